What follows belongs to an exercise in optimizing a design on an open flow for small area, a short achievable clock period and few clock cycles; a production flow would make more cautious choices. Only simulation tests tie the RTL to the original design; equivalence was not proved. Runs are listed by start time; runs that overlapped did not see each other's results, and the first one shown may already differ from the original design. The series may have gaps, and a smaller design here may also do less where the tests do not look. Power figures rest on the tool's default switching activity, not on a simulated workload.

<file path="flow/design.v">
module sfsr (
    input  wire        clk,
    input  wire        rst,           
    input  wire        bus_valid,
    input  wire        bus_write,
    input  wire [1:0]  bus_size,      
    input  wire [14:0] bus_addr,
    input  wire [31:0] bus_wdata,
    output wire        bus_ready,
    output reg         bus_err,
    output reg  [31:0] bus_rdata
);
    localparam ACC_CAP     = 16;
    localparam Q_DEPTH     = 4;
    localparam Q_FRAME_MAX = 12;
    localparam PBUF_SIZE   = 16;
    localparam RBUF_SIZE   = 16;
    localparam TX_SIZE     = 16;
    localparam RX_SIZE     = 16;
    localparam [7:0] READY_BYTE = 8'hA5;
    localparam [7:0] BUSY_BYTE  = 8'h5A;
    localparam [7:0] POLL_BYTE  = 8'hC3;
    localparam [7:0] REQ_HDR  = 8'hAA;
    localparam [7:0] REQ_TAIL = 8'h55;
    localparam [7:0] RSP_HDR  = 8'hAB;
    localparam [7:0] RSP_TAIL = 8'h54;
    localparam [2:0] RC_OK = 3'd0, RC_ARG = 3'd1, RC_FRAME = 3'd2,
                     RC_ALLOC = 3'd3, RC_RANGE = 3'd4, RC_PARITY = 3'd5;
    localparam [7:0] OP_FEED = 8'h10, OP_ACK = 8'h11,
                     OP_PUSH = 8'h20, OP_POP = 8'h21, OP_COUNT = 8'h22,
                     OP_CSTATUS = 8'h30, OP_PREPARE = 8'h31, OP_PREPARE_RSP = 8'h32,
                     OP_VALREQ = 8'h40, OP_VALRSP = 8'h41,
                     OP_PCALC_BYTE = 8'h50, OP_PCHK_BYTE = 8'h51, OP_PSET_BYTE = 8'h52,
                     OP_PCALC_BIT = 8'h54, OP_PCHK_BIT = 8'h55, OP_PSET_BIT = 8'h56,
                     OP_PCALC_NONE = 8'h58, OP_PCHK_NONE = 8'h59, OP_PSET_NONE = 8'h5A,
                     OP_GET16 = 8'h60, OP_GET32 = 8'h61, OP_PUT16 = 8'h62, OP_PUT32 = 8'h63;
    localparam [2:0] S_IDLE = 3'd0, S_RESP = 3'd1, S_FEED = 3'd2, S_PUSH = 3'd3,
                     S_POP = 3'd4, S_PREP = 3'd5, S_PAR = 3'd6;
    reg [8*ACC_CAP-1:0]           acc;
    reg [8*RX_SIZE-1:0]           rxbuf;
    reg [8*PBUF_SIZE-1:0]         pbuf;
    reg [8*RBUF_SIZE-1:0]         rbuf;
    reg [8*TX_SIZE-1:0]           txbuf;
    reg [8*Q_DEPTH*Q_FRAME_MAX-1:0] qdata;
    reg [5*Q_DEPTH-1:0]           qlen;       
    reg [1:0]                     q_head;
    reg [2:0]                     q_count;    
    reg        phase;                         
    reg [4:0]  acc_len;                       
    reg [5:0]  feed_pos, feed_end;            
    reg [7:0]  dsp_type;
    reg [4:0]  dsp_len;
    reg [15:1] hen;                           
    reg [5:0]  rx_off;
    reg [5:0]  pbuf_len;
    reg [5:0]  rsp_len;
    reg [5:0]  tx_len;
    reg [31:0] result;
    reg [2:0]  rc;
    reg        seqerr, illcmd;
    reg [31:0] data_reg;
    reg [2:0]  state;
    reg [7:0]  c_op;
    reg [7:0]  c_b;
    reg [15:0] c_n;
    reg [5:0]  idx;         
    reg [5:0]  cnt;         
    reg [1:0]  slot;        
    reg [7:0]  par_x;       
    reg [7:0]  fill_s;      
    reg        fill_rsp;    
    reg [8:0]  fill_res;    
    function [7:0] acc_byte(input [4:0] i);
        acc_byte = acc[i[3:0]*8 +: 8];
    endfunction
    function [7:0] rx_byte(input [5:0] i);
        rx_byte = rxbuf[i[3:0]*8 +: 8];
    endfunction
    function [7:0] pb_byte(input [15:0] i);
        pb_byte = pbuf[i[3:0]*8 +: 8];
    endfunction
    function [7:0] rb_byte(input [5:0] i);
        rb_byte = rbuf[i[3:0]*8 +: 8];
    endfunction
    function [7:0] tx_byte(input [5:0] i);
        tx_byte = txbuf[i[3:0]*8 +: 8];
    endfunction
    function [7:0] q_byte(input [1:0] s, input [5:0] i);
        q_byte = qdata[(s*Q_FRAME_MAX + i[3:0])*8 +: 8];
    endfunction
    function [4:0] q_len(input [1:0] s);
        q_len = qlen[s*5 +: 5];
    endfunction
    function routable(input [7:0] t);
        routable = (t >= 8'd1) && (t <= 8'd15) && hen[t[3:0]];
    endfunction
    function legal_op(input [7:0] op);
        case (op)
            OP_FEED, OP_ACK, OP_PUSH, OP_POP, OP_COUNT, OP_CSTATUS, OP_PREPARE,
            OP_PREPARE_RSP, OP_VALREQ, OP_VALRSP, OP_PCALC_BYTE, OP_PCHK_BYTE,
            OP_PSET_BYTE, OP_PCALC_BIT, OP_PCHK_BIT, OP_PSET_BIT, OP_PCALC_NONE,
            OP_PCHK_NONE, OP_PSET_NONE, OP_GET16, OP_GET32, OP_PUT16, OP_PUT32:
                legal_op = 1'b1;
            default: legal_op = 1'b0;
        endcase
    endfunction
    wire [11:0] woff   = bus_addr[11:0];
    wire        is_csr_region = (bus_addr[14:8] == 7'd0);
    wire [7:0]  csr_off = bus_addr[7:0];
    wire        csr_reserved = (csr_off == 8'h3C) || (csr_off >= 8'h74);
    reg admitted;
    always @(*) begin
        admitted = 1'b0;
        if (is_csr_region)
            admitted = (bus_size == 2'd2) && (csr_off[1:0] == 2'b00) && !csr_reserved;
        else if (bus_size == 2'd0) begin
            case (bus_addr[14:12])
                3'd1: admitted = (woff < PBUF_SIZE);
                3'd2: admitted = (woff < RBUF_SIZE);
                3'd3: admitted = (woff < TX_SIZE);
                3'd4: admitted = (woff < RX_SIZE);
                3'd5: admitted = (woff < ACC_CAP);
                3'd6: admitted = 1'b1;
                default: admitted = 1'b0;
            endcase
        end
    end
    reg [31:0] csr_rd;
    always @(*) begin
        case (csr_off)
            8'h00: csr_rd = 32'd0;
            8'h04: csr_rd = result;
            8'h08: csr_rd = {22'd0, illcmd, seqerr, 3'd0, phase, 1'b0, rc};
            8'h0C: csr_rd = {29'd0, q_count};
            8'h10: csr_rd = {27'd0, acc_len};
            8'h14: csr_rd = {26'd0, pbuf_len};
            8'h18: csr_rd = {26'd0, rsp_len};
            8'h1C: csr_rd = {26'd0, tx_len};
            8'h20: csr_rd = data_reg;
            8'h24: csr_rd = {26'd0, rx_off};
            8'h28: csr_rd = {26'd0, feed_pos};
            8'h2C: csr_rd = {26'd0, feed_end};
            8'h30: csr_rd = {24'd0, dsp_type};
            8'h34: csr_rd = {27'd0, dsp_len};
            8'h38: csr_rd = 32'd0;                        
            8'h40: csr_rd = {16'd0, hen, 1'b0};
            8'h60: csr_rd = {Q_DEPTH[15:0], ACC_CAP[15:0]};
            8'h64: csr_rd = {15'd0, 1'b0, Q_FRAME_MAX[15:0]};
            8'h68: csr_rd = {8'd0, POLL_BYTE, BUSY_BYTE, READY_BYTE};
            8'h6C: csr_rd = {RBUF_SIZE[15:0], PBUF_SIZE[15:0]};
            8'h70: csr_rd = {RX_SIZE[15:0], TX_SIZE[15:0]};
            default: csr_rd = 32'd0;                      
        endcase
    end
    reg [7:0] win_rd;
    always @(*) begin
        case (bus_addr[14:12])
            3'd1: win_rd = pbuf[woff[3:0]*8 +: 8];
            3'd2: win_rd = rbuf[woff[3:0]*8 +: 8];
            3'd3: win_rd = txbuf[woff[3:0]*8 +: 8];
            3'd4: win_rd = rxbuf[woff[3:0]*8 +: 8];
            3'd5: win_rd = acc[woff[3:0]*8 +: 8];
            3'd6: win_rd = (phase && (woff < {7'd0, dsp_len})) ? acc[woff[3:0]*8 +: 8] : 8'd0;
            default: win_rd = 8'd0;
        endcase
    end
    wire [7:0]  w_op = bus_wdata[31:24];
    wire [7:0]  w_b  = bus_wdata[23:16];
    wire [15:0] w_n  = bus_wdata[15:0];
    wire [16:0] feed_sum  = {11'd0, rx_off} + {1'b0, w_n};
    wire [16:0] n_plus1   = {1'b0, w_n} + 17'd1;
    wire [16:0] n_plus2   = {1'b0, w_n} + 17'd2;
    wire [16:0] n_plus4   = {1'b0, w_n} + 17'd4;
    wire        par_ok    = (w_b >= 8'd1) && (w_n > {8'd0, w_b}) && (n_plus1 < {11'd0, pbuf_len});
    wire [1:0]  push_slot = q_head + q_count[1:0];
    wire [4:0]  head_len  = q_len(q_head);
    wire        b_valid   = (w_b == READY_BYTE) || (w_b == BUSY_BYTE);
    wire        prep_rp   = (w_op == OP_PREPARE_RSP) && (rsp_len != 6'd0);
    wire        prep_unrec = (w_n == 16'd0) || (w_n > TX_SIZE) || !b_valid ||
                             (prep_rp && ({10'd0, rsp_len} > w_n));
    wire [5:0]  prep_n    = (w_n > TX_SIZE) ? TX_SIZE[5:0] : w_n[5:0];
    wire [8:0]  prep_res  = prep_unrec ? 9'h003 :
                            prep_rp    ? 9'h102 :
                            (w_b == READY_BYTE) ? 9'h000 : 9'h001;
    wire [7:0] feed_b     = rx_byte(feed_pos);
    wire       feed_more  = (feed_pos != feed_end);
    wire       fb_resync  = (acc_len == 5'd0) && (feed_b != REQ_HDR);
    wire       fb_tail    = (acc_len >= 5'd3) && (feed_b == REQ_TAIL);
    wire [7:0] fb_type    = acc_byte(5'd1);
    wire       fb_disp    = fb_tail && routable(fb_type);
    wire       fb_full    = (acc_len == ACC_CAP - 1);
    assign bus_ready = (state == S_RESP);
    integer i;
    always @(posedge clk) begin
        if (rst) begin
            acc       <= 0;
            rxbuf     <= 0;
            pbuf      <= 0;
            rbuf      <= 0;
            txbuf     <= 0;
            qdata     <= 0;
            qlen      <= 0;
            q_head    <= 0;
            q_count   <= 0;
            phase     <= 0;
            acc_len   <= 0;
            feed_pos  <= 0;
            feed_end  <= 0;
            dsp_type  <= 0;
            dsp_len   <= 0;
            hen       <= 0;
            rx_off    <= 0;
            pbuf_len  <= 0;
            rsp_len   <= 0;
            tx_len    <= 0;
            result    <= 0;
            rc        <= 0;
            seqerr    <= 0;
            illcmd    <= 0;
            data_reg  <= 0;
            state     <= S_IDLE;
            c_op      <= 0;
            c_b       <= 0;
            c_n       <= 0;
            idx       <= 0;
            cnt       <= 0;
            slot      <= 0;
            par_x     <= 0;
            fill_s    <= 0;
            fill_rsp  <= 0;
            fill_res  <= 0;
            bus_err   <= 0;
            bus_rdata <= 0;
        end else begin
            case (state)
            S_IDLE: if (bus_valid) begin
                bus_err   <= !admitted;
                bus_rdata <= 32'd0;
                state     <= S_RESP;
                if (admitted && !bus_write) begin
                    bus_rdata <= (bus_size == 2'd2) ? csr_rd : {24'd0, win_rd};
                end else if (admitted && bus_write && bus_size == 2'd0) begin
                    case (bus_addr[14:12])
                        3'd1: pbuf [woff[3:0]*8 +: 8] <= bus_wdata[7:0];
                        3'd2: rbuf [woff[3:0]*8 +: 8] <= bus_wdata[7:0];
                        3'd4: rxbuf[woff[3:0]*8 +: 8] <= bus_wdata[7:0];
                        default: ;
                    endcase
                end else if (admitted && bus_write) begin
                    case (csr_off)
                        8'h08: begin
                            if (bus_wdata[8]) seqerr <= 1'b0;
                            if (bus_wdata[9]) illcmd <= 1'b0;
                        end
                        8'h14: pbuf_len <= (bus_wdata[15:0] > PBUF_SIZE) ? PBUF_SIZE[5:0] : bus_wdata[5:0];
                        8'h18: rsp_len  <= (bus_wdata[15:0] > RBUF_SIZE) ? RBUF_SIZE[5:0] : bus_wdata[5:0];
                        8'h20: data_reg <= bus_wdata;
                        8'h24: rx_off   <= (bus_wdata[15:0] > RX_SIZE) ? RX_SIZE[5:0] : bus_wdata[5:0];
                        8'h40: hen      <= bus_wdata[15:1];
                        8'h00: begin
                            c_op <= w_op;
                            c_b  <= w_b;
                            c_n  <= w_n;
                            if (!legal_op(w_op)) begin
                                illcmd <= 1'b1;
                            end else if ((phase && (w_op == OP_FEED || w_op == OP_POP ||
                                                    w_op == OP_PREPARE || w_op == OP_PREPARE_RSP)) ||
                                         (!phase && w_op == OP_ACK)) begin
                                seqerr <= 1'b1;
                            end else begin
                                rc     <= RC_OK;
                                result <= 32'd0;
                                case (w_op)
                                OP_FEED: begin
                                    if (feed_sum > RX_SIZE) begin
                                        rc <= RC_ARG;
                                    end else begin
                                        feed_pos <= rx_off;
                                        feed_end <= feed_sum[5:0];
                                        state    <= S_FEED;
                                    end
                                end
                                OP_ACK: begin
                                    phase   <= 1'b0;
                                    acc_len <= 5'd0;
                                    state   <= S_FEED;
                                end
                                OP_PUSH: begin
                                    if (pbuf_len == 6'd0)
                                        rc <= RC_ARG;
                                    else if (q_count == Q_DEPTH || pbuf_len > Q_FRAME_MAX)
                                        rc <= RC_ALLOC;
                                    else begin
                                        slot  <= push_slot;
                                        idx   <= 6'd0;
                                        cnt   <= pbuf_len - 6'd1;
                                        state <= S_PUSH;
                                    end
                                end
                                OP_POP: begin
                                    if (w_n > RBUF_SIZE)
                                        rc <= RC_ARG;
                                    else if (q_count == 3'd0)
                                        rsp_len <= 6'd0;
                                    else if ({11'd0, head_len} > w_n) begin
                                        rsp_len <= 6'd0;
                                        rc      <= RC_RANGE;
                                    end else begin
                                        slot  <= q_head;
                                        idx   <= 6'd0;
                                        cnt   <= {1'b0, head_len} - 6'd1;
                                        state <= S_POP;
                                    end
                                end
                                OP_COUNT:   result <= {29'd0, q_count};
                                OP_CSTATUS: result <= ({13'd0, q_count} >= w_n) ? {24'd0, BUSY_BYTE}
                                                                              : {24'd0, READY_BYTE};
                                OP_PREPARE, OP_PREPARE_RSP: begin
                                    fill_s   <= w_b;
                                    fill_rsp <= prep_rp && !prep_unrec;
                                    fill_res <= prep_res;
                                    if (prep_n == 6'd0) begin
                                        tx_len <= 6'd0;
                                        result <= {23'd0, prep_res};
                                    end else begin
                                        idx   <= 6'd0;
                                        cnt   <= prep_n - 6'd1;
                                        state <= S_PREP;
                                    end
                                end
                                OP_VALREQ, OP_VALRSP: begin
                                    if (w_n < 16'd4 || {10'd0, pbuf_len} < w_n)
                                        rc <= RC_ARG;
                                    else if (pb_byte(16'd0) != ((w_op == OP_VALREQ) ? REQ_HDR : RSP_HDR) ||
                                             pb_byte(16'd1) != w_b ||
                                             pb_byte(w_n - 16'd1) != ((w_op == OP_VALREQ) ? REQ_TAIL : RSP_TAIL))
                                        rc <= RC_FRAME;
                                end
                                OP_PCALC_BYTE, OP_PCHK_BYTE, OP_PSET_BYTE,
                                OP_PCALC_BIT, OP_PCHK_BIT, OP_PSET_BIT: begin
                                    if (!par_ok)
                                        rc <= RC_ARG;
                                    else begin
                                        idx   <= 6'd1;
                                        cnt   <= w_b[5:0];
                                        par_x <= 8'd0;
                                        state <= S_PAR;
                                    end
                                end
                                OP_PCALC_NONE, OP_PCHK_NONE, OP_PSET_NONE: ;
                                OP_GET16: begin
                                    if (n_plus2 > {11'd0, pbuf_len}) rc <= RC_ARG;
                                    else result <= {16'd0, pb_byte(w_n), pb_byte(w_n + 16'd1)};
                                end
                                OP_GET32: begin
                                    if (n_plus4 > {11'd0, pbuf_len}) rc <= RC_ARG;
                                    else result <= {pb_byte(w_n), pb_byte(w_n + 16'd1),
                                                    pb_byte(w_n + 16'd2), pb_byte(w_n + 16'd3)};
                                end
                                OP_PUT16: begin
                                    if (n_plus2 > {11'd0, pbuf_len}) rc <= RC_ARG;
                                    else begin
                                        pbuf[w_n[3:0]*8 +: 8]            <= data_reg[15:8];
                                        pbuf[(w_n[3:0] + 4'd1)*8 +: 8]   <= data_reg[7:0];
                                    end
                                end
                                OP_PUT32: begin
                                    if (n_plus4 > {11'd0, pbuf_len}) rc <= RC_ARG;
                                    else begin
                                        pbuf[w_n[3:0]*8 +: 8]            <= data_reg[31:24];
                                        pbuf[(w_n[3:0] + 4'd1)*8 +: 8]   <= data_reg[23:16];
                                        pbuf[(w_n[3:0] + 4'd2)*8 +: 8]   <= data_reg[15:8];
                                        pbuf[(w_n[3:0] + 4'd3)*8 +: 8]   <= data_reg[7:0];
                                    end
                                end
                                default: ;
                                endcase
                            end
                        end
                        default: ;
                    endcase
                end
            end
            S_RESP: state <= S_IDLE;
            S_FEED: begin
                if (!feed_more) begin
                    rc     <= RC_OK;
                    result <= 32'd0;
                    state  <= S_RESP;
                end else begin
                    feed_pos <= feed_pos + 6'd1;
                    acc[acc_len[3:0]*8 +: 8] <= feed_b;
                    if (fb_resync)
                        acc_len <= 5'd0;
                    else if (fb_tail) begin
                        if (fb_disp) begin
                            dsp_type <= fb_type;
                            dsp_len  <= acc_len + 5'd1;
                            phase    <= 1'b1;
                            acc_len  <= acc_len + 5'd1;
                            rc       <= RC_OK;
                            result   <= 32'd1;
                            state    <= S_RESP;
                        end else
                            acc_len <= 5'd0;
                    end else if (fb_full)
                        acc_len <= 5'd0;
                    else
                        acc_len <= acc_len + 5'd1;
                end
            end
            S_PUSH: begin
                qdata[(slot*Q_FRAME_MAX + idx[3:0])*8 +: 8] <= pb_byte({10'd0, idx});
                idx <= idx + 6'd1;
                if (idx == cnt) begin
                    qlen[slot*5 +: 5] <= pbuf_len[4:0];
                    q_count <= q_count + 3'd1;
                    result  <= {29'd0, q_count + 3'd1};
                    state   <= S_RESP;
                end
            end
            S_POP: begin
                rbuf[idx[3:0]*8 +: 8] <= q_byte(slot, idx);
                idx <= idx + 6'd1;
                if (idx == cnt) begin
                    rsp_len <= cnt + 6'd1;
                    q_head  <= q_head + 2'd1;
                    q_count <= q_count - 3'd1;
                    result  <= {26'd0, cnt + 6'd1};
                    state   <= S_RESP;
                end
            end
            S_PREP: begin
                txbuf[idx[3:0]*8 +: 8] <= (fill_rsp && (idx < rsp_len)) ? rb_byte(idx) : fill_s;
                idx <= idx + 6'd1;
                if (idx == cnt) begin
                    tx_len <= cnt + 6'd1;
                    result <= {23'd0, fill_res};
                    state  <= S_RESP;
                end
            end
            S_PAR: begin
                par_x <= par_x ^ pb_byte({10'd0, idx});
                idx   <= idx + 6'd1;
                if (idx == cnt) begin : par_done
                    reg [7:0] x;
                    reg       p;
                    reg [7:0] pb;
                    x  = par_x ^ pb_byte({10'd0, idx});
                    p  = ^x;
                    pb = pb_byte(c_n);
                    state <= S_RESP;
                    case (c_op)
                        OP_PCALC_BYTE: result <= {24'd0, x};
                        OP_PCHK_BYTE:
                            if (pb == x) result <= {24'd0, x};
                            else rc <= RC_PARITY;
                        OP_PSET_BYTE: begin
                            pbuf[c_n[3:0]*8 +: 8] <= x;
                            result <= {24'd0, x};
                        end
                        OP_PCALC_BIT: result <= {31'd0, p};
                        OP_PCHK_BIT:
                            if (pb[0] == p) result <= {31'd0, p};
                            else rc <= RC_PARITY;
                        default: begin    
                            pbuf[c_n[3:0]*8 +: 8] <= {pb[7:1], p};
                            result <= {31'd0, p};
                        end
                    endcase
                end
            end
            default: state <= S_IDLE;
            endcase
        end
    end
endmodule
</file>
<file path="flow/run.sh">
#!/bin/bash
# synth_recipe.tcl (not shown) runs the flow's synth.tcl, then flattens the netlist and writes it again
# the make line also repeats each setting of config.mk as NAME=value (left out here)
make -C /OpenROAD-flow-scripts/flow DESIGN_CONFIG=/design/flow/config.mk WORK_HOME=/design/flow/orfs CLKGATE_MAP_FILE= SYNTH_SCRIPT=/design/flow/synth_recipe.tcl finish
</file>
<file path="flow/config.mk">
export PLATFORM = sky130hd
export DESIGN_NAME = sfsr
export DESIGN_NICKNAME = sfsr
export VERILOG_FILES = /design/flow/design.v
export SDC_FILE = /design/flow/constraint.sdc
export NUM_CORES = 4
export LEC_CHECK = 0
export CAP_MARGIN = 20
export CELL_PAD_IN_SITES_DETAIL_PLACEMENT = 2
export CELL_PAD_IN_SITES_GLOBAL_PLACEMENT = 4
export CORE_MARGIN = 2
export CORE_UTILIZATION = 30
export GPL_ROUTABILITY_DRIVEN = 1
export SLEW_MARGIN = 20
</file>
<file path="flow/constraint.sdc">
create_clock -name core_clock -period 8.0 [get_ports {clk}]
set_input_delay 1.6000 -clock core_clock [delete_from_list [all_inputs] [get_ports {clk}]]
set_output_delay 1.6000 -clock core_clock [all_outputs]
set_load 0.01 [all_outputs]
</file>
==> results of run 1 <==
==> per-layer routing <==
layer	global-route usage, %	vias to the layer above	wire length [µm]	part of all wire [%]
met2	58.48	5364	247700	41
met4	22.50	30	39120	6.5
met1	55.06	48780	255900	42
met3	11.95	1270	60740	10
met5	0.4892	-	376	0.062
li1	-	36750	-	-
==> worst paths after layout <==
| kind | start | end | slack (ps) | cells past startpoint |
|---|---|---|---|---|
| hold / removal | qlen[2] | qlen[2] | 460 | 2 |
| setup reg to reg | slot[0] | qdata[164] | 1020 | 13 |
| setup / recovery | slot[0] | qdata[164] | 1020 | 13 |
| hold reg to reg | qlen[2] | qlen[2] | 460 | 2 |
==> critical path, cell delays in order (launching register included) <==
cell	delay, ps
dfxtp_1	1020
inv_1	230
ha_1	900
inv_1	650
fa_2	1020
nor2b_1	240
nand3_1	170
xor2_1	400
and4_1	700
nand2_1	630
nor2_1	250
buf_4	280
mux2i_1	250
nor2_1	60
==> where the power goes <==
part / switching [µW] / internal, µW / total, µW
Clock: 3380 / 4580 / 7970
Sequential: 7.23 / 6320 / 6330
Combinational: 1200 / 338 / 1540
Total: 4590 / 11200 / 15800
==> kinds of logic (layout without fill, tap and decap cells) <==
| family | after synthesis | count (layout) | synth area share [%] |
|---|---|---|---|
| AND/OR/NAND/NOR | 3141 | 3141 | 16.26 |
| AO/OA/AOI/OAI | 2876 | 2876 | 23.58 |
| flip-flops | 1269 | 1269 | 30.31 |
| multiplexers | 1191 | 1191 | 21.55 |
| buffers and inverters | 1160 | 1043 | 5.348 |
| adder cells (fa/ha/maj) | 117 | 117 | 1.764 |
| XOR/XNOR | 109 | 109 | 1.188 |
| other | 0 | 35 | 0 |
==> Yosys cell counts (24+ instances only) <==
master        n
a211oi_1    205
a21oi_1     636
a221o_1      51
a221oi_1    233
a22o_1       52
a22oi_1     479
a31oi_1      86
a32o_1       24
a32oi_1      42
and2_1       60
and3_1       61
buf_1        98
buf_2        34
clkbuf_1    911
dfxtp_1    1269
ha_1        115
inv_1        87
mux2_2       79
mux2i_1     629
mux4_2      483
nand2_1     897
nand2b_1     45
nand3_1     193
nand4_1      42
nor2_1     1464
nor2b_1      59
nor3_1      135
nor4_1       39
o211ai_1     67
o21ai_0     311
o221ai_1    129
o22ai_1     310
o2bb2ai_1    29
o31ai_1      24
xnor2_1      70
xor2_1       35
==> layout make-up <==
cell class | count | area share, %
Antenna cell | 35 | 0.09122
Multi-Input combinational cell | 7434 | 56.91
Clock inverter | 50 | 0.6190
Clock buffer | 249 | 5.192
Timing Repair Buffer | 645 | 5.468
Inverter | 99 | 0.3870
Tap cell | 3724 | 4.853
Sequential cell | 1269 | 26.48
==> stage by stage <==
step / setup WS [ps] / instances / hold slack [ps] / power, µW
finish: 1018 / 13510 / 456.9 / 15830
global route: 977.5 / 13480 / 483.9 / 16230
floorplan: 1537 / 9863 / 426.6 / 7193
CTS: 1341 / 13470 / 456.4 / 15900
detailed placement: 827.8 / 13170 / 450.0 / 7935
global placement: 685.8 / 13160 / 435.9 / 7921
==> results.json, run 1 <==
{
  "clkLatencyLatePin_ps": 910,
  "cts_tree": "built",
  "die_h_um": 532.6,
  "wl_per_cell_um": 44.72,
  "avgSynthCellArea_um2": 8.499,
  "syn_to_final_growth_pct": 14.54,
  "regArea_um2": 25420,
  "synthArstFlopShare_pct": 0,
  "synth_top_area_share_pct": 30.31,
  "initial_core_util_pct": 30.08,
  "fin_skew_ps": 89.30,
  "dp_hpwl_um": 435900,
  "grtUsageTotal_pct": 41.00,
  "crit_path_end_kind": "register",
  "fp.coreArea_um2": 278700,
  "synthTopCellsByArea": "dfxtp_1 30%, mux4_2 13%, mux2i_1 7.5%",
  "cts_inserted_buffers": 170,
  "finalSetupViolCount": 0,
  "status": "no timing/DRC/antenna violations",
  "worstMarginPinSlew_ps": 1320,
  "htreeDepth": 4,
  "critPathLaunchType": "register",
  "fillers": 30990,
  "yosysWarnings": 1,
  "max_freq_ghz": 0.1432,
  "cp_data_arrival_time_ps": 7690,
  "hold_class": "reg2reg",
  "grt_pass1_vias": 90840,
  "clkTransAtPathRegs_ps": 60,
  "finalHoldViolations": 0,
  "slew_violations": 0,
  "antenna_found_initial": 68,
  "ant_nets": 0,
  "design_area_um2": 96010,
  "slew_headroom_pct": 11.40,
  "synthCells": 9863,
  "layout_commonest_cell": "nor2_1",
  "drtIter0Drc": 12240,
  "postPlaceCellArea_um2": 90250,
  "peakVddDrop_mv": 0.1539,
  "syn_area_um2": 83830,
  "synth_area_leader_cell": "dfxtp_1",
  "fin_nets": 9789,
  "portBuffers": 86,
  "fp-row-count": 194,
  "cts_setup_buffers": 0,
  "synth_ff_type": "dfxtp_1",
  "syn_nets": 10030,
  "cts_hold_buf": 0,
  "grt_max_degree": 187,
  "rsz0062_at_grt": "false",
  "critPathKind": "reg2reg",
  "synth-edff-count": 0,
  "top_register": "qdata",
  "drc": 0,
  "ys_types": 100,
  "cts_buffer_depth": 4,
  "drv_cap": 0,
  "cts.sinks": 1269,
  "die_w_um": 532.6,
  "period_share_pct": 87.27,
  "finalWeightedCongestion": 1.018,
  "critPathRequiredTime_ps": 8710,
  "ys_ff_latch": 1269,
  "firstDrtPassIters": 9,
  "grt-ovfl-total": 0,
  "fin_setup_tns_ps": 0,
  "largest_reg_flops": 384,
  "ctsResizeCount": 0,
  "synth_seq_area_share_pct": 30.31,
  "p_leak_uw": 0.03178,
  "postRouteWirelength_um": 603900,
  "cts-root-buf": "clkbuf_16",
  "path_max_fanout": 8,
  "multi_input_area_um2": 54640,
  "final_layout_size_suffix_gt1_share_pct": 16.47,
  "pin_count": 87,
  "power_per_cell_area_nw_per_um2": 164.9,
  "fin_crit_ps": 6982,
  "post-route-util_pct": 34.46,
  "mostFrequentLayoutCells": "1442 x nor2_1, 1260 x dfxtp_1, 886 x nand2_1",
  "die_area_um2": 283700,
  "grt_pass1_wl_um": 815300,
  "viasPerCell": 6.827,
  "vias": 92190
}
Testbench counts, summed over its fixed seeds: cycles 50,576.
==> run 2, diff against run 1 <==
==> flow/design.v (replaced) <==
module sfsr (
    input  wire        clk,
    input  wire        rst,           
    input  wire        bus_valid,
    input  wire        bus_write,
    input  wire [1:0]  bus_size,      
    input  wire [14:0] bus_addr,
    input  wire [31:0] bus_wdata,
    output wire        bus_ready,
    output wire        bus_err,
    output wire [31:0] bus_rdata
);
    localparam ACC_CAP     = 16;
    localparam Q_DEPTH     = 4;
    localparam Q_FRAME_MAX = 12;
    localparam PBUF_SIZE   = 16;
    localparam RBUF_SIZE   = 16;
    localparam TX_SIZE     = 16;
    localparam RX_SIZE     = 16;
    localparam [7:0] READY_BYTE = 8'hA5;
    localparam [7:0] BUSY_BYTE  = 8'h5A;
    localparam [7:0] POLL_BYTE  = 8'hC3;
    localparam [7:0] REQ_HDR  = 8'hAA;
    localparam [7:0] REQ_TAIL = 8'h55;
    localparam [7:0] RSP_HDR  = 8'hAB;
    localparam [7:0] RSP_TAIL = 8'h54;
    localparam FK = 2;                        
    localparam [2:0] RC_OK = 3'd0, RC_ARG = 3'd1, RC_FRAME = 3'd2,
                     RC_ALLOC = 3'd3, RC_RANGE = 3'd4, RC_PARITY = 3'd5;
    localparam [7:0] OP_FEED = 8'h10, OP_ACK = 8'h11,
                     OP_PUSH = 8'h20, OP_POP = 8'h21, OP_COUNT = 8'h22,
                     OP_CSTATUS = 8'h30, OP_PREPARE = 8'h31, OP_PREPARE_RSP = 8'h32,
                     OP_VALREQ = 8'h40, OP_VALRSP = 8'h41,
                     OP_PCALC_BYTE = 8'h50, OP_PCHK_BYTE = 8'h51, OP_PSET_BYTE = 8'h52,
                     OP_PCALC_BIT = 8'h54, OP_PCHK_BIT = 8'h55, OP_PSET_BIT = 8'h56,
                     OP_PCALC_NONE = 8'h58, OP_PCHK_NONE = 8'h59, OP_PSET_NONE = 8'h5A,
                     OP_GET16 = 8'h60, OP_GET32 = 8'h61, OP_PUT16 = 8'h62, OP_PUT32 = 8'h63;
    reg [8*ACC_CAP-1:0]             acc;
    reg [8*RX_SIZE-1:0]             rxbuf;
    reg [8*PBUF_SIZE-1:0]           pbuf;
    reg [8*RBUF_SIZE-1:0]           rbuf;
    reg [8*TX_SIZE-1:0]             txbuf;
    reg [8*Q_DEPTH*Q_FRAME_MAX-1:0] qdata;      
    reg [4*Q_DEPTH-1:0]             qlen;       
    reg [1:0]                       q_head;
    reg [2:0]                       q_count;    
    reg        phase;                           
    reg [4:0]  acc_len;                         
    reg [4:0]  feed_pos, feed_end;              
    reg [3:0]  dsp_type;                        
    reg [4:0]  dsp_len;
    reg [15:1] hen;                             
    reg [4:0]  rx_off;
    reg [4:0]  pbuf_len;
    reg [4:0]  rsp_len;
    reg [4:0]  tx_len;
    reg [31:0] result;
    reg [2:0]  rc;
    reg        seqerr, illcmd;
    reg [31:0] data_reg;
    reg        busy;                            
    reg        done_q;                          
    function [7:0] byte16(input [127:0] buf16, input [3:0] i);
        byte16 = buf16[i*8 +: 8];
    endfunction
    function legal_op(input [7:0] op);
        case (op)
            OP_FEED, OP_ACK, OP_PUSH, OP_POP, OP_COUNT, OP_CSTATUS, OP_PREPARE,
            OP_PREPARE_RSP, OP_VALREQ, OP_VALRSP, OP_PCALC_BYTE, OP_PCHK_BYTE,
            OP_PSET_BYTE, OP_PCALC_BIT, OP_PCHK_BIT, OP_PSET_BIT, OP_PCALC_NONE,
            OP_PCHK_NONE, OP_PSET_NONE, OP_GET16, OP_GET32, OP_PUT16, OP_PUT32:
                legal_op = 1'b1;
            default: legal_op = 1'b0;
        endcase
    endfunction
    function [4:0] clamp16(input [15:0] w);
        clamp16 = (w > 16'd16) ? 5'd16 : w[4:0];
    endfunction
    wire [11:0] woff    = bus_addr[11:0];
    wire [3:0]  wi      = bus_addr[3:0];
    wire [2:0]  region  = bus_addr[14:12];
    wire        win_in  = (woff[11:4] == 8'd0);
    wire        is_csr_region = (bus_addr[14:8] == 7'd0);
    wire [7:0]  csr_off = bus_addr[7:0];
    wire        csr_reserved = (csr_off == 8'h3C) || (csr_off >= 8'h74);
    reg admitted;
    always @(*) begin
        admitted = 1'b0;
        if (is_csr_region)
            admitted = (bus_size == 2'd2) && (csr_off[1:0] == 2'b00) && !csr_reserved;
        else if (bus_size == 2'd0) begin
            case (region)
                3'd1, 3'd2, 3'd3, 3'd4, 3'd5: admitted = win_in;
                3'd6: admitted = 1'b1;
                default: admitted = 1'b0;
            endcase
        end
    end
    reg [31:0] csr_rd;
    always @(*) begin
        case (csr_off[6:2])
            5'd1:  csr_rd = result;
            5'd2:  csr_rd = {22'd0, illcmd, seqerr, 3'd0, phase, 1'b0, rc};
            5'd3:  csr_rd = {29'd0, q_count};
            5'd4:  csr_rd = {27'd0, acc_len};
            5'd5:  csr_rd = {27'd0, pbuf_len};
            5'd6:  csr_rd = {27'd0, rsp_len};
            5'd7:  csr_rd = {27'd0, tx_len};
            5'd8:  csr_rd = data_reg;
            5'd9:  csr_rd = {27'd0, rx_off};
            5'd10: csr_rd = {27'd0, feed_pos};
            5'd11: csr_rd = {27'd0, feed_end};
            5'd12: csr_rd = {28'd0, dsp_type};
            5'd13: csr_rd = {27'd0, dsp_len};
            5'd16: csr_rd = {16'd0, hen, 1'b0};
            5'd24: csr_rd = {Q_DEPTH[15:0], ACC_CAP[15:0]};
            5'd25: csr_rd = {15'd0, 1'b0, Q_FRAME_MAX[15:0]};
            5'd26: csr_rd = {8'd0, POLL_BYTE, BUSY_BYTE, READY_BYTE};
            5'd27: csr_rd = {RBUF_SIZE[15:0], PBUF_SIZE[15:0]};
            5'd28: csr_rd = {RX_SIZE[15:0], TX_SIZE[15:0]};
            default: csr_rd = 32'd0;    
        endcase
    end
    wire       dfr_ok = phase && win_in && ({1'b0, wi} < dsp_len);
    reg [7:0]  win_rd;
    always @(*) begin
        case (region)
            3'd1: win_rd = byte16(pbuf, wi);
            3'd2: win_rd = byte16(rbuf, wi);
            3'd3: win_rd = byte16(txbuf, wi);
            3'd4: win_rd = byte16(rxbuf, wi);
            3'd5: win_rd = byte16(acc, wi);
            3'd6: win_rd = dfr_ok ? byte16(acc, wi) : 8'd0;
            default: win_rd = 8'd0;
        endcase
    end
    assign bus_err   = !admitted;
    assign bus_rdata = (region == 3'd0) ? csr_rd : {24'd0, win_rd};
    wire        go      = bus_valid && !busy && admitted;
    wire        go_wr   = go && bus_write;
    wire        csr_wr  = go_wr && (region == 3'd0);
    wire [4:0]  csr_i   = csr_off[6:2];
    wire        win_wr  = go_wr && (region != 3'd0) && win_in;
    wire [7:0]  w_op = bus_wdata[31:24];
    wire [7:0]  w_b  = bus_wdata[23:16];
    wire [15:0] w_n  = bus_wdata[15:0];
    wire        cmd      = csr_wr && (csr_i == 5'd0);
    wire        legal    = legal_op(w_op);
    wire        refused  = phase ? (w_op == OP_FEED || w_op == OP_POP ||
                                    w_op == OP_PREPARE || w_op == OP_PREPARE_RSP)
                                 : (w_op == OP_ACK);
    wire        ex       = cmd && legal && !refused;
    wire        op_feed  = (w_op == OP_FEED);
    wire        op_ack   = (w_op == OP_ACK);
    wire        op_push  = (w_op == OP_PUSH);
    wire        op_pop   = (w_op == OP_POP);
    wire        op_prep  = (w_op == OP_PREPARE) || (w_op == OP_PREPARE_RSP);
    wire        op_val   = (w_op == OP_VALREQ) || (w_op == OP_VALRSP);
    wire        op_par   = (w_op[7:4] == 4'h5) && (w_op[3:2] != 2'b11) && (w_op[1:0] != 2'b11);
    wire        op_get   = (w_op == OP_GET16) || (w_op == OP_GET32);
    wire        op_put   = (w_op == OP_PUT16) || (w_op == OP_PUT32);
    wire        op_w32   = w_op[0];            
    wire        n_hi0    = (w_n[15:5] == 11'd0);
    wire [5:0]  n_lo     = {1'b0, w_n[4:0]};
    wire [5:0]  feed_sum = {1'b0, rx_off} + n_lo;
    wire        feed_fit = n_hi0 && (feed_sum <= 6'd16);
    wire        loop_go  = busy || (go && cmd && ex && ((op_feed && feed_fit) || op_ack));
    wire        from_pos = busy || phase;
    wire [4:0]  c_pos    = from_pos ? feed_pos : rx_off;
    wire [4:0]  c_len0   = (!busy && phase) ? 5'd0 : acc_len;
    function routable(input [7:0] t);
        routable = (t[7:4] == 4'd0) && (t[3:0] != 4'd0) && hen[t[3:0]];
    endfunction
    wire [3:0]  c_pos1  = c_pos[3:0] + 4'd1;
    wire [7:0]  rx_odd  = byte16(rxbuf, {c_pos[3:1], 1'b1});
    wire [7:0]  rx_even = byte16(rxbuf, {c_pos1[3:1], 1'b0});
    reg [FK:0]  c_v;                  
    reg [7:0]   c_b   [0:FK-1];
    reg [4:0]   c_lenj[0:FK];         
    reg [FK:0]  c_stop;               
    reg         c_r1;
    reg [127:0] acc_nx;
    reg [4:0]   c_cnt;                
    reg [4:0]   c_lenf;               
    integer j, k;
    always @(*) begin
        for (j = 0; j <= FK; j = j + 1)
            c_v[j] = from_pos ? ({1'b0, feed_pos} + j < {1'b0, feed_end})
                              : (!n_hi0 || (n_lo > j));
        c_r1      = routable(byte16(acc, 4'd1));
        c_lenj[0] = c_len0;
        c_stop[0] = 1'b0;
        acc_nx    = acc;
        c_cnt     = 5'd0;
        for (j = 0; j < FK; j = j + 1) begin
            c_b[j]      = (c_pos[0] ^ j[0]) ? rx_odd : rx_even;
            c_lenj[j+1] = c_lenj[j];
            c_stop[j+1] = c_stop[j];
            if (c_v[j] && !c_stop[j]) begin
                c_cnt = j + 1;
                for (k = 0; k < 16; k = k + 1)
                    if (c_lenj[j][3:0] == k) acc_nx[k*8 +: 8] = c_b[j];
                if (c_lenj[j] == 5'd1) c_r1 = routable(c_b[j]);
                if (c_lenj[j] == 5'd0)
                    c_lenj[j+1] = (c_b[j] == REQ_HDR) ? 5'd1 : 5'd0;
                else if (c_lenj[j] >= 5'd3 && c_b[j] == REQ_TAIL) begin
                    if (c_r1) begin
                        c_stop[j+1] = 1'b1;
                        c_lenj[j+1] = c_lenj[j] + 5'd1;
                    end else
                        c_lenj[j+1] = 5'd0;
                end else if (c_lenj[j] == 5'd15)
                    c_lenj[j+1] = 5'd0;
                else
                    c_lenj[j+1] = c_lenj[j] + 5'd1;
            end
        end
        c_lenf = c_lenj[FK];
    end
    wire c_disp = c_stop[FK];
    wire c_all  = !c_v[FK];           
    wire c_done = c_disp || c_all;
    wire   ack_all   = ({1'b0, feed_pos} + FK >= {1'b0, feed_end});
    wire   cmd_addr  = bus_write && (bus_addr == 15'd0) && (bus_size == 2'd2);
    wire   feed_wait = (w_op == OP_FEED) && !phase && !(n_hi0 && (n_lo <= FK));
    wire   ack_wait  = (w_op == OP_ACK) && phase && !ack_all;
    assign bus_ready = busy ? (done_q || c_all) : !(cmd_addr && (feed_wait || ack_wait));
    wire [16:0] n_plus1 = {1'b0, w_n} + 17'd1;
    wire [16:0] n_plus2 = {1'b0, w_n} + 17'd2;
    wire [16:0] n_plus4 = {1'b0, w_n} + 17'd4;
    wire [3:0]  n4      = w_n[3:0];
    wire [1:0]  push_slot = q_head + q_count[1:0];
    wire [3:0]  head_len  = qlen[q_head*4 +: 4];
    wire        push_arg  = (pbuf_len == 5'd0);
    wire        push_ok   = !push_arg && !(q_count == 3'd4 || pbuf_len > 5'd12);
    wire        pop_arg   = (w_n > 16'd16);
    wire        pop_empty = (q_count == 3'd0);
    wire        pop_range = ({12'd0, head_len} > w_n);
    wire        pop_ok    = !pop_arg && !pop_empty && !pop_range;
    wire [95:0] head_data = qdata[q_head*96 +: 96];
    wire        b_valid    = (w_b == READY_BYTE) || (w_b == BUSY_BYTE);
    wire        prep_rp    = (w_op == OP_PREPARE_RSP) && (rsp_len != 5'd0);
    wire        prep_unrec = (w_n == 16'd0) || (w_n > 16'd16) || !b_valid ||
                             (prep_rp && ({11'd0, rsp_len} > w_n));
    wire [4:0]  prep_n     = (w_n > 16'd16) ? 5'd16 : w_n[4:0];
    wire        fill_rsp   = prep_rp && !prep_unrec;
    wire [8:0]  prep_res   = prep_unrec ? 9'h003 :
                             prep_rp    ? 9'h102 :
                             (w_b == READY_BYTE) ? 9'h000 : 9'h001;
    wire        val_arg  = (w_n < 16'd4) || ({11'd0, pbuf_len} < w_n);
    wire        val_req  = (w_op == OP_VALREQ);
    wire [3:0]  n_m1     = n4 - 4'd1;
    reg  [15:0] tail_eq;
    always @(*)
        for (j = 0; j < 16; j = j + 1)
            tail_eq[j] = (pbuf[j*8+1 +: 7] == 7'h2A) && (pbuf[j*8] == val_req);
    wire        val_bad  = (byte16(pbuf, 4'd0) != (val_req ? REQ_HDR : RSP_HDR)) ||
                           (byte16(pbuf, 4'd1) != w_b) ||
                           !tail_eq[n_m1];
    wire        par_ok = (w_b != 8'd0) && (w_n > {8'd0, w_b}) && (n_plus1 < {12'd0, pbuf_len});
    reg [7:0]   par_x;
    always @(*) begin
        par_x = 8'd0;
        for (j = 1; j < 14; j = j + 1)
            if (w_b[3:0] >= j) par_x = par_x ^ byte16(pbuf, j[3:0]);
    end
    wire        par_p   = ^par_x;
    reg  [7:0]  lane_b [0:3];
    reg  [1:0]  lane_m;
    always @(*)
        for (j = 0; j < 4; j = j + 1) begin
            lane_m    = n4[3:2] + ((j < n4[1:0]) ? 2'd1 : 2'd0);
            lane_b[j] = byte16(pbuf, {lane_m, j[1:0]});
        end
    wire [7:0]  pb_n    = lane_b[n4[1:0]];
    wire [7:0]  pb_n1   = lane_b[n4[1:0] + 2'd1];
    wire [7:0]  pb_n2   = lane_b[n4[1:0] + 2'd2];
    wire [7:0]  pb_n3   = lane_b[n4[1:0] + 2'd3];
    wire [1:0]  par_kind = w_op[3:2];           
    wire [1:0]  par_act  = w_op[1:0];           
    wire        par_bad  = (par_act == 2'd1) &&
                           ((par_kind == 2'd0) ? (pb_n != par_x) : (pb_n[0] != par_p));
    wire [7:0]  par_val  = (par_kind == 2'd0) ? par_x : {7'd0, par_p};
    wire        gp_arg = op_w32 ? (n_plus4 > {12'd0, pbuf_len}) : (n_plus2 > {12'd0, pbuf_len});
    wire [31:0] get_v  = op_w32 ? {pb_n, pb_n1, pb_n2, pb_n3} : {16'd0, pb_n, pb_n1};
    wire [3:0]  put_base = op_w32 ? n4 : (n4 - 4'd2);
    wire wr_pb = win_wr && (region == 3'd1);
    wire wr_rb = win_wr && (region == 3'd2);
    wire wr_rx = win_wr && (region == 3'd4);
    wire ex_put  = ex && op_put && !gp_arg;
    wire ex_pset = ex && op_par && par_ok && (par_act == 2'd2) && (par_kind != 2'd2);
    wire ex_pop  = ex && op_pop && pop_ok;
    wire ex_push = ex && op_push && push_ok;
    wire ex_prep = ex && op_prep;
    reg  [7:0]  pb_lane [0:3];
    reg  [1:0]  dl;
    wire [7:0]  pset_v = (par_kind == 2'd0) ? par_x : {pb_n[7:1], par_p};
    always @(*)
        for (j = 0; j < 4; j = j + 1) begin
            dl = j[1:0] - put_base[1:0];
            pb_lane[j] = wr_pb  ? bus_wdata[7:0] :
                         ex_put ? data_reg[(3 - dl)*8 +: 8] : pset_v;
        end
    reg [127:0] pbuf_nx, rbuf_nx, txbuf_nx, rxbuf_nx;
    reg [3:0]   d;
    always @(*) begin
        pbuf_nx  = pbuf;
        rbuf_nx  = rbuf;
        txbuf_nx = txbuf;
        rxbuf_nx = rxbuf;
        for (j = 0; j < 16; j = j + 1) begin
            d = j[3:0] - put_base;
            if ((wr_pb && wi == j) || (ex_put && (d[3:2] == 2'b00) && (op_w32 || d[1])) ||
                (ex_pset && n4 == j))
                pbuf_nx[j*8 +: 8] = pb_lane[j % 4];
            if (wr_rb && wi == j)
                rbuf_nx[j*8 +: 8] = bus_wdata[7:0];
            else if (j < 12 && ex_pop && j < head_len)
                rbuf_nx[j*8 +: 8] = head_data[(j % 12)*8 +: 8];
            if (ex_prep && j < prep_n)
                txbuf_nx[j*8 +: 8] = (fill_rsp && j < rsp_len) ? rbuf[j*8 +: 8] : w_b;
            if (wr_rx && wi == j)
                rxbuf_nx[j*8 +: 8] = bus_wdata[7:0];
        end
    end
    always @(posedge clk) begin
        if (rst) begin
            acc       <= 0;
            rxbuf     <= 0;
            pbuf      <= 0;
            rbuf      <= 0;
            txbuf     <= 0;
            qdata     <= 0;
            qlen      <= 0;
            q_head    <= 0;
            q_count   <= 0;
            phase     <= 0;
            acc_len   <= 0;
            feed_pos  <= 0;
            feed_end  <= 0;
            dsp_type  <= 0;
            dsp_len   <= 0;
            hen       <= 0;
            rx_off    <= 0;
            pbuf_len  <= 0;
            rsp_len   <= 0;
            tx_len    <= 0;
            result    <= 0;
            rc        <= 0;
            seqerr    <= 0;
            illcmd    <= 0;
            data_reg  <= 0;
            busy      <= 0;
            done_q    <= 0;
        end else begin
            pbuf  <= pbuf_nx;
            rbuf  <= rbuf_nx;
            txbuf <= txbuf_nx;
            rxbuf <= rxbuf_nx;
            if (ex_push) begin
                qdata[push_slot*96 +: 96] <= pbuf[95:0];
                qlen[push_slot*4 +: 4]    <= pbuf_len[3:0];
            end
            if (busy && done_q) begin
                busy     <= 1'b0;
                done_q   <= 1'b0;
            end else if (ex && op_feed && !feed_fit && !(n_hi0 && (n_lo <= FK))) begin
                busy     <= 1'b1;
                done_q   <= 1'b1;
            end else if (loop_go) begin
                done_q   <= c_disp && !c_all;
                acc      <= acc_nx;
                feed_pos <= c_pos + c_cnt;
                if (!from_pos) feed_end <= feed_sum[4:0];
                acc_len  <= c_lenf;
                phase    <= c_disp;
                busy     <= !c_all;
                rc       <= RC_OK;
                result   <= {31'd0, c_disp};
                if (c_disp) begin
                    dsp_type <= acc_nx[11:8];
                    dsp_len  <= c_lenf;
                end
            end
            if (csr_wr) begin
                case (csr_i)
                    5'd2: begin
                        if (bus_wdata[8]) seqerr <= 1'b0;
                        if (bus_wdata[9]) illcmd <= 1'b0;
                    end
                    5'd5:  pbuf_len <= clamp16(bus_wdata[15:0]);
                    5'd6:  rsp_len  <= clamp16(bus_wdata[15:0]);
                    5'd8:  data_reg <= bus_wdata;
                    5'd9:  rx_off   <= clamp16(bus_wdata[15:0]);
                    5'd16: hen      <= bus_wdata[15:1];
                    5'd0: begin
                        if (!legal)
                            illcmd <= 1'b1;
                        else if (refused)
                            seqerr <= 1'b1;
                        else if (!(op_feed && feed_fit) && !op_ack) begin
                            rc     <= RC_OK;
                            result <= 32'd0;
                            if (op_feed)
                                rc <= RC_ARG;
                            else if (op_push) begin
                                if (push_arg)      rc <= RC_ARG;
                                else if (!push_ok) rc <= RC_ALLOC;
                                else begin
                                    q_count <= q_count + 3'd1;
                                    result  <= {29'd0, q_count + 3'd1};
                                end
                            end else if (op_pop) begin
                                if (pop_arg)
                                    rc <= RC_ARG;
                                else if (pop_empty)
                                    rsp_len <= 5'd0;
                                else if (pop_range) begin
                                    rsp_len <= 5'd0;
                                    rc      <= RC_RANGE;
                                end else begin
                                    rsp_len <= {1'b0, head_len};
                                    q_head  <= q_head + 2'd1;
                                    q_count <= q_count - 3'd1;
                                    result  <= {28'd0, head_len};
                                end
                            end else if (w_op == OP_COUNT)
                                result <= {29'd0, q_count};
                            else if (w_op == OP_CSTATUS)
                                result <= ({13'd0, q_count} >= w_n) ? {24'd0, BUSY_BYTE}
                                                                   : {24'd0, READY_BYTE};
                            else if (op_prep) begin
                                tx_len <= prep_n;
                                result <= {23'd0, prep_res};
                            end else if (op_val) begin
                                if (val_arg)      rc <= RC_ARG;
                                else if (val_bad) rc <= RC_FRAME;
                            end else if (op_par) begin
                                if (par_kind != 2'd2) begin
                                    if (!par_ok)      rc <= RC_ARG;
                                    else if (par_bad) rc <= RC_PARITY;
                                    else              result <= {24'd0, par_val};
                                end
                            end else if (op_get) begin
                                if (gp_arg) rc <= RC_ARG;
                                else        result <= get_v;
                            end else if (op_put) begin
                                if (gp_arg) rc <= RC_ARG;
                            end
                        end
                    end
                    default: ;
                endcase
            end
        end
    end
endmodule
==> flow/config.mk (replaced) <==
export PLATFORM = sky130hd
export DESIGN_NAME = sfsr
export DESIGN_NICKNAME = sfsr
export VERILOG_FILES = /design/flow/design.v
export SDC_FILE = /design/flow/constraint.sdc
export NUM_CORES = 4
export LEC_CHECK = 0
export CAP_MARGIN = 20
export CELL_PAD_IN_SITES_DETAIL_PLACEMENT = 1
export CELL_PAD_IN_SITES_GLOBAL_PLACEMENT = 2
export CORE_MARGIN = 2
export CORE_UTILIZATION = 45
export GPL_ROUTABILITY_DRIVEN = 1
export SETUP_SLACK_MARGIN = 3.0
export SLEW_MARGIN = 20
==> run 2 against run 1 <==
Still clean on timing, DRC and antenna. Fmax grew 23%. Register-to-register slack better by 1300 ps. Global-route usage up 7.3 points. Wire length shrank 29%. Clock skew is 36 ps lower. Non-clock buffer count is 184 higher. Clock power down 13%. Clock-buffer cell count down 49. Core utilization is 23 points higher. Total power is 11% lower. Combinational power down 18%. Cell count decreased by 18%. Critical path type unchanged.
==> results.json, run 2 <==
{
  "hold_class": "reg2reg",
  "die_area_um2": 160600,
  "design_area_um2": 89550,
  "max_freq_ghz": 0.1767,
  "slew_violations": 0,
  "period_share_pct": 70.76,
  "power_per_cell_area_nw_per_um2": 157.1,
  "syn_area_um2": 70830,
  "grtUsageTotal_pct": 48.25,
  "cp_slowest_stage_delay_ps": 630,
  "pin_count": 87,
  "slew_headroom_pct": 24.45,
  "die_w_um": 400.7,
  "reg2reg_slack_ps": 2340,
  "cts_hold_buf": 0,
  "avgSynthCellArea_um2": 8.148,
  "peakVddDrop_mv": 0.2234,
  "fp.coreArea_um2": 156200,
  "syn_to_final_growth_pct": 26.42,
  "slowest_stage": "mux4_2",
  "fp-row-count": 145,
  "crit_chain": "o21a_4 -> nor2_4 -> clkinvlp_4 -> ha_4 -> buf_12 -> buf_4 -> mux4_2 -> o221a_4 -> a2111o_1 -> or3_4 -> o211ai_1 -> a21boi_2 -> a21oi_4 -> inv_4 -> ha_4 -> a2111oi_4 -> a21oi_4 -> mux2i_4 -> nand2_2 -> o21a_1 -> a221oi_2",
  "synth_seq_area_share_pct": 33.24,
  "min_path_cells": 2,
  "wl_per_cell_um": 38.73,
  "drtIter0Drc": 11790,
  "mostFrequentLayoutCells": "1532 x nor2_1, 1167 x dfxtp_1, 670 x a21oi_1",
  "yosysWarnings": 5,
  "yosys.cell_count.top_type": "nor2_1",
  "synthArstFlopShare_pct": 0,
  "viasPerCell": 7.273,
  "clkLatencyLatePin_ps": 820,
  "finalSetupViolCount": 0,
  "synth.top_cells.by_count": "1611 x nor2_1, 1176 x dfxtp_1, 794 x a21oi_1",
  "clkTransAtPathRegs_ps": 60,
  "cts_inserted_buffers": 143,
  "ys_ff_latch": 1176,
  "final_layout_size_suffix_gt1_share_pct": 24.33,
  "initial_core_util_pct": 45.35,
  "crit_path_end_kind": "register",
  "largest_reg_flops": 384,
  "fin_setup_tns_ps": 0,
  "htreeDepth": 4,
  "ys_types": 108,
  "firstDrtPassIters": 11,
  "stdcell_count": 11030,
  "multi_input_area_um2": 49320,
  "grt_pass1_vias": 74880,
  "grt-ovfl-total": 0,
  "p_leak_uw": 0.03254,
  "dp_hpwl_um": 276400,
  "fillers": 17550,
  "worstReg2RegEnd": "dsp_len[0]",
  "postPlaceCellArea_um2": 74880,
  "drc": 0,
  "min-delay-start": "feed_end[4]",
  "layout_commonest_cell": "nor2_1",
  "antenna_found_initial": 47,
  "cts-root-buf": "clkbuf_16",
  "fin_crit_ps": 5661,
  "cts.sinks": 1176,
  "synth_top_area_share_pct": 33.24,
  "postRouteWirelength_um": 427400,
  "ant_nets": 0,
  "synthCells": 8693,
  "synth-edff-count": 0,
  "grt_pass1_wl_um": 565100,
  "synth_ff_type": "dfxtp_1",
  "grt_max_degree": 223,
  "fin_nets": 9019,
  "cp_data_arrival_time_ps": 6360,
  "portBuffers": 86,
  "finalHoldViolations": 0,
  "regArea_um2": 23570,
  "path_max_fanout": 8,
  "die_h_um": 400.7,
  "cts_buffer_depth": 3,
  "cts_tree": "built",
  "syn_nets": 8869,
  "reg2reg_depth": 21,
  "finalWeightedCongestion": 1.004,
  "fin_skew_ps": 53.19,
  "critPathRequiredTime_ps": 8690,
  "vias": 80250,
  "timing.rr.start": "phase",
  "worstMarginPinSlew_ps": 1133,
  "top_register": "qdata",
  "status": "no timing/DRC/antenna violations",
  "holdPathEnd": "feed_end[4]",
  "drv_cap": 0,
  "rsz0062_at_grt": "true",
  "critPathLaunchType": "register",
  "synthTopCellsByArea": "dfxtp_1 33%, mux2i_1 9.0%, nor2_1 8.5%",
  "dp.cells": 10300,
  "critPathKind": "reg2reg",
  "synth_area_leader_cell": "dfxtp_1"
}
==> run 2: cell types whose count changed after synthesis, sizes merged, moves of 38 or more <==
cell	delta
a21oi	+165
a221o	-44
a221oi	-186
buf	-38
clkbuf	-171
dfxtp	-93
mux2	-43
mux4	-242
nand2	-275
nor2	+154
o211ai	-44
o221ai	-114
o22ai	-174
==> run 2: worst max-delay path by stage <==
stage	startpoint	to	slack [ps]	cells past startpoint
finish	phase	dsp_len[0]	2340	21
global route	phase	dsp_len[0]	2310	25
CTS	bus_addr[14]	bus_rdata[0]	2390	12
detailed placement	bus_addr[13]	bus_rdata[3]	-200	11
global placement	bus_addr[13]	bus_rdata[3]	-170	11
floorplan	phase	dsp_type[3]	1980	32
==> run 2: stage by stage <==
| step | setup WS [ps] | hold slack, ps | utilization, % | total power [µW] |
|---|---|---|---|---|
| floorplan | 1982 | 425.5 | - | 6517 |
| global placement | -172.9 | 448.7 | 47.92 | 6893 |
| detailed placement | -200.8 | 454.3 | 47.94 | 6902 |
| CTS | 2390 | 461.9 | 53.50 | 13840 |
| global route | 2308 | 482.1 | 57.30 | 14270 |
| finish | 2339 | 464.3 | 57.33 | 14070 |
==> run 2: where the power goes <==
part | switching [µW] | internal (µW) | total [µW]
Clock | 2980 | 3980 | 6960
Combinational | 869 | 394 | 1260
Sequential | 0.0288 | 5850 | 5850
Total | 3850 | 10200 | 14100
==> run 2: critical path: cells and delay by family (launching register included) <==
family                     cells  cell delay, ps
AOI/OAI and AO/OA             10            2410
muxes                          2             940
and+or+nand+nor                3             660
adders and majority gates      2             570
buffers and inverters          4             550
DFF                            1             400
==> run 2: cell type report <==
cell class | instances | area share, %
clock buffer | 200 | 4.587
tap | 2058 | 2.876
timing repair buffer | 829 | 9.768
inverter | 100 | 0.4653
clock inverter | 57 | 0.8579
antenna | 20 | 0.05589
multi-input combinational | 6593 | 55.07
sequential | 1176 | 26.32
==> run 2: what timing repair did <==
| item | in CTS | in global routing |
|---|---|---|
| setup buffers | 172 | 227 |
| pin swaps | 99 | 258 |
| resized for setup | 583 | 795 |
| endpoints found under the setup margin | 1199 | 1118 |
| cloned | 24 | 36 |
==> run 2: logic make-up after synthesis <==
group                      Yosys count  synth area share (%)
AOI/OAI and AO/OA                 2420                 22.24
xor gates and xnor gates           144                 1.948
adders and majority gates          123                 2.194
buffers and inverters              952                 5.116
DFF                               1176                 33.24
muxes                              915                 17.26
and+or+nand+nor                   2963                 18.01
==> run 2: routing by layer <==
layer | GRT usage (%) | vias to the layer above | part of all wire, %
met5 | 0 | - | 0.12
met4 | 34.70 | 54 | 9.3
met3 | 13.33 | 1960 | 13
met2 | 71.31 | 6053 | 41
met1 | 60.46 | 40150 | 36
li1 | - | 32030 | -
Testbench counts for the RTL of run 2, summed over its fixed seeds: cycles 20,713.
==> run 3, diff against run 2 <==
--- a/flow/design.v
+++ b/flow/design.v
@@ -60,6 +60,9 @@
     reg [31:0] data_reg;
     reg        busy;                            
     reg        done_q;                          
+    reg [4:0]  cpos_q;
+    reg [3:0]  clen_q;
+    reg [4:0]  rem;
     function [7:0] byte16(input [127:0] buf16, input [3:0] i);
         byte16 = buf16[i*8 +: 8];
     endfunction
@@ -166,8 +169,9 @@
     wire        feed_fit = n_hi0 && (feed_sum <= 6'd16);
     wire        loop_go  = busy || (go && cmd && ex && ((op_feed && feed_fit) || op_ack));
     wire        from_pos = busy || phase;
-    wire [4:0]  c_pos    = from_pos ? feed_pos : rx_off;
-    wire [4:0]  c_len0   = (!busy && phase) ? 5'd0 : acc_len;
+    wire [4:0]  c_pos    = cpos_q;
+    wire [4:0]  c_len0   = {1'b0, clen_q};
+    wire [4:0]  c_rem    = from_pos ? rem : w_n[4:0];    
     function routable(input [7:0] t);
         routable = (t[7:4] == 4'd0) && (t[3:0] != 4'd0) && hen[t[3:0]];
     endfunction
@@ -185,8 +189,7 @@
     integer j, k;
     always @(*) begin
         for (j = 0; j <= FK; j = j + 1)
-            c_v[j] = from_pos ? ({1'b0, feed_pos} + j < {1'b0, feed_end})
-                              : (!n_hi0 || (n_lo > j));
+            c_v[j] = from_pos ? (rem > j) : (!n_hi0 || (n_lo > j));
         c_r1      = routable(byte16(acc, 4'd1));
         c_lenj[0] = c_len0;
         c_stop[0] = 1'b0;
@@ -220,34 +223,32 @@
     wire c_disp = c_stop[FK];
     wire c_all  = !c_v[FK];           
     wire c_done = c_disp || c_all;
-    wire   ack_all   = ({1'b0, feed_pos} + FK >= {1'b0, feed_end});
+    wire   ack_all   = (rem <= FK);
     wire   cmd_addr  = bus_write && (bus_addr == 15'd0) && (bus_size == 2'd2);
     wire   feed_wait = (w_op == OP_FEED) && !phase && !(n_hi0 && (n_lo <= FK));
     wire   ack_wait  = (w_op == OP_ACK) && phase && !ack_all;
     assign bus_ready = busy ? (done_q || c_all) : !(cmd_addr && (feed_wait || ack_wait));
-    wire [16:0] n_plus1 = {1'b0, w_n} + 17'd1;
-    wire [16:0] n_plus2 = {1'b0, w_n} + 17'd2;
-    wire [16:0] n_plus4 = {1'b0, w_n} + 17'd4;
+    wire        n_gt16  = !n_hi0 || (n_lo > 6'd16);
     wire [3:0]  n4      = w_n[3:0];
     wire [1:0]  push_slot = q_head + q_count[1:0];
     wire [3:0]  head_len  = qlen[q_head*4 +: 4];
     wire        push_arg  = (pbuf_len == 5'd0);
     wire        push_ok   = !push_arg && !(q_count == 3'd4 || pbuf_len > 5'd12);
-    wire        pop_arg   = (w_n > 16'd16);
+    wire        pop_arg   = n_gt16;
     wire        pop_empty = (q_count == 3'd0);
-    wire        pop_range = ({12'd0, head_len} > w_n);
+    wire        pop_range = n_hi0 && ({2'd0, head_len} > n_lo);
     wire        pop_ok    = !pop_arg && !pop_empty && !pop_range;
     wire [95:0] head_data = qdata[q_head*96 +: 96];
     wire        b_valid    = (w_b == READY_BYTE) || (w_b == BUSY_BYTE);
     wire        prep_rp    = (w_op == OP_PREPARE_RSP) && (rsp_len != 5'd0);
-    wire        prep_unrec = (w_n == 16'd0) || (w_n > 16'd16) || !b_valid ||
-                             (prep_rp && ({11'd0, rsp_len} > w_n));
-    wire [4:0]  prep_n     = (w_n > 16'd16) ? 5'd16 : w_n[4:0];
+    wire        prep_unrec = (n_hi0 && n_lo == 6'd0) || n_gt16 || !b_valid ||
+                             (prep_rp && ({1'b0, rsp_len} > n_lo));
+    wire [4:0]  prep_n     = n_gt16 ? 5'd16 : w_n[4:0];
     wire        fill_rsp   = prep_rp && !prep_unrec;
     wire [8:0]  prep_res   = prep_unrec ? 9'h003 :
                              prep_rp    ? 9'h102 :
                              (w_b == READY_BYTE) ? 9'h000 : 9'h001;
-    wire        val_arg  = (w_n < 16'd4) || ({11'd0, pbuf_len} < w_n);
+    wire        val_arg  = !n_hi0 || (n_lo < 6'd4) || ({1'b0, pbuf_len} < n_lo);
     wire        val_req  = (w_op == OP_VALREQ);
     wire [3:0]  n_m1     = n4 - 4'd1;
     reg  [15:0] tail_eq;
@@ -257,7 +258,8 @@
     wire        val_bad  = (byte16(pbuf, 4'd0) != (val_req ? REQ_HDR : RSP_HDR)) ||
                            (byte16(pbuf, 4'd1) != w_b) ||
                            !tail_eq[n_m1];
-    wire        par_ok = (w_b != 8'd0) && (w_n > {8'd0, w_b}) && (n_plus1 < {12'd0, pbuf_len});
+    wire        par_ok = (w_b != 8'd0) && n_hi0 && (w_b[7:5] == 3'd0) && ({1'b0, w_b[4:0]} < n_lo) &&
+                         (n_lo + 6'd1 < {1'b0, pbuf_len});
     reg [7:0]   par_x;
     always @(*) begin
         par_x = 8'd0;
@@ -281,7 +283,7 @@
     wire        par_bad  = (par_act == 2'd1) &&
                            ((par_kind == 2'd0) ? (pb_n != par_x) : (pb_n[0] != par_p));
     wire [7:0]  par_val  = (par_kind == 2'd0) ? par_x : {7'd0, par_p};
-    wire        gp_arg = op_w32 ? (n_plus4 > {12'd0, pbuf_len}) : (n_plus2 > {12'd0, pbuf_len});
+    wire        gp_arg = !n_hi0 || (n_lo + (op_w32 ? 6'd4 : 6'd2) > {1'b0, pbuf_len});
     wire [31:0] get_v  = op_w32 ? {pb_n, pb_n1, pb_n2, pb_n3} : {16'd0, pb_n, pb_n1};
     wire [3:0]  put_base = op_w32 ? n4 : (n4 - 4'd2);
     wire wr_pb = win_wr && (region == 3'd1);
@@ -352,6 +354,9 @@
             data_reg  <= 0;
             busy      <= 0;
             done_q    <= 0;
+            cpos_q    <= 0;
+            clen_q    <= 0;
+            rem       <= 0;
         end else begin
             pbuf  <= pbuf_nx;
             rbuf  <= rbuf_nx;
@@ -369,6 +374,9 @@
                 done_q   <= 1'b1;
             end else if (loop_go) begin
                 done_q   <= c_disp && !c_all;
+                rem      <= c_rem - c_cnt;
+                cpos_q   <= (c_disp || !c_all) ? (c_pos + c_cnt) : rx_off;
+                clen_q   <= c_disp ? 4'd0 : c_lenf[3:0];
                 acc      <= acc_nx;
                 feed_pos <= c_pos + c_cnt;
                 if (!from_pos) feed_end <= feed_sum[4:0];
@@ -391,7 +399,10 @@
                     5'd5:  pbuf_len <= clamp16(bus_wdata[15:0]);
                     5'd6:  rsp_len  <= clamp16(bus_wdata[15:0]);
                     5'd8:  data_reg <= bus_wdata;
-                    5'd9:  rx_off   <= clamp16(bus_wdata[15:0]);
+                    5'd9: begin
+                        rx_off <= clamp16(bus_wdata[15:0]);
+                        if (!phase) cpos_q <= clamp16(bus_wdata[15:0]);
+                    end
                     5'd16: hen      <= bus_wdata[15:1];
                     5'd0: begin
                         if (!legal)
@@ -427,7 +438,7 @@
                             end else if (w_op == OP_COUNT)
                                 result <= {29'd0, q_count};
                             else if (w_op == OP_CSTATUS)
-                                result <= ({13'd0, q_count} >= w_n) ? {24'd0, BUSY_BYTE}
+                                result <= (n_hi0 && {3'd0, q_count} >= n_lo) ? {24'd0, BUSY_BYTE}
                                                                    : {24'd0, READY_BYTE};
                             else if (op_prep) begin
                                 tx_len <= prep_n;
==> run 3 against run 2 <==
The layout now fails its checks (max-capacitance violations, max-slew violations). Register-to-register slack better by 30 ps. Total power is 1.3% lower. Hold slack worse by 12 ps. Sequential power is 1% higher. Die area is 0.37% lower. Critical endpoint is now bus_rdata[2]. Largest power group unchanged.
==> results.json, run 3 <==
{
  "seqPwrFrac_pct": 42.6,
  "syn_to_final_growth_pct": 20.60,
  "synth_area_leader_cell": "dfxtp_1",
  "grt_pass1_vias": 74790,
  "synth_ff_type": "dfxtp_1",
  "hold_class": "reg2reg",
  "crit_chain": "buf_8 -> buf_8 -> nor2b_4 -> buf_6 -> buf_12 -> and2_4 -> buf_4 -> a22o_1 -> a211oi_1 -> a21oi_2 -> a31oi_1 -> a21oi_2 -> a221o_1 -> buf_2",
  "clkLatencyLatePin_ps": 840,
  "slew_violations": 2,
  "synthTopCellsByArea": "dfxtp_1 34%, nand2_1 8.5%, a21oi_1 8.0%",
  "whs_ps": 452.2,
  "critPathRequiredTime_ps": 6400,
  "slew_headroom_pct": -8.985,
  "portBuffers": 86,
  "wl_per_cell_um": 36.79,
  "path_max_fanout": 5,
  "finalSetupViolCount": 0,
  "cp.depth": 14,
  "cts_inserted_buffers": 143,
  "final_layout_size_suffix_gt1_share_pct": 19.46,
  "cts.sinks": 1190,
  "clockPowerShare_pct": 49.3,
  "syn_area_um2": 70570,
  "cts-root-buf": "clkbuf_16",
  "synthCells": 8940,
  "die_w_um": 400.0,
  "reg2reg_depth": 17,
  "combPwrFrac_pct": 8.1,
  "finalHoldViolations": 0,
  "yosysWarnings": 5,
  "pin_count": 87,
  "max_freq_ghz": 0.1710,
  "largest_reg_flops": 384,
  "dp_hpwl_um": 276900,
  "cp_data_arrival_time_ps": 4250,
  "finalWeightedCongestion": 1.007,
  "drc": 0,
  "crit_family": "compound AO/OA/AOI/OAI gates",
  "ys_ff_latch": 1190,
  "fin_skew_ps": 41.04,
  "synthArstFlopShare_pct": 0,
  "fin_nets": 9102,
  "critPathKind": "in2out",
  "period_share_pct": 73.10,
  "yosys.cell_count.top_type": "nand2_1",
  "synth_top_area_share_pct": 33.76,
  "cts_tree": "built",
  "grtUsageTotal_pct": 48.93,
  "fp.coreArea_um2": 156000,
  "grt_pass1_wl_um": 563200,
  "path_buf_inv": 6,
  "htreeDepth": 4,
  "viasPerCell": 7.040,
  "peakVddDrop_mv": 0.2433,
  "syn_nets": 9091,
  "violations": "max-capacitance violations, max-slew violations",
  "crit_path_end_kind": "output port",
  "p_int_uw": 10200,
  "antenna_found_initial": 45,
  "status": "complete, but fails checks",
  "mostFrequentLayoutCells": "1551 x nand2_1, 1184 x dfxtp_1, 1046 x nor2_1, 1046 x a21oi_1, 467 x mux2i_1",
  "switching_power_uw": 3694,
  "postRouteWirelength_um": 410100,
  "die_h_um": 400.0,
  "initial_core_util_pct": 45.23,
  "synth_seq_area_share_pct": 33.76,
  "drv_cap": 1,
  "layout_commonest_cell": "nand2_1",
  "p_leak_uw": 0.02959,
  "min_path_cells": 2,
  "fin_crit_ps": 5848,
  "cp_slowest_stage_delay_ps": 480,
  "top_register": "qdata",
  "critPathLaunchType": "primary input",
  "swShare_pct": 26.59,
  "postPlaceCellArea_um2": 74070,
  "rsz0062_at_grt": "true",
  "firstDrtPassIters": 7,
  "fp-row-count": 145,
  "fin_setup_tns_ps": 0,
  "power_per_cell_area_nw_per_um2": 163.3,
  "clkTransAtPathRegs_ps": 60,
  "synth-edff-count": 0,
  "avgSynthCellArea_um2": 7.894,
  "vias": 78470,
  "grt-ovfl-total": 0,
  "die_area_um2": 160000,
  "design_area_um2": 85110,
  "grt_max_degree": 200,
  "synth.top_cells.by_count": "1591 x nand2_1, 1190 x dfxtp_1, 1131 x a21oi_1",
  "cts_buffer_depth": 3,
  "ys_types": 112,
  "ant_nets": 0,
  "cts_hold_buf": 0,
  "drtIter0Drc": 10580,
  "worstMarginPinSlew_ps": 1618,
  "slowest_stage": "a221o_1"
}
==> run 3: path summary, 6_finish.rpt <==
| check | startpoint | endpoint | slack (ps) |
|---|---|---|---|
| worst max-delay path | bus_addr[13] | bus_rdata[2] | 2150 |
| worst min-delay path | qdata[118] | qdata[118] | 450 |
| worst max register to register | cpos_q[3] | dsp_len[1] | 2370 |
| worst min register to register | qdata[118] | qdata[118] | 450 |
==> run 3: through the flow <==
step	utilization (%)	std cells	total power (µW)	setup WS (ps)
floorplan	-	8940	6581	2787
global placement	47.46	10560	6928	203.9
CTS	53.13	11010	13800	2312
detailed placement	47.47	10560	6942	240.6
finish	54.55	11150	13890	2152
global route	54.52	11130	14130	2165
==> run 3: what timing repair did <==
| action | 4_1_cts | 5_1_grt |
|---|---|---|
| endpoints found under the hold margin | 0 | 0 |
| gates cloned | 26 | 9 |
| resized for setup | 575 | 270 |
| pin swaps | 121 | 125 |
| setup buffers | 161 | 104 |
| setup endpoints to repair | 1176 | 586 |
==> run 3: area by class of cell <==
cell class / instances / area, µm²
Tap cell: 2058 / 2575
Clock inverter: 40 / 483.0
Timing Repair inverter: 1 / 8.758
Timing Repair Buffer: 680 / 6882
Inverter: 90 / 392.9
Multi-Input combinational cell: 6845 / 46550
Sequential cell: 1190 / 23840
Antenna cell: 24 / 60.06
Clock buffer: 218 / 4312
Fill cell: 18230 / 70920
==> run 3: worst register-to-register path: cells and delay by family, from the launching register on <==
family | cells | cell delay, ps
adders and majority gates | 1 | 200
AOI/OAI and AO/OA | 9 | 3100
buffers and inverters | 4 | 860
xor gates and xnor gates | 1 | 740
and+or+nand+nor | 2 | 210
DFF | 1 | 440
==> run 3: routing by layer <==
layer	vias to the layer above	track usage, %	wire (µm)
met5	-	0	404
met4	34	37.28	38440
met3	1621	15.43	49940
met2	5340	71.28	170700
met1	39340	60.10	150600
li1	32140	-	-
==> run 3: cell families (layout without fill, tap and decap cells) <==
kind of cell,Yosys count,in the layout,share of synthesized area [%]
other cells,0,24,0
simple gates,3427,3434,20.75
buf+inv,916,1029,5.051
fa+ha+maj,100,100,1.808
flops,1190,1190,33.76
mux,807,807,16.03
compound gates,2388,2392,20.99
xor+xnor,112,112,1.619
==> run 3: power groups by stage <==
stage,logic [µW],clock network (µW),registers (µW)
floorplan,524,0,6060
global placement,871,0,6060
detailed placement,886,0,6060
CTS,1030,6840,5920
global route,1140,7070,5920
finish,1130,6840,5920
Testbench counts for the RTL of run 3, summed over its fixed seeds: cycles 20,713.
==> run 4, diff against run 3 <==
--- a/flow/design.v
+++ b/flow/design.v
@@ -63,6 +63,7 @@
     reg [4:0]  cpos_q;
     reg [3:0]  clen_q;
     reg [4:0]  rem;
+    reg [4:0]  room;                            
     function [7:0] byte16(input [127:0] buf16, input [3:0] i);
         byte16 = buf16[i*8 +: 8];
     endfunction
@@ -166,7 +167,7 @@
     wire        n_hi0    = (w_n[15:5] == 11'd0);
     wire [5:0]  n_lo     = {1'b0, w_n[4:0]};
     wire [5:0]  feed_sum = {1'b0, rx_off} + n_lo;
-    wire        feed_fit = n_hi0 && (feed_sum <= 6'd16);
+    wire        feed_fit = n_hi0 && (w_n[4:0] <= room);
     wire        loop_go  = busy || (go && cmd && ex && ((op_feed && feed_fit) || op_ack));
     wire        from_pos = busy || phase;
     wire [4:0]  c_pos    = cpos_q;
@@ -178,51 +179,49 @@
     wire [3:0]  c_pos1  = c_pos[3:0] + 4'd1;
     wire [7:0]  rx_odd  = byte16(rxbuf, {c_pos[3:1], 1'b1});
     wire [7:0]  rx_even = byte16(rxbuf, {c_pos1[3:1], 1'b0});
-    reg [FK:0]  c_v;                  
-    reg [7:0]   c_b   [0:FK-1];
-    reg [4:0]   c_lenj[0:FK];         
-    reg [FK:0]  c_stop;               
-    reg         c_r1;
-    reg [127:0] acc_nx;
-    reg [4:0]   c_cnt;                
-    reg [4:0]   c_lenf;               
     integer j, k;
+    wire [7:0]  c_b0 = c_pos[0] ? rx_odd : rx_even;
+    wire [7:0]  c_b1 = c_pos[0] ? rx_even : rx_odd;
+    wire        c_v0 = from_pos ? (rem != 5'd0) : !(n_hi0 && n_lo == 6'd0);
+    wire        c_v1 = from_pos ? (rem > 5'd1)  : !(n_hi0 && n_lo <= 6'd1);
+    wire        c_all = from_pos ? (rem <= 5'd2) : (n_hi0 && n_lo <= 6'd2);
+    wire        c_r1 = routable(acc[15:8]);
+    wire [3:0]  L0   = clen_q;
+    wire [4:0]  L0p1 = {1'b0, L0} + 5'd1;
+    wire [4:0]  L0p2 = {1'b0, L0} + 5'd2;
+    wire        a0 = (c_b0 == REQ_HDR), t0 = (c_b0 == REQ_TAIL);
+    wire        a1 = (c_b1 == REQ_HDR), t1 = (c_b1 == REQ_TAIL);
+    wire        z0    = (L0 == 4'd0);
+    wire        ge3_0 = (L0 >= 4'd3);
+    wire        tail0 = ge3_0 && t0;
+    wire        disp0 = c_v0 && tail0 && c_r1;
+    wire        one1  = z0 && a0;                                    
+    wire        inc1  = !z0 && !(tail0 && !c_r1) && (tail0 || L0 != 4'd15);   
+    wire        run1  = c_v1 && !disp0;
+    wire        ge3_1 = (L0 >= 4'd2);
+    wire        tail1 = inc1 && ge3_1 && t1;
+    wire        disp1 = run1 && tail1 && c_r1;
+    reg  [4:0]  len2;
     always @(*) begin
-        for (j = 0; j <= FK; j = j + 1)
-            c_v[j] = from_pos ? (rem > j) : (!n_hi0 || (n_lo > j));
-        c_r1      = routable(byte16(acc, 4'd1));
-        c_lenj[0] = c_len0;
-        c_stop[0] = 1'b0;
-        acc_nx    = acc;
-        c_cnt     = 5'd0;
-        for (j = 0; j < FK; j = j + 1) begin
-            c_b[j]      = (c_pos[0] ^ j[0]) ? rx_odd : rx_even;
-            c_lenj[j+1] = c_lenj[j];
-            c_stop[j+1] = c_stop[j];
-            if (c_v[j] && !c_stop[j]) begin
-                c_cnt = j + 1;
-                for (k = 0; k < 16; k = k + 1)
-                    if (c_lenj[j][3:0] == k) acc_nx[k*8 +: 8] = c_b[j];
-                if (c_lenj[j] == 5'd1) c_r1 = routable(c_b[j]);
-                if (c_lenj[j] == 5'd0)
-                    c_lenj[j+1] = (c_b[j] == REQ_HDR) ? 5'd1 : 5'd0;
-                else if (c_lenj[j] >= 5'd3 && c_b[j] == REQ_TAIL) begin
-                    if (c_r1) begin
-                        c_stop[j+1] = 1'b1;
-                        c_lenj[j+1] = c_lenj[j] + 5'd1;
-                    end else
-                        c_lenj[j+1] = 5'd0;
-                end else if (c_lenj[j] == 5'd15)
-                    c_lenj[j+1] = 5'd0;
-                else
-                    c_lenj[j+1] = c_lenj[j] + 5'd1;
-            end
-        end
-        c_lenf = c_lenj[FK];
+        if (one1)                     len2 = 5'd2;
+        else if (!inc1)               len2 = a1 ? 5'd1 : 5'd0;
+        else if (tail1)               len2 = c_r1 ? L0p2 : 5'd0;
+        else if (L0 == 4'd14)         len2 = 5'd0;
+        else                          len2 = L0p2;
     end
-    wire c_disp = c_stop[FK];
-    wire c_all  = !c_v[FK];           
-    wire c_done = c_disp || c_all;
+    wire [4:0]  len1  = one1 ? 5'd1 : inc1 ? L0p1 : 5'd0;
+    wire        c_disp = disp0 || disp1;
+    wire [1:0]  c_cnt  = !c_v0 ? 2'd0 : run1 ? 2'd2 : 2'd1;
+    wire [4:0]  c_lenf = !c_v0 ? {1'b0, L0} : run1 ? len2 : len1;
+    wire [4:0]  c_dlen = disp0 ? L0p1 : L0p2;                        
+    reg  [15:0] acc_w0, acc_w1;
+    always @(*)
+        for (j = 0; j < 16; j = j + 1) begin
+            acc_w0[j] = c_v0 && (L0 == j);
+            acc_w1[j] = run1 && (one1 ? (j == 1) : inc1 ? (j != 0 && L0 == j - 1) : (j == 0));
+        end
+    wire [4:0]  pos_next = (c_cnt == 2'd2) ? c_pos + 5'd2 : (c_cnt == 2'd1) ? c_pos + 5'd1 : c_pos;
+    wire [4:0]  rem_next = c_rem - {3'd0, c_cnt};
     wire   ack_all   = (rem <= FK);
     wire   cmd_addr  = bus_write && (bus_addr == 15'd0) && (bus_size == 2'd2);
     wire   feed_wait = (w_op == OP_FEED) && !phase && !(n_hi0 && (n_lo <= FK));
@@ -285,7 +284,8 @@
     wire [7:0]  par_val  = (par_kind == 2'd0) ? par_x : {7'd0, par_p};
     wire        gp_arg = !n_hi0 || (n_lo + (op_w32 ? 6'd4 : 6'd2) > {1'b0, pbuf_len});
     wire [31:0] get_v  = op_w32 ? {pb_n, pb_n1, pb_n2, pb_n3} : {16'd0, pb_n, pb_n1};
-    wire [3:0]  put_base = op_w32 ? n4 : (n4 - 4'd2);
+    wire [1:0]  put_base = {n4[1] ^ !op_w32, n4[0]};
+    wire [15:0] n_oh     = 16'd1 << n4;
     wire wr_pb = win_wr && (region == 3'd1);
     wire wr_rb = win_wr && (region == 3'd2);
     wire wr_rx = win_wr && (region == 3'd4);
@@ -299,7 +299,7 @@
     wire [7:0]  pset_v = (par_kind == 2'd0) ? par_x : {pb_n[7:1], par_p};
     always @(*)
         for (j = 0; j < 4; j = j + 1) begin
-            dl = j[1:0] - put_base[1:0];
+            dl = j[1:0] - put_base;
             pb_lane[j] = wr_pb  ? bus_wdata[7:0] :
                          ex_put ? data_reg[(3 - dl)*8 +: 8] : pset_v;
         end
@@ -311,9 +311,11 @@
         txbuf_nx = txbuf;
         rxbuf_nx = rxbuf;
         for (j = 0; j < 16; j = j + 1) begin
-            d = j[3:0] - put_base;
-            if ((wr_pb && wi == j) || (ex_put && (d[3:2] == 2'b00) && (op_w32 || d[1])) ||
-                (ex_pset && n4 == j))
+            if ((wr_pb && wi == j) ||
+                (ex_put && (n_oh[j] || (j >= 1 && n_oh[(j + 15) % 16]) ||
+                            (op_w32 && ((j >= 2 && n_oh[(j + 14) % 16]) ||
+                                        (j >= 3 && n_oh[(j + 13) % 16]))))) ||
+                (ex_pset && n_oh[j]))
                 pbuf_nx[j*8 +: 8] = pb_lane[j % 4];
             if (wr_rb && wi == j)
                 rbuf_nx[j*8 +: 8] = bus_wdata[7:0];
@@ -357,6 +359,7 @@
             cpos_q    <= 0;
             clen_q    <= 0;
             rem       <= 0;
+            room      <= 5'd16;
         end else begin
             pbuf  <= pbuf_nx;
             rbuf  <= rbuf_nx;
@@ -374,11 +377,13 @@
                 done_q   <= 1'b1;
             end else if (loop_go) begin
                 done_q   <= c_disp && !c_all;
-                rem      <= c_rem - c_cnt;
-                cpos_q   <= (c_disp || !c_all) ? (c_pos + c_cnt) : rx_off;
+                rem      <= rem_next;
+                cpos_q   <= (c_disp || !c_all) ? pos_next : rx_off;
                 clen_q   <= c_disp ? 4'd0 : c_lenf[3:0];
-                acc      <= acc_nx;
-                feed_pos <= c_pos + c_cnt;
+                feed_pos <= pos_next;
+                for (j = 0; j < 16; j = j + 1)
+                    if (acc_w0[j] || acc_w1[j])
+                        acc[j*8 +: 8] <= acc_w1[j] ? c_b1 : c_b0;
                 if (!from_pos) feed_end <= feed_sum[4:0];
                 acc_len  <= c_lenf;
                 phase    <= c_disp;
@@ -386,8 +391,8 @@
                 rc       <= RC_OK;
                 result   <= {31'd0, c_disp};
                 if (c_disp) begin
-                    dsp_type <= acc_nx[11:8];
-                    dsp_len  <= c_lenf;
+                    dsp_type <= acc[11:8];
+                    dsp_len  <= c_dlen;
                 end
             end
             if (csr_wr) begin
@@ -401,6 +406,7 @@
                     5'd8:  data_reg <= bus_wdata;
                     5'd9: begin
                         rx_off <= clamp16(bus_wdata[15:0]);
+                        room   <= 5'd16 - clamp16(bus_wdata[15:0]);
                         if (!phase) cpos_q <= clamp16(bus_wdata[15:0]);
                     end
                     5'd16: hen      <= bus_wdata[15:1];
==> run 4 against run 3 <==
The run now finishes clean. Highest routed layer unchanged. Sequential cell count is 4 higher. Worst setup slack better by 200 ps. Largest power group unchanged. Hold slack better by 4.3 ps.
==> results.json, run 4 <==
{
  "crit_chain": "buf_8 -> buf_12 -> nor2b_4 -> nor2b_4 -> buf_8 -> buf_12 -> buf_16 -> buf_6 -> a22o_1 -> a211oi_2 -> a21oi_2 -> a221oi_2 -> nor4_4 -> o21ai_2 -> nand2_1 -> buf_2",
  "peakVddDrop_mv": 0.2086,
  "cts.sinks": 1194,
  "slew_violations": 0,
  "slew_headroom_pct": 19.70,
  "clkLatencyLatePin_ps": 810,
  "grt_max_degree": 203,
  "cts_tree": "built",
  "rsz0062_at_grt": "true",
  "cts_hold_buf": 0,
  "die_w_um": 391.9,
  "die_h_um": 391.9,
  "ys_ff_latch": 1194,
  "whs_ps": 456.5,
  "pin_count": 87,
  "status": "no timing/DRC/antenna violations",
  "p_leak_uw": 0.02748,
  "finalWeightedCongestion": 0.9784,
  "synth.top_cells.by_count": "1512 x nor2_1, 1194 x dfxtp_1, 734 x a21oi_1",
  "initial_core_util_pct": 45.26,
  "power_per_cell_area_nw_per_um2": 173.3,
  "crit_path_end_kind": "output port",
  "min_path_cells": 2,
  "synthTopCellsByArea": "dfxtp_1 35%, mux2i_1 9.2%, nor2_1 8.4%",
  "viasPerCell": 7.003,
  "min-delay-start": "qdata[26]",
  "hold_class": "reg2reg",
  "worstReg2RegEnd": "qdata[8]",
  "top_register": "qdata",
  "post-route-util_pct": 53.21,
  "cts_inserted_buffers": 143,
  "cp_slowest_stage_delay_ps": 380,
  "timing.rr.start": "q_count[0]",
  "fin_nets": 8090,
  "ant_nets": 0,
  "synth_top_area_share_pct": 35.30,
  "yosysWarnings": 3,
  "reg2reg_slack_ps": 3110,
  "critPathLaunchType": "primary input",
  "period_share_pct": 70.63,
  "clkTransAtPathRegs_ps": 50,
  "wl_per_cell_um": 36.60,
  "syn_area_um2": 67710,
  "synthCells": 8053,
  "cts_buffer_depth": 3,
  "max_freq_ghz": 0.1770,
  "vias": 70640,
  "layout_commonest_cell": "nor2_1",
  "final_layout_size_suffix_gt1_share_pct": 16.82,
  "drtIter0Drc": 9239,
  "path_max_fanout": 6,
  "grt-ovfl-total": 0,
  "syn_nets": 8190,
  "critPathKind": "in2out",
  "grtUsageTotal_pct": 46.53,
  "postRouteWirelength_um": 369100,
  "finalSetupViolCount": 0,
  "fp-row-count": 142,
  "fin_setup_tns_ps": 0,
  "fp.coreArea_um2": 149600,
  "synth_ff_type": "dfxtp_1",
  "largest_reg_flops": 384,
  "critPathRequiredTime_ps": 6400,
  "fin_crit_ps": 5650,
  "cp_data_arrival_time_ps": 4050,
  "ys_types": 104,
  "cts-root-buf": "clkbuf_16",
  "grt_pass1_wl_um": 514900,
  "drc": 0,
  "portBuffers": 86,
  "worstMarginPinSlew_ps": 1201,
  "finalHoldViolations": 0,
  "die_area_um2": 153600,
  "synth-edff-count": 0,
  "dp.cells": 9660,
  "drv_cap": 0,
  "fin_skew_ps": 44.99,
  "firstDrtPassIters": 7,
  "reg2reg_depth": 10,
  "syn_to_final_growth_pct": 17.57,
  "dp_hpwl_um": 253500,
  "synth_seq_area_share_pct": 35.30,
  "avgSynthCellArea_um2": 8.408,
  "holdPathEnd": "qdata[26]",
  "yosys.cell_count.top_type": "nor2_1",
  "slowest_stage": "nor4_4",
  "mostFrequentLayoutCells": "1473 x nor2_1, 1192 x dfxtp_1, 711 x a21oi_1",
  "synthArstFlopShare_pct": 0,
  "antenna_found_initial": 37,
  "htreeDepth": 4,
  "stdcell_count": 10090,
  "grt_pass1_vias": 68190,
  "synth_area_leader_cell": "dfxtp_1"
}
-- run 4: critical path: cells and delay by family --
| kind | cells | cell delay (ps) |
|---|---|---|
| simple gates | 4 | 820 |
| compound gates | 5 | 710 |
| buf+inv | 7 | 900 |
-- run 4: per-stage QoR --
stage / setup slack [ps] / power [µW] / instance area (µm²)
2_1_floorplan: 2945 / 6566 / 68050
3_3_place_gp: 674.9 / 6885 / 70680
3_5_place_dp: 620.4 / 6895 / 70720
4_1_cts: 2472 / 13730 / 78570
5_1_grt: 2374 / 14070 / 79570
6_report: 2350 / 13800 / 79600
-- run 4: final cells by class --
cell class                 count  area [µm²]
timing repair buffer         534        5672
antenna                       14       35.03
clock inverter                40       616.8
clock buffer                 209        4159
multi-input combinational   6010       42400
tap                         2016        2522
inverter                      70       289.0
sequential                  1194       23910
fill                       17090       70000
-- run 4: how the worst max path moves through the flow --
stage / depth (start not counted) / from / slack (ps) / end
global route: 16 / bus_addr[12] / 2370 / bus_rdata[6]
finish: 16 / bus_addr[12] / 2350 / bus_rdata[6]
global placement: 13 / bus_addr[14] / 670 / bus_rdata[0]
detailed placement: 13 / bus_addr[14] / 620 / bus_rdata[0]
CTS: 15 / bus_addr[12] / 2470 / bus_rdata[6]
floorplan: 12 / bus_addr[13] / 2940 / bus_rdata[0]
-- run 4: cell families after synthesis --
| family | synth area share, % |
|---|---|
| xor gates and xnor gates | 1.711 |
| DFF | 35.30 |
| buffers and inverters | 4.831 |
| and+or+nand+nor | 17.23 |
| AOI/OAI and AO/OA | 21.31 |
| muxes | 18.01 |
| adders and majority gates | 1.600 |
-- run 4: repair_timing --
item	CTS	global route
gates cloned	29	3
pin swaps	81	51
setup buffers	93	39
resized for setup	500	163
endpoints found under the setup margin	1051	378
-- run 4: layer usage --
layer	wire [µm]	global-route usage [%]	vias up	part of all wire, %
li1	-	-	29210	-
met4	28650	30.69	26	7.8
met1	142600	59.58	35800	39
met5	187	0	-	0.051
met3	43400	13.91	1213	12
met2	154300	67.60	4381	42
-- run 4: power breakdown --
group	switching [µW]	total (µW)	internal (µW)
Sequential	1.23	5950	5950
Combinational	715	1030	318
Clock	2850	6820	3970
Total	3560	13800	10200
Testbench counts for the RTL of run 4, summed over its fixed seeds: cycles 20,713.
==> run 5, diff against run 4 <==
--- a/flow/config.mk
+++ b/flow/config.mk
@@ -5,11 +5,11 @@
 export SDC_FILE = /design/flow/constraint.sdc
 export NUM_CORES = 4
 export LEC_CHECK = 0
-export CAP_MARGIN = 20
+export CAP_MARGIN = 30
 export CELL_PAD_IN_SITES_DETAIL_PLACEMENT = 1
 export CELL_PAD_IN_SITES_GLOBAL_PLACEMENT = 2
 export CORE_MARGIN = 2
 export CORE_UTILIZATION = 45
 export GPL_ROUTABILITY_DRIVEN = 1
 export SETUP_SLACK_MARGIN = 3.0
-export SLEW_MARGIN = 20
+export SLEW_MARGIN = 30
==> run 5 against run 4 <==
Still clean. Global-route usage is essentially flat. Critical path depth is 4 lower. Cell area rose by 0.36%. Via count about the same. Cell count rose by 0.13%. Combinational power about the same. Critical path type unchanged. Highest routed layer unchanged.
==> results.json, run 5 <==
{
  "power_per_cell_area_nw_per_um2": 173.8,
  "path_max_fanout": 16,
  "finalSetupViolCount": 0,
  "dp.cells": 9661,
  "fp.coreArea_um2": 149600,
  "p_leak_uw": 0.02761,
  "synth_top_area_share_pct": 35.30,
  "die_area_um2": 153600,
  "grt_max_degree": 203,
  "clkTransAtPathRegs_ps": 50,
  "die_h_um": 391.9,
  "mostFrequentLayoutCells": "1466 x nor2_1, 1189 x dfxtp_1, 695 x a21oi_1",
  "syn_area_um2": 67710,
  "fin_crit_ps": 5576,
  "worstMarginPinSlew_ps": 1156,
  "use_met3_pct": 14.90,
  "wl_per_cell_um": 36.66,
  "timing.rr.start": "cpos_q[1]",
  "cts_hold_buf": 0,
  "rsz0062_at_grt": "true",
  "cts.sinks": 1194,
  "grt_pass1_vias": 67670,
  "fin_setup_tns_ps": 0,
  "dp_hpwl_um": 253800,
  "critPathLaunchType": "primary input",
  "fp-row-count": 142,
  "syn_to_final_growth_pct": 18.00,
  "grt-ovfl-total": 0,
  "min-delay-start": "qdata[2]",
  "slew_violations": 0,
  "period_share_pct": 69.70,
  "htreeDepth": 4,
  "synth_area_leader_cell": "dfxtp_1",
  "crit_path_end_kind": "output port",
  "cts-root-buf": "clkbuf_16",
  "vias": 70630,
  "grt_busiest_layer": "met2",
  "drtIter0Drc": 9709,
  "syn_nets": 8190,
  "pin_count": 87,
  "grt_pass1_wl_um": 514600,
  "yosys.cell_count.top_type": "nor2_1",
  "synthCells": 8053,
  "initial_core_util_pct": 45.26,
  "cts_tree": "built",
  "reg2reg_depth": 17,
  "critPathKind": "in2out",
  "yosysWarnings": 3,
  "crit_chain": "buf_8 -> buf_12 -> nor2b_4 -> nor2b_4 -> buf_4 -> buf_12 -> a22oi_1 -> nand2_1 -> nand4_1 -> a221o_1 -> o21ai_4 -> buf_2",
  "peakVddDrop_mv": 0.2068,
  "synth_ff_type": "dfxtp_1",
  "cts_inserted_buffers": 143,
  "die_w_um": 391.9,
  "met2_usage_pct": 67.85,
  "ys_ff_latch": 1194,
  "largest_reg_flops": 384,
  "ant_nets": 0,
  "synth-edff-count": 0,
  "postRouteWirelength_um": 370200,
  "viasPerCell": 6.993,
  "firstDrtPassIters": 9,
  "grtUsageTotal_pct": 46.49,
  "finalWeightedCongestion": 0.9784,
  "max_freq_ghz": 0.1793,
  "synth.top_cells.by_count": "1512 x nor2_1, 1194 x dfxtp_1, 734 x a21oi_1",
  "stdcell_count": 10100,
  "multi_input_area_um2": 42590,
  "top_register": "qdata",
  "layout_commonest_cell": "nor2_1",
  "antenna_found_initial": 38,
  "slowest_stage": "a221o_1",
  "hold_class": "reg2reg",
  "min_path_cells": 2,
  "fin_skew_ps": 37.38,
  "fin_nets": 8097,
  "synth_seq_area_share_pct": 35.30,
  "cp-startpoint": "bus_addr[12]",
  "avgSynthCellArea_um2": 8.408,
  "critPathRequiredTime_ps": 6400,
  "final_layout_size_suffix_gt1_share_pct": 17.46,
  "drc": 0,
  "ys_types": 104,
  "finalHoldViolations": 0,
  "cts_buffer_depth": 3,
  "cp_slowest_stage_delay_ps": 450,
  "use_met1_pct": 58.94,
  "cp_data_arrival_time_ps": 3980,
  "slew_headroom_pct": 22.92,
  "status": "no timing/DRC/antenna violations",
  "drv_cap": 0,
  "portBuffers": 86,
  "synthArstFlopShare_pct": 0,
  "clkLatencyLatePin_ps": 800,
  "synthTopCellsByArea": "dfxtp_1 35%, mux2i_1 9.2%, nor2_1 8.4%",
  "regArea_um2": 23910,
  "power_uw": 13890,
  "fillers": 17110
}
-- run 5: cell count changes in the layout (fill, tap and decap cells not counted), moves of 5 or more --
cell | previous run | this run
buf_2 | 19 | 24
o21ai_1 | 19 | 14
nor3_2 | 18 | 10
o21ai_2 | 11 | 18
nor2_2 | 18 | 24
nor3_4 | 17 | 25
a21oi_1 | 711 | 695
nor2_1 | 1473 | 1466
a21oi_2 | 19 | 33
buf_8 | 14 | 9
-- run 5: metal layers --
metal,share of wire (%),vias up
met5,0.074,-
met4,7.5,38
met3,12,1219
met2,42,4437
met1,38,35720
li1,-,29220
-- run 5: repair_timing --
action	4_1_cts	5_1_grt
pin swaps	83	48
setup endpoints to repair	1030	373
gates resized for setup	478	208
setup buffers	88	50
cloned	24	8
-- run 5: cell type report --
class                           instances  area share (%)
Multi-Input combinational cell       6009           53.31
Sequential cell                      1194           29.93
Timing Repair Buffer                  542           7.151
Clock buffer                          212           5.193
Tap cell                             2016           3.157
Clock inverter                         44          0.8535
Inverter                               70          0.3618
Antenna cell                           13         0.04072
-- run 5: through the flow --
stage / instance area (µm²) / worst slack, ps / util, % / hold WS, ps
6_report: 79890 / 2424 / 53.40 / 458.5
5_1_grt: 79870 / 2392 / 53.39 / 473.4
4_1_cts: 78500 / 2452 / 52.48 / 460.6
3_5_place_dp: 70790 / 587.7 / 47.32 / 452.3
3_3_place_gp: 70680 / 674.9 / 47.25 / 437.7
2_1_floorplan: 68050 / 2945 / - / 424.9
-- run 5: logic make-up (layout without fill, tap and decap cells) --
| kind of cell | after synthesis | after routing | synth area share [%] |
|---|---|---|---|
| simple gates | 2703 | 2707 | 17.23 |
| xor+xnor | 119 | 119 | 1.711 |
| fa+ha+maj | 85 | 85 | 1.600 |
| buf+inv | 855 | 868 | 4.831 |
| other cells | 0 | 13 | 0 |
| compound gates | 2186 | 2187 | 21.31 |
| mux | 911 | 911 | 18.01 |
| flops | 1194 | 1194 | 35.30 |
-- run 5: critical path: cells and delay by family --
kind,cells,cell delay [ps]
compound gates,3,770
buf+inv,5,780
simple gates,4,800
-- run 5: final timing paths --
check | to | slack [ps]
max | bus_rdata[3] | 2420
min | qdata[2] | 460
max reg2reg | rem[4] | 3210
min reg2reg | qdata[2] | 460
-- run 5: report_power, final --
part	internal [µW]	leakage (µW)	total, µW	switching, µW
Sequential	5950	0.00961	5950	1.22
Combinational	321	0.0156	1040	718
Clock	4030	0.00235	6900	2870
Total	10300	0.0276	13900	3590

separate check: timing with driven ports:
In the flow no input, the clock included, has a driving cell. The finished layouts below were timed again as built, in two steps.
Step 1 sets driving cells, clkbuf_16 on the clock port and buf_2 on the other inputs (assumed; they add their load-dependent delay and slew).
Step 2 also shifts input and output timing later by t, the mid clock arrival at the registers, as if the neighbouring blocks saw the same clock.
Three values: no drivers, after step 1, after step 2; two values: the first two.
| run | t, ns | setup WS [ns] | slew at the worst register clock pin (ns) | worst data-port slew with drivers (ns) |
|---|---|---|---|---|
| run 1 | 0.963 | 1.018 / 1.018 / 0.479 | 0.07 / 0.07 | 0.06 |
| run 2 | 0.881 | 2.339 / 2.033 / 1.677 | 0.07 / 0.07 | 0.44 |
| run 3 | 0.908 | 2.152 / 2.107 / 1.754 | 0.07 / 0.07 | 0.08 |
| run 4 | 0.877 | 2.350 / 2.282 / 2.093 | 0.07 / 0.07 | 0.12 |
| run 5 | 0.879 | 2.424 / 2.169 / 2.079 | 0.07 / 0.07 | 0.27 |
The setup slack of run 2, which loses most, moves by -0.306 ns with the drivers and by -0.662 ns with both steps.
